This is an optimization exercise on Yosys and OpenROAD, whose aim is small area, a short achievable clock period and few clock cycles per item, not a production implementation. RTL that was checked went through simulation tests only; none was proved equivalent to the original. Runs are listed by start time; runs that overlapped did not see each other's results, and the first one shown may already differ from the original design. The series may have gaps, and a smaller design here may also do less where the tests do not look. Only the layout flow was run in run 3; the RTL was not checked for function there. Power and IR drop assume default switching activity.

**flow/config.mk**
```make
export PLATFORM = sky130hd
export DESIGN_NAME = varvara_bus
export DESIGN_NICKNAME = varvara_bus
export VERILOG_FILES = /design/flow/design.v
export SDC_FILE = /design/flow/constraint.sdc
export NUM_CORES = 4
export LEC_CHECK = 0
export CAP_MARGIN = 20
export CORE_MARGIN = 2
export CORE_UTILIZATION = 40
export PLACE_DENSITY = 0.6
export SLEW_MARGIN = 20
```
**flow/constraint.sdc**
```tcl
create_clock -name core_clock -period 5.0 [get_ports {clk}]
set_input_delay 1.0000 -clock core_clock [delete_from_list [all_inputs] [get_ports {clk}]]
set_output_delay 1.0000 -clock core_clock [all_outputs]
set_load 0.01 [all_outputs]
```
**flow/design.v**
```verilog
module varvara_bus (
    input  wire        clk,
    input  wire        rst,           
    input  wire        acc_valid,
    input  wire        acc_write,
    input  wire [7:0]  acc_addr,
    input  wire [7:0]  acc_wdata,
    output wire        acc_done,
    output reg  [7:0]  acc_rdata,
    input  wire [7:0]  core_wst,
    input  wire [7:0]  core_rst,
    output reg         core_wst_we,
    output reg         core_rst_we,
    output reg  [7:0]  core_sp_wdata,
    input  wire [15:0] surf_w,
    input  wire [15:0] surf_h,
    output reg         fill_req,
    output reg  [15:0] fill_x,
    output reg  [15:0] fill_y,
    output reg  [15:0] fill_w,
    output reg  [15:0] fill_h,
    output reg  [1:0]  fill_colour,
    output reg         fill_fg,
    input  wire        fill_rsp,
    input  wire        fill_ok,
    output reg         con_req,
    output reg         con_chan,
    output reg  [7:0]  con_byte,
    input  wire        con_rsp,
    input  wire        con_ok,
    input  wire [15:0] rtc_year,
    input  wire [7:0]  rtc_month0,
    input  wire [7:0]  rtc_day0,
    input  wire [7:0]  rtc_hour,
    input  wire [7:0]  rtc_minute,
    input  wire [7:0]  rtc_second,
    input  wire [7:0]  rtc_weekday,
    input  wire [15:0] rtc_yday,
    output reg         diag_valid,
    output reg  [2:0]  diag_code,
    output reg  [7:0]  diag_addr,
    output reg  [7:0]  diag_data,
    output wire        halt,
    output wire [15:0] palette0,
    output wire [15:0] palette1,
    output wire [15:0] palette2,
    output wire [15:0] palette3,
    output wire [3:0]  scr_length,
    output wire        scr_auto_sprite
);
    localparam [2:0] DIAG_EXPANSION  = 3'd0;
    localparam [2:0] DIAG_STACK_DUMP = 3'd1;
    localparam [2:0] DIAG_AUDIO      = 3'd2;
    localparam [2:0] DIAG_FILE       = 3'd3;
    localparam [2:0] DIAG_RTC_DST    = 3'd4;
    localparam [1:0] S_IDLE      = 2'd0;
    localparam [1:0] S_DONE      = 2'd1;
    localparam [1:0] S_WAIT_CON  = 2'd2;
    localparam [1:0] S_WAIT_FILL = 2'd3;
    reg  [1:0]    state;
    reg           fill_pixel;
    reg  [2047:0] shadow;           
    reg  [15:0]   scr_x;
    reg  [15:0]   scr_y;
    reg  [15:0]   scr_sprite;
    reg           auto_x;
    reg           auto_y;
    reg           auto_sprite;
    reg  [3:0]    length;
    wire [7:0] sh_08 = shadow[8'h08*8 +: 8];
    wire [7:0] sh_09 = shadow[8'h09*8 +: 8];
    wire [7:0] sh_0a = shadow[8'h0A*8 +: 8];
    wire [7:0] sh_0b = shadow[8'h0B*8 +: 8];
    wire [7:0] sh_0c = shadow[8'h0C*8 +: 8];
    wire [7:0] sh_0f = shadow[8'h0F*8 +: 8];
    wire [7:0] sh_28 = shadow[8'h28*8 +: 8];
    wire [7:0] sh_29 = shadow[8'h29*8 +: 8];
    wire [7:0] sh_2a = shadow[8'h2A*8 +: 8];
    wire [7:0] sh_2b = shadow[8'h2B*8 +: 8];
    wire [7:0] sh_2c = shadow[8'h2C*8 +: 8];
    wire [7:0] sh_2d = shadow[8'h2D*8 +: 8];
    wire [7:0] sh_ca = shadow[8'hCA*8 +: 8];
    wire       accept = acc_valid && (state == S_IDLE);
    wire       do_rd  = accept && !acc_write;
    wire       do_wr  = accept &&  acc_write;
    wire [3:0] page   = acc_addr[7:4];
    wire wr_expansion = acc_addr == 8'h03;
    wire wr_wst       = acc_addr == 8'h04;
    wire wr_rst       = acc_addr == 8'h05;
    wire wr_debug     = acc_addr == 8'h0E;
    wire wr_con       = acc_addr == 8'h18 || acc_addr == 8'h19;
    wire wr_draw      = acc_addr == 8'h2E;
    wire wr_audio     = page == 4'h3 || page == 4'h4 || page == 4'h5 || page == 4'h6;
    wire wr_file      = page == 4'hA || page == 4'hB;
    wire [1:0] d_colour = acc_wdata[1:0];
    wire       d_flip_x = acc_wdata[4];
    wire       d_flip_y = acc_wdata[5];
    wire       d_fg     = acc_wdata[6];
    wire       d_fill   = acc_wdata[7];
    wire in_bounds = (scr_x < surf_w) && (scr_y < surf_h);
    reg [7:0] rd_value;
    always @* begin
        case (acc_addr)
            8'h04:   rd_value = core_wst;
            8'h05:   rd_value = core_rst;
            8'h22:   rd_value = surf_w[15:8];
            8'h23:   rd_value = surf_w[7:0];
            8'h24:   rd_value = surf_h[15:8];
            8'h25:   rd_value = surf_h[7:0];
            8'h28:   rd_value = scr_x[15:8];
            8'h29:   rd_value = scr_x[7:0];
            8'h2A:   rd_value = scr_y[15:8];
            8'h2B:   rd_value = scr_y[7:0];
            8'h2C:   rd_value = scr_sprite[15:8];
            8'h2D:   rd_value = scr_sprite[7:0];
            8'hC0:   rd_value = rtc_year[15:8];
            8'hC1:   rd_value = rtc_year[7:0];
            8'hC2:   rd_value = rtc_month0;
            8'hC3:   rd_value = rtc_day0;
            8'hC4:   rd_value = rtc_hour;
            8'hC5:   rd_value = rtc_minute;
            8'hC6:   rd_value = rtc_second;
            8'hC7:   rd_value = rtc_weekday;
            8'hC8:   rd_value = rtc_yday[15:8];
            8'hC9:   rd_value = rtc_yday[7:0];
            default: rd_value = shadow[{acc_addr, 3'b000} +: 8];
        endcase
    end
    integer i;
    always @(posedge clk) begin
        if (rst) begin
            shadow <= 2048'd0;
        end else begin
            for (i = 0; i < 256; i = i + 1)
                if (do_wr && acc_addr == i[7:0])
                    shadow[i*8 +: 8] <= acc_wdata;
        end
    end
    always @(posedge clk) begin
        if (rst) begin
            scr_x       <= 16'd0;
            scr_y       <= 16'd0;
            scr_sprite  <= 16'd0;
            auto_x      <= 1'b0;
            auto_y      <= 1'b0;
            auto_sprite <= 1'b0;
            length      <= 4'd0;
        end else if (do_wr) begin
            case (acc_addr)
                8'h26: begin
                    auto_x      <= acc_wdata[0];
                    auto_y      <= acc_wdata[1];
                    auto_sprite <= acc_wdata[2];
                    length      <= acc_wdata[7:4];
                end
                8'h28: scr_x      <= {acc_wdata, sh_29};
                8'h29: scr_x      <= {sh_28, acc_wdata};
                8'h2A: scr_y      <= {acc_wdata, sh_2b};
                8'h2B: scr_y      <= {sh_2a, acc_wdata};
                8'h2C: scr_sprite <= {acc_wdata, sh_2d};
                8'h2D: scr_sprite <= {sh_2c, acc_wdata};
                default: ;
            endcase
        end else if (state == S_WAIT_FILL && fill_rsp && fill_pixel && fill_ok) begin
            if (auto_x) scr_x <= scr_x + 16'd1;
            if (auto_y) scr_y <= scr_y + 16'd1;
        end
    end
    assign acc_done = (state == S_DONE);
    always @(posedge clk) begin
        if (rst) begin
            state       <= S_IDLE;
            fill_pixel  <= 1'b0;
            fill_req    <= 1'b0;
            con_req     <= 1'b0;
            core_wst_we <= 1'b0;
            core_rst_we <= 1'b0;
            diag_valid  <= 1'b0;
        end else begin
            core_wst_we <= 1'b0;
            core_rst_we <= 1'b0;
            diag_valid  <= 1'b0;
            case (state)
                S_IDLE: begin
                    if (do_rd) begin
                        acc_rdata <= rd_value;
                        state     <= S_DONE;
                        if (acc_addr == 8'hCA) begin
                            diag_valid <= 1'b1;
                            diag_code  <= DIAG_RTC_DST;
                            diag_addr  <= acc_addr;
                            diag_data  <= sh_ca;
                        end
                    end else if (do_wr) begin
                        state <= S_DONE;
                        if (wr_wst) begin
                            core_wst_we   <= 1'b1;
                            core_sp_wdata <= acc_wdata;
                        end else if (wr_rst) begin
                            core_rst_we   <= 1'b1;
                            core_sp_wdata <= acc_wdata;
                        end else if ((wr_expansion || wr_debug) && acc_wdata != 8'h00) begin
                            diag_valid <= 1'b1;
                            diag_code  <= wr_expansion ? DIAG_EXPANSION : DIAG_STACK_DUMP;
                            diag_addr  <= acc_addr;
                            diag_data  <= acc_wdata;
                        end else if (wr_audio || wr_file) begin
                            diag_valid <= 1'b1;
                            diag_code  <= wr_audio ? DIAG_AUDIO : DIAG_FILE;
                            diag_addr  <= acc_addr;
                            diag_data  <= acc_wdata;
                        end else if (wr_con) begin
                            con_req  <= 1'b1;
                            con_chan <= acc_addr[0];
                            con_byte <= acc_wdata;
                            state    <= S_WAIT_CON;
                        end else if (wr_draw && !d_fill) begin
                            if (in_bounds) begin
                                fill_req    <= 1'b1;
                                fill_x      <= scr_x;
                                fill_y      <= scr_y;
                                fill_w      <= 16'd1;
                                fill_h      <= 16'd1;
                                fill_colour <= d_colour;
                                fill_fg     <= d_fg;
                                fill_pixel  <= 1'b1;
                                state       <= S_WAIT_FILL;
                            end
                        end else if (wr_draw && d_fill) begin
                            fill_req    <= 1'b1;
                            fill_x      <= d_flip_x ? 16'd0 : scr_x;
                            fill_w      <= d_flip_x ? scr_x : surf_w - scr_x;
                            fill_y      <= d_flip_y ? 16'd0 : scr_y;
                            fill_h      <= d_flip_y ? scr_y : surf_h - scr_y;
                            fill_colour <= d_colour;
                            fill_fg     <= d_fg;
                            fill_pixel  <= 1'b0;
                            state       <= S_WAIT_FILL;
                        end
                    end
                end
                S_DONE: begin
                    state <= S_IDLE;
                end
                S_WAIT_CON: begin
                    if (con_rsp) begin
                        con_req <= 1'b0;
                        state   <= S_DONE;
                    end
                end
                S_WAIT_FILL: begin
                    if (fill_rsp) begin
                        fill_req <= 1'b0;
                        state    <= S_DONE;
                    end
                end
                default: state <= S_IDLE;
            endcase
        end
    end
    wire [15:0] b8  = {8'd0, sh_08};
    wire [15:0] b9  = {8'd0, sh_09};
    wire [15:0] b10 = {8'd0, sh_0a};
    wire [15:0] b11 = {8'd0, sh_0b};
    wire [15:0] b12 = {8'd0, sh_0c};
    assign palette0 = (b8 << 1) | (b9 >> 1);
    assign palette1 = ((b9 & 16'h0001) << 2) | b10;
    assign palette2 = (b10 << 1) | (b11 >> 1);
    assign palette3 = ((b11 & 16'h0001) << 2) | b12;
    assign halt            = sh_0f != 8'h00;
    assign scr_length      = length;
    assign scr_auto_sprite = auto_sprite;
endmodule
```
**flow/run.sh**
```bash
#!/bin/bash
# synth_recipe.tcl (not shown) runs the flow's synth.tcl, then flattens the netlist and writes it again
# the make line also repeats each setting of config.mk as NAME=value (left out here)
make -C /OpenROAD-flow-scripts/flow DESIGN_CONFIG=/design/flow/config.mk WORK_HOME=/design/flow/orfs CLKGATE_MAP_FILE= SYNTH_SCRIPT=/design/flow/synth_recipe.tcl finish
```
==> impl_metrics.yaml, run 1 <==
setup_path:
  cp_max_fo: 32
  r2r_end: "acc_rdata[6]"
  arrival_ns: 4.98
  cp-end-kind: "register"
  worstSetupStartpointType: "input pin"
  critPathRequiredTime_ns: 5.74
  ff2ff_setup_slack_ns: 1.38
  worstSetupPathType: "input pin to register"
  r2r-start: "shadow[350]"
  worstRegToRegCells: 7
pwr:
  p_leak_uw: 0.0361
  p_per_area_mw_per_mm2: 327
  vdd_drop_max_mv: 0.372
  p_int_uw: 28500
  seqPwrFrac_pct: 47.2
  p_sw_uw: 9290
  p_sw_share_pct: 24.6
  p_comb_share_pct: 6.2
  power_frac_clock_pct: 46.6
timing:
  fmax_ghz: 0.236
  drv_slew: 0
  skew_ns: 0.0587
  rsz0062_at_grt: "false"
  tightest_slew_ns: 1.17
  report.final.hold_viol_count: 0
  finalCritPeriodShare_pct: 84.8
  min_period_ns: 4.24
  relSlewSlack_pct: 21.8
  setup_viol: 0
  setup_tns_ns: 0
global_route:
  busiest_layer: "met2"
  grt_usage_pct: 29.3
  globalRouteMet2Util_pct: 45.9
  met1_usage_pct: 38.6
  grt_max_degree: 204
  grt_pass1_vias: 85300
  grt-ovfl-total: 0
  antenna_found_initial: 17
  grt_use_met3_pct: 6.01
  grt_pass1_wl_mm: 573
drt:
  first_pass_iters: 9
  vias: 91200
  postRouteAntennaNets: 0
  viasPerCell: 6.13
  routed_wl_mm: 393
  drt-initial-drc-count: 12500
  drt-wirelength-per-cell_um: 26.4
  drc: 0
synthesis:
  ys_async_sr_fraction_pct: 0
  yosysTopAreaCell: "dfxtp_1"
  synth.distinct_cells: 87
  synth_area_leaders: "dfxtp_1, mux4_2, a21oi_1"
  synth_commonest_cells: "nand2_1, dfxtp_1, a21oi_1"
  synthMostInstantiatedCell: "nand2_1"
  ys_ff_latch: 2215
  seq_area_frac_synth_pct: 45.1
  syn-mean-instance-area_um2: 8.77
  yosys_warnings: 1
  synth_edf_count: 111
  synth_cells: 11500
  syn_area_mm2: 0.101
  synthFlopType: "dfxtp_1"
  yosysTopAreaCellShare_pct: 41.8
final_layout:
  final_nets: 11500
  finish.instance_area_mm2: 0.115
  drive_gt1_share_pct: 12.8
  final_cell_count_no_fill: 14900
  syn_to_final_growth_pct: 14.5
cts:
  clock_latency_ns: 0.88
  tritoncts: "built"
  hold_buffers: 0
  clockBufferDepth: 3
  cts_sinks: 2215
  post_cts_resized: 0
  cts-buffers-inserted: 231
  cts_root_buf: "clkbuf_16"
  clk_pin_slew_ns: 0.06
  htree_levels: 4
  cts_setup_buffers: 0
min_path:
  whs_path_depth: 2
  hp-start: "shadow[288]"
  holdPathEnd: "shadow[288]"
  worstHoldPathType: "register to register"
floorplanning:
  ios: 339
  fp.coreArea_mm2: 0.251
  die_h_um: 506
  die_area_mm2: 0.256
  die_w_um: 506
  core.rowCount: 184
  initial_core_util_pct: 40.2
placed_design:
  dp_cells: 14400
  io_buffers: 307
  place_hpwl_mm: 254
  gp_congestion: 0.991
  placed_cell_area_mm2: 0.108
outcome:
  status: "finished clean"
job:
  cap_violations: 0
==> placed cells by master, fill, tap and decap left out, drive strengths merged, types with 12 or more instances in the layout <==
cell type	n
nand2	2395
mux4	549
a21o	12
a22o	14
o21ai	536
edfxtp	111
clkbuf	343
conb	30
nand3	1131
nor2b	17
a31oi	24
nand4	23
a211oi	39
o22ai	26
ha	34
nand2b	15
dfxtp	2104
nor2	506
nor3	67
inv	51
mux2	12
nor4	15
clkdlybuf4s50	292
buf	415
a21oi	1945
or2	21
mux2i	399
a22oi	104
a221oi	29
clkinv	67
==> kinds of logic after synthesis <==
family / synth area share [%]
mux: 16.3
xor+xnor: 0.104
buf+inv: 5.14
simple gates: 17.8
other cells: 0.00372
flops: 45.1
compound gates: 15.1
fa+ha+maj: 0.461
==> how the worst max path moves through the flow <==
stage | start | to | slack (ns)
3_5_place_dp | acc_addr[0] | acc_rdata[2] | 0.07
3_3_place_gp | acc_addr[0] | acc_rdata[2] | 0.008
4_1_cts | acc_addr[0] | shadow[556] | 1.0
6_report | acc_addr[0] | shadow[556] | 0.76
2_1_floorplan | surf_h[0] | fill_colour[0] | 0.16
5_1_grt | acc_addr[0] | acc_rdata[2] | 0.68
==> per-stage QoR <==
step | power, uW | util, % | setup slack, ns | hold WS [ns]
floorplan | 19500 | - | 0.156 | 0.432
global placement | 20500 | 42.9 | 0.00767 | 0.438
detailed placement | 20500 | 42.9 | 0.0661 | 0.443
CTS | 37800 | 46.0 | 0.996 | 0.425
global route | 38700 | 46.0 | 0.681 | 0.441
finish | 37800 | 46.0 | 0.760 | 0.451
==> final cells by class <==
class	instances	area, um2
Antenna cell	6	15.0
Clock buffer	343	6860
Clock inverter	84	880
Fill cell	23500	136000
Inverter	49	191
Multi-Input combinational cell	8113	50700
Sequential cell	2215	45500
Tap cell	3348	4190
Timing Repair Buffer	707	7180
==> routing by layer <==
layer  routed length, um  vias up
met1              154000    44900
met4               20800       20
met2              179000     5151
met3               39000      837
met5                 143        -
li1                    -    40200
==> critical path, cell delays in order <==
cell and delay, ns:
buf_8 0.48, buf_12 0.37, buf_4 0.27, nand2b_1 0.11, nor2_2 0.89, nand2_1 0.73
nor2_1 0.68, nand2_1 0.13, a21oi_1 0.16
==> power by group through the flow <==
| stage | Clock (uW) | Sequential, uW | Combinational, uW |
|---|---|---|---|
| after floorplan | 0 | 18200 | 1340 |
| after global placement | 0 | 18200 | 2270 |
| after detailed placement | 0 | 18200 | 2280 |
| after CTS | 17700 | 17800 | 2290 |
| after global routing | 18500 | 17800 | 2410 |
| final | 17600 | 17800 | 2350 |
==> registers in the layout, indices dropped and copies added, names as in the netlist, 16 cells and up <==
register	cells
shadow	2047
fill_h	16
fill_w	16
fill_x	16
fill_y	16
scr_sprite	16
scr_x	16
scr_y	16
Testbench counts, summed over its fixed seeds: cycles 124,748, accesses 48,000.
==> run 2: changes to the inputs <==
==> flow/design.v (replaced) <==
module varvara_bus (
    input  wire        clk,
    input  wire        rst,           
    input  wire        acc_valid,
    input  wire        acc_write,
    input  wire [7:0]  acc_addr,
    input  wire [7:0]  acc_wdata,
    output wire        acc_done,
    output wire [7:0]  acc_rdata,
    input  wire [7:0]  core_wst,
    input  wire [7:0]  core_rst,
    output wire        core_wst_we,
    output wire        core_rst_we,
    output wire [7:0]  core_sp_wdata,
    input  wire [15:0] surf_w,
    input  wire [15:0] surf_h,
    output wire        fill_req,
    output wire [15:0] fill_x,
    output wire [15:0] fill_y,
    output wire [15:0] fill_w,
    output wire [15:0] fill_h,
    output wire [1:0]  fill_colour,
    output wire        fill_fg,
    input  wire        fill_rsp,
    input  wire        fill_ok,
    output wire        con_req,
    output wire        con_chan,
    output wire [7:0]  con_byte,
    input  wire        con_rsp,
    input  wire        con_ok,
    input  wire [15:0] rtc_year,
    input  wire [7:0]  rtc_month0,
    input  wire [7:0]  rtc_day0,
    input  wire [7:0]  rtc_hour,
    input  wire [7:0]  rtc_minute,
    input  wire [7:0]  rtc_second,
    input  wire [7:0]  rtc_weekday,
    input  wire [15:0] rtc_yday,
    output wire        diag_valid,
    output wire [2:0]  diag_code,
    output wire [7:0]  diag_addr,
    output wire [7:0]  diag_data,
    output wire        halt,
    output wire [15:0] palette0,
    output wire [15:0] palette1,
    output wire [15:0] palette2,
    output wire [15:0] palette3,
    output wire [3:0]  scr_length,
    output wire        scr_auto_sprite
);
    wire       do_wr = acc_valid &  acc_write;
    wire       do_rd = acc_valid & ~acc_write;
    wire [3:0] page  = acc_addr[7:4];
    function automatic stored(input [7:0] a);
        stored = !(a == 8'h04 || a == 8'h05 ||
                   (a >= 8'h22 && a <= 8'h25) ||
                   (a >= 8'hC0 && a <= 8'hC9));
    endfunction
    wire [2047:0] shadow;                        
    wire [7:0]    wdata_r = rst ? 8'h00 : acc_wdata;
    genvar g;
    generate
        for (g = 0; g < 256; g = g + 1) begin : sh
            if (stored(g)) begin : r
                reg [7:0] q;
                always @(posedge clk)
                    if (rst || (do_wr && acc_addr == g))
                        q <= wdata_r;
                assign shadow[g*8 +: 8] = q;
            end else begin : z
                assign shadow[g*8 +: 8] = 8'h00;
            end
        end
    endgenerate
    wire [7:0] sh_08 = shadow[8'h08*8 +: 8];
    wire [7:0] sh_09 = shadow[8'h09*8 +: 8];
    wire [7:0] sh_0a = shadow[8'h0A*8 +: 8];
    wire [7:0] sh_0b = shadow[8'h0B*8 +: 8];
    wire [7:0] sh_0c = shadow[8'h0C*8 +: 8];
    wire [7:0] sh_0f = shadow[8'h0F*8 +: 8];
    wire [7:0] sh_26 = shadow[8'h26*8 +: 8];
    wire [7:0] sh_28 = shadow[8'h28*8 +: 8];
    wire [7:0] sh_29 = shadow[8'h29*8 +: 8];
    wire [7:0] sh_2a = shadow[8'h2A*8 +: 8];
    wire [7:0] sh_2b = shadow[8'h2B*8 +: 8];
    wire [7:0] sh_ca = shadow[8'hCA*8 +: 8];
    wire auto_x = sh_26[0];
    wire auto_y = sh_26[1];
    reg  [15:0] scr_x;
    reg  [15:0] scr_y;
    wire is_draw   = do_wr && acc_addr == 8'h2E;
    wire d_fill    = acc_wdata[7];
    wire d_flip_x  = acc_wdata[4];
    wire d_flip_y  = acc_wdata[5];
    wire in_bounds = (scr_x < surf_w) && (scr_y < surf_h);
    wire pixel_ok  = is_draw && !d_fill && in_bounds && fill_rsp && fill_ok;
    always @(posedge clk) begin
        if (rst) begin
            scr_x <= 16'd0;
            scr_y <= 16'd0;
        end else begin
            if (do_wr && acc_addr == 8'h28)      scr_x <= {acc_wdata, sh_29};
            else if (do_wr && acc_addr == 8'h29) scr_x <= {sh_28, acc_wdata};
            else if (pixel_ok && auto_x)         scr_x <= scr_x + 16'd1;
            if (do_wr && acc_addr == 8'h2A)      scr_y <= {acc_wdata, sh_2b};
            else if (do_wr && acc_addr == 8'h2B) scr_y <= {sh_2a, acc_wdata};
            else if (pixel_ok && auto_y)         scr_y <= scr_y + 16'd1;
        end
    end
    reg [7:0] rd_value;
    always @* begin
        case (acc_addr)
            8'h04:   rd_value = core_wst;
            8'h05:   rd_value = core_rst;
            8'h22:   rd_value = surf_w[15:8];
            8'h23:   rd_value = surf_w[7:0];
            8'h24:   rd_value = surf_h[15:8];
            8'h25:   rd_value = surf_h[7:0];
            8'h28:   rd_value = scr_x[15:8];
            8'h29:   rd_value = scr_x[7:0];
            8'h2A:   rd_value = scr_y[15:8];
            8'h2B:   rd_value = scr_y[7:0];
            8'hC0:   rd_value = rtc_year[15:8];
            8'hC1:   rd_value = rtc_year[7:0];
            8'hC2:   rd_value = rtc_month0;
            8'hC3:   rd_value = rtc_day0;
            8'hC4:   rd_value = rtc_hour;
            8'hC5:   rd_value = rtc_minute;
            8'hC6:   rd_value = rtc_second;
            8'hC7:   rd_value = rtc_weekday;
            8'hC8:   rd_value = rtc_yday[15:8];
            8'hC9:   rd_value = rtc_yday[7:0];
            default: rd_value = shadow[{acc_addr, 3'b000} +: 8];
        endcase
    end
    assign acc_rdata = rd_value;
    wire wr_audio = page == 4'h3 || page == 4'h4 || page == 4'h5 || page == 4'h6;
    wire wr_file  = page == 4'hA || page == 4'hB;
    wire wr_sys   = (acc_addr == 8'h03 || acc_addr == 8'h0E) && acc_wdata != 8'h00;
    assign core_wst_we   = do_wr && acc_addr == 8'h04;
    assign core_rst_we   = do_wr && acc_addr == 8'h05;
    assign core_sp_wdata = acc_wdata;
    assign diag_valid = (do_wr && (wr_sys || wr_audio || wr_file)) ||
                        (do_rd && acc_addr == 8'hCA);
    assign diag_code  = !acc_write ? 3'd4 :
                        wr_file    ? 3'd3 :
                        wr_audio   ? 3'd2 :
                        {2'b00, acc_addr[3]};
    assign diag_addr  = acc_addr;
    assign diag_data  = acc_write ? acc_wdata : sh_ca;
    assign con_req  = do_wr && acc_addr[7:1] == 7'h0C;
    assign con_chan = acc_addr[0];
    assign con_byte = acc_wdata;
    assign fill_req    = is_draw && (d_fill || in_bounds);
    assign fill_x      = (d_fill && d_flip_x) ? 16'd0 : scr_x;
    assign fill_y      = (d_fill && d_flip_y) ? 16'd0 : scr_y;
    assign fill_w      = !d_fill ? 16'd1 : d_flip_x ? scr_x : surf_w - scr_x;
    assign fill_h      = !d_fill ? 16'd1 : d_flip_y ? scr_y : surf_h - scr_y;
    assign fill_colour = acc_wdata[1:0];
    assign fill_fg     = acc_wdata[6];
    assign acc_done = acc_valid && !(con_req && !con_rsp) && !(fill_req && !fill_rsp);
    wire [15:0] b8  = {8'd0, sh_08};
    wire [15:0] b9  = {8'd0, sh_09};
    wire [15:0] b10 = {8'd0, shadow[8'h0A*8 +: 8]};
    wire [15:0] b11 = {8'd0, sh_0b};
    wire [15:0] b12 = {8'd0, sh_0c};
    assign palette0 = (b8 << 1) | (b9 >> 1);
    assign palette1 = ((b9 & 16'h0001) << 2) | b10;
    assign palette2 = (b10 << 1) | (b11 >> 1);
    assign palette3 = ((b11 & 16'h0001) << 2) | b12;
    assign halt            = sh_0f != 8'h00;
    assign scr_length      = sh_26[7:4];
    assign scr_auto_sprite = sh_26[2];
endmodule
==> run 2 against run 1 <==
  * Now fails the layout checks on setup timing
  * Sequential share of layout area up 18 points
  * Via count down 45%
  * Sequential power up 11%
  * Flip-flop and latch count down 263
  * Largest power group unchanged
  * Total power up 1.6%
  * Final cell count down 43%
  * Worst hold slack better by 0.13 ns
  * First-iteration DRC count down 47%
  * Maximum frequency down 15%
==> impl_metrics.yaml, run 2 <==
min_path:
  hp-start: "scr_y[8]"
  whs_path_depth: 2
  worstHoldPathType: "register to register"
  holdPathEnd: "scr_y[8]"
drt:
  first_pass_iters: 8
  vias: 50000
  routed_wl_mm: 270
  drt-wirelength-per-cell_um: 31.8
  postRouteAntennaNets: 0
  drt-initial-drc-count: 6652
  viasPerCell: 5.89
  drc: 0
final_layout:
  final_util_pct: 49.2
  top_regs: "sh.r.q: 1920 flops, scr_x: 16 flops, scr_y: 16 flops"
  final_cell_mix: "edfxtp_1, nand2_1, buf_4, mux4_2, clkdlybuf4s50_1"
  multi_input_area_mm2: 0.0226
  final_nets: 5820
  fillers: 16900
  drive_gt1_share_pct: 29.3
  syn_to_final_growth_pct: 22.2
  finish.instance_area_mm2: 0.101
  final_common_cell: "edfxtp_1"
  largest_reg_flops: 1920
  regMostFlops: "sh.r.q"
  regArea_mm2: 0.0583
floorplanning:
  die_area_mm2: 0.210
  core.rowCount: 166
  die_w_um: 458
  fp.coreArea_mm2: 0.205
  ios: 339
  die_h_um: 458
  initial_core_util_pct: 40.3
pwr:
  seqPwrFrac_pct: 51.5
  p_leak_uw: 0.0350
  p_per_area_mw_per_mm2: 380
  power_frac_clock_pct: 37.7
  vdd_drop_max_mv: 0.345
  p_sw_share_pct: 23.7
  p_sw_uw: 9100
  p_int_uw: 29300
  p_comb_share_pct: 10.8
timing:
  fmax_ghz: 0.200
  tightest_slew_ns: 1.17
  report.final.hold_viol_count: 0
  setup_tns_ns: -0.0107
  rsz0062_at_grt: "false"
  setup_ws_ns: -0.0107
  min_period_ns: 5.01
  holdWs_ns: 0.585
  setup_viol: 1
  skew_ns: 0.0159
  relSlewSlack_pct: 22.1
  finalCritPeriodShare_pct: 100
  drv_slew: 0
setup_path:
  worstRegToRegCells: 11
  arrival_ns: 4.01
  ff2ff_setup_slack_ns: 1.51
  critPathRequiredTime_ns: 4.00
  cp_max_fo: 14
  worstSetupStartpointType: "input pin"
  worstSetupPathType: "input pin to output port"
  r2r-start: "scr_x[4]"
  r2r_end: "scr_y[0]"
  cp-end-kind: "output port"
outcome:
  status: "finished with violations"
  failed_checks: "setup timing"
cts:
  clock_latency_ns: 0.85
  hold_buffers: 0
  cts-buffers-inserted: 193
  htree_levels: 4
  clockBufferDepth: 3
  cts_root_buf: "clkbuf_16"
  tritoncts: "built"
  clk_pin_slew_ns: 0.06
  cts_sinks: 1952
global_route:
  grt_max_degree: 209
  grt_pass1_vias: 49200
  grt-ovfl-total: 0
  grt_pass1_wl_mm: 376
  antenna_found_initial: 3
  grt_usage_pct: 25.3
placed_design:
  pre_cts_ws_ns: -1.12
  placed_cell_area_mm2: 0.0936
  io_buffers: 307
  place_hpwl_mm: 185
  gp_congestion: 0.955
synthesis:
  yosysTopAreaCellShare_pct: 69.8
  ys_async_sr_fraction_pct: 0
  synth_commonest_cells: "edfxtp_1, nand2_1, mux4_2"
  synth.distinct_cells: 87
  yosysTopAreaCell: "edfxtp_1"
  synth_cells: 4748
  yosys_warnings: 1
  synth_edf_count: 1920
  syn-mean-instance-area_um2: 17.4
  ys_ff_latch: 1952
  syn_area_mm2: 0.0826
  synthFlopType: "edfxtp_1"
  synthMostInstantiatedCell: "edfxtp_1"
  synth_area_leaders: "edfxtp_1, mux4_2, nand2_1"
  seq_area_frac_synth_pct: 70.6
job:
  cap_violations: 0
==> run 2: cell type report <==
class                      count  share of cell area, %
multi-input combinational   2362                   22.4
tap                         2688                   3.33
clock inverter               123                   1.17
inverter                      50                  0.198
antenna                        3                0.00744
timing repair buffer        1073                   10.1
sequential                  1952                   57.8
clock buffer                 234                   4.98
==> run 2: worst max-delay path by stage <==
stage | startpoint | to | slack, ns | cells past startpoint
2_1_floorplan | rst | sh[0].r.q[0] | -0.80 | 3
3_3_place_gp | acc_addr[0] | acc_rdata[0] | -1.25 | 15
3_5_place_dp | acc_addr[0] | acc_rdata[0] | -1.12 | 12
4_1_cts | surf_w[0] | fill_w[6] | -0.19 | 21
5_1_grt | acc_addr[1] | acc_rdata[4] | 0.003 | 14
6_report | acc_addr[1] | acc_rdata[6] | -0.01 | 14
==> run 2: power groups by stage <==
stage               Combinational (uW)  Clock [uW]  Sequential [uW]
finish                            4130       14500            19800
detailed placement                4000           0            20100
global placement                  3980           0            20000
CTS                               4100       14600            19800
floorplan                         2070           0            19900
global route                      4280       15200            19800
==> run 2: per-layer routing <==
| layer | up-vias | share of wire, % | global-route usage (%) | wire (um) |
|---|---|---|---|---|
| met5 | - | 0.0093 | 0 | 25 |
| met2 | 2623 | 48 | 41.0 | 129000 |
| li1 | 20800 | - | - | - |
| met1 | 26000 | 38 | 32.6 | 104000 |
| met4 | 4 | 5.5 | 12.6 | 14800 |
| met3 | 524 | 8.1 | 4.91 | 22000 |
==> run 2: cells by family after synthesis <==
group                    after synthesis  share of synthesized area, %
XOR/XNOR                              42                         0.445
AND/OR/NAND/NOR                     1070                          5.82
multiplexers                         603                          14.5
adder cells (fa/ha/maj)               36                         0.563
AO/OA/AOI/OAI                        581                          5.04
flip-flops                          1952                          70.6
buffers and inverters                463                          3.07
other                                  1                       0.00454
==> run 2: repair_timing <==
action                     CTS  global route
setup endpoints to repair   23            22
gates cloned                 5             0
resized for setup          134            43
setup buffers               27            19
pin swaps                   30            22
==> run 2: through the flow <==
step | power (uW) | cells
finish | 38400 | 8485
global placement | 24000 | 8078
CTS | 38500 | 8465
global route | 39300 | 8482
floorplan | 22000 | 4777
detailed placement | 24100 | 8078
==> run 2: critical path, cell delays in order <==
cell and delay (ns):
buf_12 0.16, buf_12 0.15, buf_12 0.16, buf_12 0.15
mux4_2 0.56, mux2i_4 0.23, o32ai_2 0.14, a211oi_2 0.28
buf_4 0.19, o2111ai_1 0.11, nor3_1 0.20, a31oi_1 0.15
buf_4 0.19, dlygate4sd2_1 0.28
Testbench counts for the RTL of run 2, summed over its fixed seeds: cycles 67,146, accesses 48,000.
==> run 3: changes to the inputs <==
--- a/flow/design.v
+++ b/flow/design.v
@@ -56,15 +56,55 @@
                    (a >= 8'h22 && a <= 8'h25) ||
                    (a >= 8'hC0 && a <= 8'hC9));
     endfunction
+    function automatic lt16(input [15:0] a, input [15:0] b);
+        reg [15:0] g, e, ng, ne;
+        integer k, s;
+        begin
+            g = ~a & b;
+            e = ~(a ^ b);
+            for (s = 1; s < 16; s = s * 2) begin
+                ng = g; ne = e;
+                for (k = 0; k < 16; k = k + 1)
+                    if (k >= s) begin
+                        ng[k] = g[k] | (e[k] & g[k-s]);
+                        ne[k] = e[k] & e[k-s];
+                    end
+                g = ng; e = ne;
+            end
+            lt16 = g[15];
+        end
+    endfunction
+    function automatic [15:0] sub16(input [15:0] a, input [15:0] b);
+        reg [15:0] p, g, pp, gg, ng, np;
+        integer k, s;
+        begin
+            p  = ~(a ^ b);
+            g  = a & ~b;
+            gg = {g[15:1], g[0] | p[0]};     
+            pp = p;
+            for (s = 1; s < 16; s = s * 2) begin
+                ng = gg; np = pp;
+                for (k = 0; k < 16; k = k + 1)
+                    if (k >= s) begin
+                        ng[k] = gg[k] | (pp[k] & gg[k-s]);
+                        np[k] = pp[k] & pp[k-s];
+                    end
+                gg = ng; pp = np;
+            end
+            sub16 = p ^ {gg[14:0], 1'b1};
+        end
+    endfunction
     wire [2047:0] shadow;                        
     wire [7:0]    wdata_r = rst ? 8'h00 : acc_wdata;
+    wire [15:0]   en_hi = rst ? 16'hFFFF : do_wr ? (16'd1 << acc_addr[7:4]) : 16'd0;
+    wire [15:0]   en_lo = rst ? 16'hFFFF : (16'd1 << acc_addr[3:0]);
     genvar g;
     generate
         for (g = 0; g < 256; g = g + 1) begin : sh
             if (stored(g)) begin : r
                 reg [7:0] q;
                 always @(posedge clk)
-                    if (rst || (do_wr && acc_addr == g))
+                    if (en_hi[g/16] && en_lo[g%16])
                         q <= wdata_r;
                 assign shadow[g*8 +: 8] = q;
             end else begin : z
@@ -92,7 +132,7 @@
     wire d_fill    = acc_wdata[7];
     wire d_flip_x  = acc_wdata[4];
     wire d_flip_y  = acc_wdata[5];
-    wire in_bounds = (scr_x < surf_w) && (scr_y < surf_h);
+    wire in_bounds = lt16(scr_x, surf_w) && lt16(scr_y, surf_h);
     wire pixel_ok  = is_draw && !d_fill && in_bounds && fill_rsp && fill_ok;
     always @(posedge clk) begin
         if (rst) begin
@@ -154,8 +194,8 @@
     assign fill_req    = is_draw && (d_fill || in_bounds);
     assign fill_x      = (d_fill && d_flip_x) ? 16'd0 : scr_x;
     assign fill_y      = (d_fill && d_flip_y) ? 16'd0 : scr_y;
-    assign fill_w      = !d_fill ? 16'd1 : d_flip_x ? scr_x : surf_w - scr_x;
-    assign fill_h      = !d_fill ? 16'd1 : d_flip_y ? scr_y : surf_h - scr_y;
+    assign fill_w      = !d_fill ? 16'd1 : d_flip_x ? scr_x : sub16(surf_w, scr_x);
+    assign fill_h      = !d_fill ? 16'd1 : d_flip_y ? scr_y : sub16(surf_h, scr_y);
     assign fill_colour = acc_wdata[1:0];
     assign fill_fg     = acc_wdata[6];
     assign acc_done = acc_valid && !(con_req && !con_rsp) && !(fill_req && !fill_rsp);
--- a/flow/config.mk
+++ b/flow/config.mk
@@ -9,4 +9,6 @@
 export CORE_MARGIN = 2
 export CORE_UTILIZATION = 40
 export PLACE_DENSITY = 0.6
+export SETUP_SLACK_MARGIN = 1.2
 export SLEW_MARGIN = 20
+export TNS_END_PERCENT = 10
==> run 3 against run 2 <==
  * The run now finishes clean
  * Final cell count is 3.1% lower
  * Synthesized cell count is 7.2% lower
  * Worst setup slack better by 0.068 ns
  * Non-clock buffer count is 36 higher
  * Highest routed layer unchanged
  * Critical path depth is 4 higher
  * Combinational power is 5.1% higher
==> impl_metrics.yaml, run 3 <==
outcome:
  status: "finished clean"
timing:
  drv_slew: 0
  setup_viol: 0
  relSlewSlack_pct: 15.1
  setup_tns_ns: 0
  min_period_ns: 4.94
  holdWs_ns: 0.541
  rsz0062_at_grt: "true"
  fmax_ghz: 0.202
  tightest_slew_ns: 1.27
  finalCritPeriodShare_pct: 98.9
  report.final.hold_viol_count: 0
  skew_ns: 0.0178
pwr:
  power_uw: 38500
  p_sw_share_pct: 23.7
  p_int_uw: 29400
  p_comb_share_pct: 11.3
  power_frac_clock_pct: 37.5
  vdd_drop_max_mv: 0.318
  seqPwrFrac_pct: 51.2
  p_sw_uw: 9110
  p_leak_uw: 0.0329
  p_per_area_mw_per_mm2: 383
cts:
  htree_levels: 4
  cts-buffers-inserted: 194
  cts_sinks: 1952
  clockBufferDepth: 3
  cts_root_buf: "clkbuf_16"
  tritoncts: "built"
  hold_buffers: 0
  clock_latency_ns: 0.84
  clk_pin_slew_ns: 0.06
setup_path:
  arrival_ns: 3.94
  ff2ff_setup_slack_ns: 1.87
  r2r-start: "scr_x[10]"
  critPathRequiredTime_ns: 4.00
  cp_max_fo: 7
  worstSetupPathType: "input pin to output port"
  worstRegToRegCells: 14
  cp-end-kind: "output port"
  r2r_end: "scr_y[1]"
  worstSetupStartpointType: "input pin"
synthesis:
  synth_area_leaders: "edfxtp_1, mux4_2, nor2_1"
  yosys_warnings: 1
  yosysTopAreaCellShare_pct: 71.0
  syn_area_mm2: 0.0812
  ys_ff_latch: 1952
  seq_area_frac_synth_pct: 71.8
  synth_commonest_cells: "edfxtp_1, mux4_2, nor2_1"
  synth_edf_count: 1920
  synth.distinct_cells: 79
  synth_cells: 4404
  synthMostInstantiatedCell: "edfxtp_1"
  syn-mean-instance-area_um2: 18.4
  ys_async_sr_fraction_pct: 0
  synthFlopType: "edfxtp_1"
  yosysTopAreaCell: "edfxtp_1"
placed_design:
  gp_congestion: 0.974
  placed_cell_area_mm2: 0.0924
  io_buffers: 307
  place_hpwl_mm: 180
  dp_cells: 7791
final_layout:
  fillers: 16600
  final_common_cell: "edfxtp_1"
  syn_to_final_growth_pct: 23.6
  top_regs: "sh.r.q: 1920 flops, scr_x: 16 flops, scr_y: 16 flops"
  finish.instance_area_mm2: 0.100
  regMostFlops: "sh.r.q"
  drive_gt1_share_pct: 32.7
  largest_reg_flops: 1920
  final_nets: 5573
  final_cell_mix: "edfxtp_1, buf_4, mux4_2, nor2_1, clkdlybuf4s50_1"
  final_cell_count_no_fill: 8220
global_route:
  grt_pass1_vias: 46700
  grt-ovfl-total: 0
  grt_usage_pct: 25.0
  antenna_found_initial: 18
  grt_pass1_wl_mm: 362
  grt_max_degree: 203
drt:
  vias: 47700
  first_pass_iters: 10
  drt-wirelength-per-cell_um: 31.9
  routed_wl_mm: 262
  viasPerCell: 5.80
  drc: 0
  postRouteAntennaNets: 0
  drt-initial-drc-count: 5897
floorplanning:
  ios: 339
  fp.coreArea_mm2: 0.202
  initial_core_util_pct: 40.2
  die_area_mm2: 0.207
  core.rowCount: 165
  die_h_um: 455
  die_w_um: 455
min_path:
  holdPathEnd: "scr_y[12]"
  hp-start: "scr_y[12]"
  whs_path_depth: 2
  worstHoldPathType: "register to register"
job:
  cap_violations: 0
run 3: cell types whose count changed in the layout (fill, tap and decap cells not counted), sizes merged, moves of 18 or more:
cell,change
o21ai,+39
buf,+31
mux4,+35
nor3,-18
a22o,-20
nor2,+254
a21oi,+55
nand2,-508
run 3: what timing repair did:
item                                    CTS  global route
setup buffers                            22            36
gates resized for setup                 168           126
pin swaps                                29            41
hold endpoints to repair                  0             0
cloned                                    7             2
endpoints found under the setup margin   49            50
run 3: worst max-delay path by stage:
stage / start / endpoint / slack (ns) / cells past startpoint
after floorplan: acc_addr[0] / acc_rdata[0] / 0.94 / 9
after global placement: acc_addr[0] / acc_rdata[1] / -1.06 / 18
after detailed placement: acc_addr[0] / acc_rdata[1] / -1.07 / 18
after CTS: acc_addr[0] / acc_rdata[0] / 0.09 / 10
after global routing: acc_addr[0] / acc_rdata[1] / 0.08 / 18
final: acc_addr[0] / acc_rdata[1] / 0.06 / 18
run 3: through the flow:
step / util (%) / setup WS, ns
6_report: 49.7 / 0.0574
5_1_grt: 49.7 / 0.0811
4_1_cts: 49.3 / 0.0858
3_5_place_dp: 45.8 / -1.07
3_3_place_gp: 45.7 / -1.06
2_1_floorplan: - / 0.936
run 3: power by group through the flow:
stage	Sequential, uW	Combinational, uW	Clock, uW
after floorplan	19900	2130	0
after global placement	20000	4110	0
after detailed placement	20100	4140	0
after CTS	19700	4250	14600
after global routing	19800	4510	15200
final	19700	4340	14400
run 3: layout make-up:
class                   instances  area, um2  share of cell area, %
diodes                          8       20.0                 0.0199
clock buffers                 232       5060                   5.04
clock inverters               121       1210                   1.21
inverters                      50        193                  0.192
multi-input cells            2076      21800                   21.7
flip-flops and latches       1952      58300                   58.1
well taps                    2672       3340                   3.33
repair buffers               1109      10500                   10.5
run 3: per-layer routing:
metal	routed length [um]	track usage, %	vias up
li1	-	-	19800
met5	45	0	-
met3	22200	5.32	508
met1	101000	32.5	24900
met2	125000	40.4	2472
met4	13900	11.5	4
run 3: worst max-delay path, cell delays in order:
cell and delay (ns):
buf_16 0.15, buf_12 0.17, buf_12 0.14, buf_16 0.15, nand2_4 0.06, buf_6 0.10
nor3_4 0.04, clkbuf_16 0.17, a22oi_2 0.31, nor2_1 0.09, buf_4 0.15, a21oi_4 0.13
o2111ai_4 0.15, nor4_4 0.54, buf_4 0.21, o21ai_4 0.06, buf_6 0.13, buf_6 0.11
run 3: cells by family after synthesis:
logic type	share of synthesized area [%]
AOI/OAI and AO/OA	4.49
xor gates and xnor gates	0.507
adders and majority gates	0.604
buffers and inverters	2.71
DFF	71.8
muxes	15.7
other	0.00462
and+or+nand+nor	4.16
==> run 4: changes to the inputs <==
--- a/flow/design.v
+++ b/flow/design.v
@@ -147,33 +147,46 @@
             else if (pixel_ok && auto_y)         scr_y <= scr_y + 16'd1;
         end
     end
-    reg [7:0] rd_value;
+    reg       live;
+    reg [7:0] live_value;
     always @* begin
+        live = 1'b1;
         case (acc_addr)
-            8'h04:   rd_value = core_wst;
-            8'h05:   rd_value = core_rst;
-            8'h22:   rd_value = surf_w[15:8];
-            8'h23:   rd_value = surf_w[7:0];
-            8'h24:   rd_value = surf_h[15:8];
-            8'h25:   rd_value = surf_h[7:0];
-            8'h28:   rd_value = scr_x[15:8];
-            8'h29:   rd_value = scr_x[7:0];
-            8'h2A:   rd_value = scr_y[15:8];
-            8'h2B:   rd_value = scr_y[7:0];
-            8'hC0:   rd_value = rtc_year[15:8];
-            8'hC1:   rd_value = rtc_year[7:0];
-            8'hC2:   rd_value = rtc_month0;
-            8'hC3:   rd_value = rtc_day0;
-            8'hC4:   rd_value = rtc_hour;
-            8'hC5:   rd_value = rtc_minute;
-            8'hC6:   rd_value = rtc_second;
-            8'hC7:   rd_value = rtc_weekday;
-            8'hC8:   rd_value = rtc_yday[15:8];
-            8'hC9:   rd_value = rtc_yday[7:0];
-            default: rd_value = shadow[{acc_addr, 3'b000} +: 8];
+            8'h04:   live_value = core_wst;
+            8'h05:   live_value = core_rst;
+            8'h22:   live_value = surf_w[15:8];
+            8'h23:   live_value = surf_w[7:0];
+            8'h24:   live_value = surf_h[15:8];
+            8'h25:   live_value = surf_h[7:0];
+            8'h28:   live_value = scr_x[15:8];
+            8'h29:   live_value = scr_x[7:0];
+            8'h2A:   live_value = scr_y[15:8];
+            8'h2B:   live_value = scr_y[7:0];
+            8'hC0:   live_value = rtc_year[15:8];
+            8'hC1:   live_value = rtc_year[7:0];
+            8'hC2:   live_value = rtc_month0;
+            8'hC3:   live_value = rtc_day0;
+            8'hC4:   live_value = rtc_hour;
+            8'hC5:   live_value = rtc_minute;
+            8'hC6:   live_value = rtc_second;
+            8'hC7:   live_value = rtc_weekday;
+            8'hC8:   live_value = rtc_yday[15:8];
+            8'hC9:   live_value = rtc_yday[7:0];
+            default: begin
+                live       = 1'b0;
+                live_value = 8'h00;
+            end
         endcase
     end
-    assign acc_rdata = rd_value;
+    reg [7:0] rd_q;             
+    reg       rd_second;        
+    wire      sh_rd = do_rd && !live;
+    always @(posedge clk) begin
+        rd_q <= shadow[{acc_addr, 3'b000} +: 8];
+        if (rst) rd_second <= 1'b0;
+        else     rd_second <= sh_rd && !rd_second;
+    end
+    assign acc_rdata = live ? live_value : rd_q;
     wire wr_audio = page == 4'h3 || page == 4'h4 || page == 4'h5 || page == 4'h6;
     wire wr_file  = page == 4'hA || page == 4'hB;
     wire wr_sys   = (acc_addr == 8'h03 || acc_addr == 8'h0E) && acc_wdata != 8'h00;
@@ -181,7 +194,7 @@
     assign core_rst_we   = do_wr && acc_addr == 8'h05;
     assign core_sp_wdata = acc_wdata;
     assign diag_valid = (do_wr && (wr_sys || wr_audio || wr_file)) ||
-                        (do_rd && acc_addr == 8'hCA);
+                        (do_rd && acc_addr == 8'hCA && !rd_second);
     assign diag_code  = !acc_write ? 3'd4 :
                         wr_file    ? 3'd3 :
                         wr_audio   ? 3'd2 :
@@ -198,7 +211,8 @@
     assign fill_h      = !d_fill ? 16'd1 : d_flip_y ? scr_y : sub16(surf_h, scr_y);
     assign fill_colour = acc_wdata[1:0];
     assign fill_fg     = acc_wdata[6];
-    assign acc_done = acc_valid && !(con_req && !con_rsp) && !(fill_req && !fill_rsp);
+    assign acc_done = acc_valid && !(con_req && !con_rsp) && !(fill_req && !fill_rsp) &&
+                      !(sh_rd && !rd_second);
     wire [15:0] b8  = {8'd0, sh_08};
     wire [15:0] b9  = {8'd0, sh_09};
     wire [15:0] b10 = {8'd0, shadow[8'h0A*8 +: 8]};
--- a/flow/config.mk
+++ b/flow/config.mk
@@ -9,6 +9,6 @@
 export CORE_MARGIN = 2
 export CORE_UTILIZATION = 40
 export PLACE_DENSITY = 0.6
-export SETUP_SLACK_MARGIN = 1.2
+export SETUP_SLACK_MARGIN = 1.8
 export SLEW_MARGIN = 20
 export TNS_END_PERCENT = 10
==> run 4 against run 3 <==
  * Critical path depth shrank 6
  * Final cell count down 2.8%
  * Combinational power fell by 5.5%
  * Total power decreased by 1.4%
  * Global-route usage fell by 0.63 points
  * Die area grew 0.25%
  * Synthesized cell count fell by 0.79%
  * Synthesized area is 0.25% higher
  * Clock-buffer cell count up 22
  * Sequential power about the same
  * Flip-flop and latch count is 9 higher
==> impl_metrics.yaml, run 4 <==
setup_path:
  cp_slowest_cell: "a211o_1"
  r2r_end: "scr_x[7]"
  cp-end-kind: "output port"
  crit_chain: "dlygate4sd2_1, ha_4, a21o_1, a211o_1, a211oi_4, a211oi_4, buf_6, a21oi_4, nor2b_4, a211oi_2, buf_4, buf_6"
  arrival_ns: 3.30
  cp_max_fo: 2
  ff2ff_setup_slack_ns: 1.99
  max_stage_delay_ns: 0.34
  cp.depth: 12
  worstRegToRegCells: 12
  crit_family: "compound AO/OA/AOI/OAI gates"
  critical_path_buf_inv_count: 4
  r2r-start: "scr_x[7]"
  critPathRequiredTime_ns: 4.00
  worstSetupPathType: "input pin to output port"
  worstSetupStartpointType: "input pin"
drt:
  vias: 47000
  highest_layer: "met4"
  drt-wirelength-per-cell_um: 32.0
  wl_met3_mm: 19.8
  routed-wl-met2_mm: 122
  postRouteAntennaNets: 0
  routed_wl_mm: 256
  drt-initial-drc-count: 5470
  viasPerCell: 5.88
  drc: 0
  met1_length_mm: 101
  first_pass_iters: 8
global_route:
  antenna_found_initial: 6
  grt-ovfl-total: 0
  grt_pass1_vias: 47100
  grt_pass1_wl_mm: 356
  grt_max_degree: 203
  grt_usage_pct: 24.4
pwr:
  p_sw_share_pct: 24.0
  p_leak_uw: 0.0319
  p_int_uw: 28800
  p_sw_uw: 9100
  power_frac_clock_pct: 37.0
  vdd_drop_max_mv: 0.410
  power_uw: 37900
  p_comb_share_pct: 10.8
  p_per_area_mw_per_mm2: 383
  seqPwrFrac_pct: 52.2
floorplanning:
  die_w_um: 455
  ios: 339
  fp.coreArea_mm2: 0.202
  core.rowCount: 165
  die_h_um: 455
  die_area_mm2: 0.207
  initial_core_util_pct: 40.2
synthesis:
  ys_ff_latch: 1961
  yosysTopAreaCell: "edfxtp_1"
  synth_cells: 4369
  synth.distinct_cells: 81
  synth_area_leaders: "edfxtp_1, mux4_2, nor2_1"
  ys_async_sr_fraction_pct: 0
  yosys_warnings: 1
  syn_area_mm2: 0.0814
  synth_edf_count: 1920
  synthMostInstantiatedCell: "edfxtp_1"
  yosysTopAreaCellShare_pct: 70.8
  syn-mean-instance-area_um2: 18.6
  synthFlopType: "edfxtp_1"
  seq_area_frac_synth_pct: 71.8
  synth_commonest_cells: "edfxtp_1, mux4_2, nor2_1"
cts:
  clockBufferDepth: 3
  cts-buffers-inserted: 193
  tritoncts: "built"
  clk_pin_slew_ns: 0.06
  htree_levels: 4
  hold_buffers: 0
  cts_sinks: 1961
  cts_root_buf: "clkbuf_16"
  clock_latency_ns: 0.88
placed_design:
  io_buffers: 307
  place_hpwl_mm: 168
  gp_congestion: 0.949
timing:
  setup_viol: 0
  setup_tns_ns: 0
  rsz0062_at_grt: "true"
  fmax_ghz: 0.233
  finalCritPeriodShare_pct: 85.9
  report.final.hold_viol_count: 0
  skew_ns: 0.0609
  relSlewSlack_pct: 19.9
  min_period_ns: 4.30
  tightest_slew_ns: 1.20
  drv_slew: 0
job:
  cap_violations: 0
final_layout:
  final_common_cell: "edfxtp_1"
  final_cell_mix: "edfxtp_1, mux4_2, buf_4, nor2_1, clkdlybuf4s50_1"
  final_nets: 5346
  drive_gt1_share_pct: 33.2
  largest_reg_flops: 1920
  syn_to_final_growth_pct: 21.8
  regMostFlops: "sh.r.q"
  top_regs: "sh.r.q: 1920 flops, scr_x: 16 flops, scr_y: 16 flops"
outcome:
  status: "finished clean"
min_path:
  holdPathEnd: "scr_y[9]"
  worstHoldPathType: "register to register"
  hp-start: "scr_y[9]"
  whs_path_depth: 2
[run 4: routing by layer]
metal / global-route usage [%] / vias to the layer above
met5: 0 / -
met2: 39.2 / 2241
met1: 32.2 / 24800
met3: 4.42 / 471
met4: 11.9 / 0
li1: - / 19400
[run 4: stage by stage]
stage / utilization (%) / hold slack (ns) / setup WS [ns] / area, um2 / std cells
global placement: 44.8 / 0.566 / -0.195 / 90600 / 7541
finish: 49.0 / 0.529 / 0.703 / 99200 / 7993
global route: 49.0 / 0.558 / 0.591 / 99200 / 7989
detailed placement: 44.8 / 0.565 / -0.218 / 90600 / 7541
floorplan: - / 0.536 / 1.05 / 81700 / 4398
CTS: 48.7 / 0.522 / 0.655 / 98400 / 7960
[run 4: kinds of logic (layout without fill, tap and decap cells)]
logic type	count (synthesis)	in the layout	synth area share (%)
fa+ha+maj	38	38	0.602
simple gates	743	743	4.29
buf+inv	404	1323	2.68
mux	595	595	15.2
xor+xnor	34	34	0.366
other cells	1	34	0.00461
flops	1961	1961	71.8
compound gates	593	593	5.03
[run 4: worst register-to-register path: stages (launching register included)]
cell        delay [ns]
dfxtp_2           0.33
buf_6             0.10
clkinvlp_4        0.12
ha_4              0.32
nand2_1           0.06
o21ai_2           0.21
a211oi_4          0.11
a211oi_4          0.33
buf_6             0.17
buf_4             0.13
nand4_2           0.41
a221oi_1          0.47
a311oi_1          0.09
[run 4: worst max-delay path by stage]
stage	slack, ns	start	to
after floorplan	1.05	rst	sh[0].r.q[7]
after global placement	-0.19	surf_h[14]	acc_done
after detailed placement	-0.22	surf_h[14]	acc_done
after CTS	0.66	scr_x[12]	acc_done
after global routing	0.59	scr_x[7]	acc_done
final	0.70	surf_w[13]	acc_done
[run 4: power by group through the flow]
stage | Clock [uW] | Combinational, uW | Sequential, uW
global route | 14900 | 4270 | 19900
detailed placement | 0 | 3910 | 20200
finish | 14000 | 4100 | 19800
global placement | 0 | 3890 | 20100
floorplan | 0 | 2120 | 20000
CTS | 14200 | 4040 | 19800
[run 4: repair_timing]
item | 4_1_cts | 5_1_grt
pin swaps | 114 | 85
setup buffers | 58 | 28
endpoints found under the setup margin | 503 | 365
gates resized for setup | 608 | 120
gates cloned | 5 | 1
[run 4: area by class of cell]
class	count	area, um2
clock inverters	102	1030
flip-flops and latches	1961	58500
clock buffers	254	5070
multi-input cells	2033	22400
fillers	16800	103000
repair buffers	916	8550
diodes	4	10.0
inverters	51	225
well taps	2672	3340
Testbench counts for the RTL of run 4, summed over its fixed seeds: cycles 76,097, accesses 48,000.
==> run 5: changes to the inputs <==
--- a/flow/design.v
+++ b/flow/design.v
@@ -57,41 +57,40 @@
                    (a >= 8'hC0 && a <= 8'hC9));
     endfunction
     function automatic lt16(input [15:0] a, input [15:0] b);
-        reg [15:0] g, e, ng, ne;
+        reg [15:0] g, t, ng, nt;
         integer k, s;
         begin
             g = ~a & b;
-            e = ~(a ^ b);
+            t = ~a | b;
             for (s = 1; s < 16; s = s * 2) begin
-                ng = g; ne = e;
+                ng = g; nt = t;
                 for (k = 0; k < 16; k = k + 1)
                     if (k >= s) begin
-                        ng[k] = g[k] | (e[k] & g[k-s]);
-                        ne[k] = e[k] & e[k-s];
+                        ng[k] = g[k] | (t[k] & g[k-s]);
+                        nt[k] = t[k] & t[k-s];
                     end
-                g = ng; e = ne;
+                g = ng; t = nt;
             end
             lt16 = g[15];
         end
     endfunction
     function automatic [15:0] sub16(input [15:0] a, input [15:0] b);
-        reg [15:0] p, g, pp, gg, ng, np;
+        reg [15:0] g, t, ng, nt;
         integer k, s;
         begin
-            p  = ~(a ^ b);
-            g  = a & ~b;
-            gg = {g[15:1], g[0] | p[0]};     
-            pp = p;
+            g = a & ~b;
+            t = a | ~b;
+            g[0] = t[0];
             for (s = 1; s < 16; s = s * 2) begin
-                ng = gg; np = pp;
+                ng = g; nt = t;
                 for (k = 0; k < 16; k = k + 1)
                     if (k >= s) begin
-                        ng[k] = gg[k] | (pp[k] & gg[k-s]);
-                        np[k] = pp[k] & pp[k-s];
+                        ng[k] = g[k] | (t[k] & g[k-s]);
+                        nt[k] = t[k] & t[k-s];
                     end
-                gg = ng; pp = np;
-            end
-            sub16 = p ^ {gg[14:0], 1'b1};
+                g = ng; t = nt;
+            end
+            sub16 = ~(a ^ b) ^ {g[14:0], 1'b1};
         end
     endfunction
     wire [2047:0] shadow;                        
@@ -128,24 +127,55 @@
     wire auto_y = sh_26[1];
     reg  [15:0] scr_x;
     reg  [15:0] scr_y;
-    wire is_draw   = do_wr && acc_addr == 8'h2E;
-    wire d_fill    = acc_wdata[7];
-    wire d_flip_x  = acc_wdata[4];
-    wire d_flip_y  = acc_wdata[5];
-    wire in_bounds = lt16(scr_x, surf_w) && lt16(scr_y, surf_h);
-    wire pixel_ok  = is_draw && !d_fill && in_bounds && fill_rsp && fill_ok;
+    reg         busy;           
+    reg  [15:0] sw_q;           
+    reg  [15:0] sh_q;
+    reg         inb_q;          
+    reg  [15:0] dx_q;           
+    reg  [15:0] dy_q;           
+    reg         rst_q;          
+    reg         chg_q;          
+    wire is_draw  = do_wr && acc_addr == 8'h2E;
+    wire d_fill   = acc_wdata[7];
+    wire d_flip_x = acc_wdata[4];
+    wire d_flip_y = acc_wdata[5];
+    wire surf_ok  = surf_w == sw_q && surf_h == sh_q;
+    wire pixel_ok = is_draw && !d_fill && surf_ok && !rst_q && inb_q && fill_rsp && fill_ok;
+    wire inc_x    = pixel_ok && auto_x;
+    wire inc_y    = pixel_ok && auto_y;
+    wire wr_x_hi  = do_wr && acc_addr == 8'h28;
+    wire wr_x_lo  = do_wr && acc_addr == 8'h29;
+    wire wr_y_hi  = do_wr && acc_addr == 8'h2A;
+    wire wr_y_lo  = do_wr && acc_addr == 8'h2B;
+    wire [15:0] scr_x_inc = scr_x + 16'd1;
+    wire [15:0] scr_y_inc = scr_y + 16'd1;
     always @(posedge clk) begin
         if (rst) begin
             scr_x <= 16'd0;
             scr_y <= 16'd0;
         end else begin
-            if (do_wr && acc_addr == 8'h28)      scr_x <= {acc_wdata, sh_29};
-            else if (do_wr && acc_addr == 8'h29) scr_x <= {sh_28, acc_wdata};
-            else if (pixel_ok && auto_x)         scr_x <= scr_x + 16'd1;
-            if (do_wr && acc_addr == 8'h2A)      scr_y <= {acc_wdata, sh_2b};
-            else if (do_wr && acc_addr == 8'h2B) scr_y <= {sh_2a, acc_wdata};
-            else if (pixel_ok && auto_y)         scr_y <= scr_y + 16'd1;
-        end
+            if (wr_x_hi)      scr_x <= {acc_wdata, sh_29};
+            else if (wr_x_lo) scr_x <= {sh_28, acc_wdata};
+            else if (inc_x)   scr_x <= scr_x_inc;
+            if (wr_y_hi)      scr_y <= {acc_wdata, sh_2b};
+            else if (wr_y_lo) scr_y <= {sh_2a, acc_wdata};
+            else if (inc_y)   scr_y <= scr_y_inc;
+        end
+    end
+    always @(posedge clk) begin
+        sw_q  <= surf_w;
+        sh_q  <= surf_h;
+        inb_q <= (wr_x_hi ? lt16({acc_wdata, sh_29}, surf_w) :
+                  wr_x_lo ? lt16({sh_28, acc_wdata}, surf_w) :
+                  inc_x   ? lt16(scr_x_inc, surf_w) : lt16(scr_x, surf_w)) &&
+                 (wr_y_hi ? lt16({acc_wdata, sh_2b}, surf_h) :
+                  wr_y_lo ? lt16({sh_2a, acc_wdata}, surf_h) :
+                  inc_y   ? lt16(scr_y_inc, surf_h) : lt16(scr_y, surf_h));
+        dx_q  <= sub16(surf_w, scr_x);
+        dy_q  <= sub16(surf_h, scr_y);
+        rst_q <= rst;
+        chg_q <= rst || wr_x_hi || wr_x_lo || wr_y_hi || wr_y_lo || inc_x || inc_y;
+        busy  <= !rst && acc_valid && !acc_done;
     end
     reg       live;
     reg [7:0] live_value;
@@ -179,14 +209,9 @@
         endcase
     end
     reg [7:0] rd_q;             
-    reg       rd_second;        
-    wire      sh_rd = do_rd && !live;
-    always @(posedge clk) begin
-        rd_q <= shadow[{acc_addr, 3'b000} +: 8];
-        if (rst) rd_second <= 1'b0;
-        else     rd_second <= sh_rd && !rd_second;
-    end
-    assign acc_rdata = live ? live_value : rd_q;
+    always @(posedge clk)
+        rd_q <= live ? live_value : shadow[{acc_addr, 3'b000} +: 8];
+    assign acc_rdata = rd_q;
     wire wr_audio = page == 4'h3 || page == 4'h4 || page == 4'h5 || page == 4'h6;
     wire wr_file  = page == 4'hA || page == 4'hB;
     wire wr_sys   = (acc_addr == 8'h03 || acc_addr == 8'h0E) && acc_wdata != 8'h00;
@@ -194,7 +219,7 @@
     assign core_rst_we   = do_wr && acc_addr == 8'h05;
     assign core_sp_wdata = acc_wdata;
     assign diag_valid = (do_wr && (wr_sys || wr_audio || wr_file)) ||
-                        (do_rd && acc_addr == 8'hCA && !rd_second);
+                        (do_rd && acc_addr == 8'hCA && !busy);
     assign diag_code  = !acc_write ? 3'd4 :
                         wr_file    ? 3'd3 :
                         wr_audio   ? 3'd2 :
@@ -204,15 +229,18 @@
     assign con_req  = do_wr && acc_addr[7:1] == 7'h0C;
     assign con_chan = acc_addr[0];
     assign con_byte = acc_wdata;
-    assign fill_req    = is_draw && (d_fill || in_bounds);
+    wire draw_req = is_draw && (d_fill ? !chg_q : !rst_q && inb_q);
+    assign fill_req    = surf_ok && draw_req;
     assign fill_x      = (d_fill && d_flip_x) ? 16'd0 : scr_x;
     assign fill_y      = (d_fill && d_flip_y) ? 16'd0 : scr_y;
-    assign fill_w      = !d_fill ? 16'd1 : d_flip_x ? scr_x : sub16(surf_w, scr_x);
-    assign fill_h      = !d_fill ? 16'd1 : d_flip_y ? scr_y : sub16(surf_h, scr_y);
+    assign fill_w      = !d_fill ? 16'd1 : d_flip_x ? scr_x : dx_q;
+    assign fill_h      = !d_fill ? 16'd1 : d_flip_y ? scr_y : dy_q;
     assign fill_colour = acc_wdata[1:0];
     assign fill_fg     = acc_wdata[6];
-    assign acc_done = acc_valid && !(con_req && !con_rsp) && !(fill_req && !fill_rsp) &&
-                      !(sh_rd && !rd_second);
+    wire done_any  = acc_valid && !(con_req && !con_rsp) && !(do_rd && !busy) &&
+                     !(is_draw && !fill_rsp);
+    wire done_surf = is_draw && !d_fill && !rst_q && !inb_q;
+    assign acc_done = done_any || (surf_ok && done_surf);
     wire [15:0] b8  = {8'd0, sh_08};
     wire [15:0] b9  = {8'd0, sh_09};
     wire [15:0] b10 = {8'd0, shadow[8'h0A*8 +: 8]};
==> flow/flow/run.sh (new file) <==
#!/bin/bash
# Standard layout, with the port buffers made as sky130_fd_sc_hd__buf_4
# cells instead of the flow's default choice.
set -e
cp standard.sh standard_sh.txt
echo "export BUFFER_PORTS_ARGS = -buffer_cell sky130_fd_sc_hd__buf_4" >> config.mk
bash standard.sh > standard.log 2>&1
==> flow/standard.sh (new file) <==
#!/bin/bash
# synth_recipe.tcl (not shown) runs the flow's synth.tcl, then flattens the netlist and writes it again
# the make line also repeats each setting of config.mk as NAME=value (left out here)
make -C /OpenROAD-flow-scripts/flow DESIGN_CONFIG=/design/flow/config.mk WORK_HOME=/design/flow/orfs CLKGATE_MAP_FILE= SYNTH_SCRIPT=/design/flow/synth_recipe.tcl "${@:-finish}"
--- a/flow/config.mk
+++ b/flow/config.mk
@@ -7,8 +7,9 @@
 export LEC_CHECK = 0
 export CAP_MARGIN = 20
 export CORE_MARGIN = 2
-export CORE_UTILIZATION = 40
-export PLACE_DENSITY = 0.6
-export SETUP_SLACK_MARGIN = 1.8
+export CORE_UTILIZATION = 45
+export PLACE_DENSITY = 0.65
+export SETUP_SLACK_MARGIN = 1.6
 export SLEW_MARGIN = 20
-export TNS_END_PERCENT = 10
+export TNS_END_PERCENT = 100
+export BUFFER_PORTS_ARGS = -buffer_cell sky130_fd_sc_hd__buf_4
removed: flow/run.sh
==> run 5 against run 4 <==
  * Synthesized area is 4.2% higher
  * Highest routed layer is now met5
  * Global-route usage is 0.84 points higher
  * Flip-flop and latch count increased by 67
  * Combinational power decreased by 5.1%
  * Synthesized cell count increased by 5.3%
  * Still clean on timing, DRC and antenna
  * Worst setup slack improved by 0.25 ns
  * Via count rose by 0.56%
  * Register-to-register slack got worse by 0.30 ns
==> impl_metrics.yaml, run 5 <==
setup_path:
  max_stage_delay_ns: 0.55
  arrival_ns: 3.04
  cp-end-kind: "output port"
  cp_slowest_cell: "or4_4"
  critical_path_buf_inv_count: 2
  crit_chain: "buf_4, xor2_1, or4_4, nor4_4, nand4_1, or4_4, o21ai_4, buf_4"
  worstSetupPathType: "input pin to output port"
  crit_family: "simple AND/OR/NAND/NOR gates"
  cp_max_fo: 7
  critPathRequiredTime_ns: 4.00
  worstSetupStartpointType: "input pin"
placed_design:
  dp_cells: 7254
  io_buffers: 307
  pre_cts_ws_ns: 0.464
  gp_congestion: 0.966
  placed_cell_area_mm2: 0.0907
  place_hpwl_mm: 155
timing:
  relSlewSlack_pct: 19.8
  setup_tns_ns: 0
  tightest_slew_ns: 1.20
  finalCritPeriodShare_pct: 80.9
  skew_ns: 0.0639
  min_period_ns: 4.04
  setup_viol: 0
  setup_ws_ns: 0.957
  fmax_ghz: 0.247
  rsz0062_at_grt: "true"
  drv_slew: 0
  report.final.hold_viol_count: 0
drt:
  viasPerCell: 6.14
  vias: 47200
  postRouteAntennaNets: 0
  drt-wirelength-per-cell_um: 31.8
  routed_wl_mm: 244
  first_pass_iters: 6
  drc: 0
  drt-initial-drc-count: 5593
synthesis:
  synth.distinct_cells: 70
  synthFlopType: "edfxtp_1"
  ys_ff_latch: 2028
  ys_async_sr_fraction_pct: 0
  synth_edf_count: 1920
  syn_area_mm2: 0.0848
  yosys_warnings: 1
  seq_area_frac_synth_pct: 70.5
  synth_cells: 4599
  synth_area_leaders: "edfxtp_1, mux4_2, dfxtp_1"
  synth_commonest_cells: "edfxtp_1, mux4_2, nor2_1"
  synthMostInstantiatedCell: "edfxtp_1"
  syn-mean-instance-area_um2: 18.4
  yosysTopAreaCell: "edfxtp_1"
  yosysTopAreaCellShare_pct: 68.0
final_layout:
  final_cell_count_no_fill: 7692
  finish.instance_area_mm2: 0.0986
  regMostFlops: "sh.r.q"
  syn_to_final_growth_pct: 16.2
  final_cell_mix: "edfxtp_1, mux4_2, buf_4, nor2_1, clkbuf_16"
  largest_reg_flops: 1920
  fillers: 14700
  final_util_pct: 52.5
  final_common_cell: "edfxtp_1"
  drive_gt1_share_pct: 29.4
  final_nets: 5258
floorplanning:
  ios: 339
  die_area_mm2: 0.192
  die_h_um: 438
  initial_core_util_pct: 45.2
  core.rowCount: 159
  die_w_um: 438
  fp.coreArea_mm2: 0.188
global_route:
  grt_usage_pct: 25.2
  grt_pass1_wl_mm: 346
  antenna_found_initial: 12
  grt_use_met3_pct: 4.97
  grt-ovfl-total: 0
  grt_max_degree: 241
  busiest_layer: "met2"
  met1_usage_pct: 32.9
  globalRouteMet2Util_pct: 41.0
  grt_pass1_vias: 46700
outcome:
  status: "finished clean"
job:
  cap_violations: 0
cts:
  clock_latency_ns: 0.86
  cts_root_buf: "clkbuf_16"
  clockBufferDepth: 3
  clk_pin_slew_ns: 0.07
  htree_levels: 4
  cts_sinks: 2028
  cts-buffers-inserted: 195
  tritoncts: "built"
pwr:
  p_leak_uw: 0.0318
  vdd_drop_max_mv: 0.300
  power_frac_clock_pct: 37.0
  p_comb_share_pct: 10.1
  seqPwrFrac_pct: 52.9
  p_sw_share_pct: 23.4
  p_per_area_mw_per_mm2: 392
  p_int_uw: 29600
  p_sw_uw: 9050
min_path:
  worstHoldPathType: "input pin to register"
run 5: cell count changes after synthesis, moves of 22 or more:
cell	before	now
a22oi_1	94	46
clkbuf_1	131	155
dfxtp_1	41	108
ha_1	36	68
inv_1	51	104
maj3_1	0	22
mux2i_1	54	83
mux4_2	510	588
nor2_1	343	424
nor3_1	59	33
xor2_1	4	44
run 5: through the flow:
stage | total power [uW] | hold slack, ns
floorplan | 22800 | 0.507
global placement | 24400 | 0.644
detailed placement | 24500 | 0.646
CTS | 38800 | 0.267
global route | 39700 | 0.294
finish | 38700 | 0.319
run 5: path summary, 6_finish.rpt:
path         startpoint  endpoint  slack, ns  cells past startpoint
max reg2reg     sw_q[3]     inb_q       1.69                     10
min reg2reg    scr_y[1]  scr_y[1]       0.65                      2
max           surf_h[6]  acc_done       0.96                      8
min           surf_h[0]   sh_q[0]       0.32                      1
run 5: final cells by class:
| class | count | area (um2) | area share, % |
|---|---|---|---|
| antenna | 4 | 10.0 | 0.0102 |
| multi-input combinational | 2136 | 23400 | 23.7 |
| clock inverter | 103 | 895 | 0.908 |
| inverter | 109 | 410 | 0.416 |
| tap | 2495 | 3120 | 3.17 |
| clock buffer | 251 | 5270 | 5.34 |
| timing repair buffer | 566 | 5660 | 5.75 |
| sequential | 2028 | 59800 | 60.7 |
run 5: power groups by stage:
stage / clock, uW / combinational, uW / sequential, uW
after CTS: 14500 / 3870 / 20500
after floorplan: 0 / 2230 / 20600
after global routing: 15100 / 4060 / 20500
final: 14300 / 3890 / 20500
after global placement: 0 / 3670 / 20700
after detailed placement: 0 / 3710 / 20800
run 5: cells by family after synthesis:
family / count (synthesis) / share of synthesized area [%]
AND/OR/NAND/NOR: 738 / 3.81
buffers and inverters: 464 / 2.67
other: 1 / 0.00442
multiplexers: 687 / 16.8
adder cells (fa/ha/maj): 92 / 1.31
XOR/XNOR: 90 / 0.929
AO/OA/AOI/OAI: 499 / 3.97
flip-flops: 2028 / 70.5
run 5: timing repair:
action	CTS	global route
endpoints found under the setup margin	18	18
gates cloned	15	3
hold buffers	0	0
resized for setup	100	37
pin swaps	8	7
setup buffers	46	14
run 5: metal layers:
| layer | routed length (um) | vias up |
|---|---|---|
| met1 | 92200 | 24800 |
| met5 | 26 | - |
| met4 | 12400 | 4 |
| li1 | - | 19400 |
| met2 | 119000 | 2498 |
| met3 | 20500 | 496 |
Testbench counts for the RTL of run 5, summed over its fixed seeds: cycles 79,547, accesses 48,000.

static timing again, ports no longer ideal:
The results above use ideal ports. As a check the final layouts listed here were re-extracted and re-timed, cells and wires unchanged. Step 1 (the two cells are an assumption about what drives the block):
set clk [get_ports {clk}]
set_driving_cell -lib_cell sky130_fd_sc_hd__clkbuf_16 $clk
set_driving_cell -lib_cell sky130_fd_sc_hd__buf_2 [delete_from_list [all_inputs] $clk]
Step 2 moves the port delays by t, midway between the first and last clock arrival at a register: inputs arrive t later, outputs are due t later. That takes back most of the time a late clock gives input paths. a / b / c = ideal / step 1 / step 2; a / b = the first two.
run | shift t [ns] | setup WS [ns] | latest minus earliest clock arrival (ns)
run 1 | 0.956 | 0.760 / 0.799 / -0.156 | 0.076 / 0.075
run 2 | 0.940 | -0.011 / -0.209 / -0.209 | 0.050 / 0.050
run 3 | 0.909 | 0.057 / -0.124 / -0.124 | 0.052 / 0.051
run 4 | 0.936 | 0.703 / 0.623 / 0.460 | 0.063 / 0.063
run 5 | 0.917 | 0.957 / 0.886 / 0.454 | 0.071 / 0.071
With both steps, setup timing fails in run 1 and run 3, where it was met with ideal ports. The setup slack of run 1, which loses most, moves by +0.039 ns with the drivers and by -0.916 ns with both steps.
